Context: an optimization exercise on an open-source flow, tuned for small area and few clock cycles. The choices shown serve that exercise and are no tape-out recipe.
At most, simulation tests tie the RTL to the original design; equivalence was not proved.
Runs are listed by start time; runs that overlapped did not see each other's results, and the first one shown may already differ from the original design.
Not every run is shown, and edits may drop behaviour that the tests do not exercise.
No functional check of the RTL was part of runs 1 and 4.
Power figures rest on the tool's default switching activity, not on a simulated workload.

<file path="flow/config.mk">
export PLATFORM = sky130hd
export DESIGN_NAME = mbcodec
export DESIGN_NICKNAME = mbcodec
export VERILOG_FILES = /design/flow/design.v
export SDC_FILE = /design/flow/constraint.sdc
export NUM_CORES = 4
export LEC_CHECK = 0
export CAP_MARGIN = 20
export CORE_MARGIN = 2
export CORE_UTILIZATION = 40
export PLACE_DENSITY = 0.6
export SLEW_MARGIN = 20
</file>
<file path="flow/constraint.sdc">
create_clock -name core_clock -period 10.0 [get_ports {clk}]
set_input_delay 2.0000 -clock core_clock [delete_from_list [all_inputs] [get_ports {clk}]]
set_output_delay 2.0000 -clock core_clock [all_outputs]
set_load 0.01 [all_outputs]
</file>
<file path="flow/design.v">
module mb_crc16 (
    input  wire [15:0] crc_in,
    input  wire [7:0]  data,
    output reg  [15:0] crc_out
);
    integer i;
    always @* begin
        crc_out = crc_in ^ {8'h00, data};
        for (i = 0; i < 8; i = i + 1) begin
            if (crc_out[0])
                crc_out = (crc_out >> 1) ^ 16'hA001;
            else
                crc_out = crc_out >> 1;
        end
    end
endmodule
module mb_encoder (
    input  wire        clk,
    input  wire        rst,
    input  wire        req_valid,
    output wire        req_ready,
    input  wire        req_kind,       
    input  wire [15:0] req_tid,
    input  wire [7:0]  req_unit,
    input  wire [7:0]  req_fc,
    input  wire [15:0] req_addr,
    input  wire [15:0] req_qty,
    input  wire [15:0] req_value,
    input  wire        wd_valid,
    output wire        wd_ready,
    input  wire [7:0]  wd_byte,
    output reg         tx_valid,
    input  wire        tx_ready,
    output reg  [7:0]  tx_byte,
    output reg         tx_last,
    output reg         tx_err
);
    localparam S_IDLE   = 3'd0;
    localparam S_REJ    = 3'd1;
    localparam S_HDR    = 3'd2;
    localparam S_DATA   = 3'd3;
    localparam S_CRC_LO = 3'd4;
    localparam S_CRC_HI = 3'd5;
    reg  [2:0]  state;
    reg         kind;
    reg  [15:0] tid;
    reg  [7:0]  unit;
    reg  [7:0]  fc;
    reg  [15:0] addr;
    reg  [15:0] qty;
    reg  [15:0] value;
    reg  [3:0]  idx;       
    reg  [7:0]  dleft;     
    reg  [15:0] crc;
    wire [16:0] req_end  = {1'b0, req_addr} + {1'b0, req_qty};
    wire        range_ok = (req_end <= 17'h10000);
    wire        qty_coil = (req_qty >= 16'd1) && (req_qty <= 16'd2000);
    wire        qty_reg  = (req_qty >= 16'd1) && (req_qty <= 16'd125);
    reg         req_ok;
    always @* begin
        case (req_fc)
            8'h01, 8'h0F: req_ok = qty_coil && range_ok;
            8'h03, 8'h10: req_ok = qty_reg && range_ok;
            8'h06:        req_ok = (req_qty == 16'd1);
            default:      req_ok = 1'b0;
        endcase
    end
    wire        multi    = (fc == 8'h0F) || (fc == 8'h10);
    wire [15:0] word2    = (fc == 8'h06) ? value : qty;
    wire [15:0] qty_p7   = qty + 16'd7;
    wire [7:0]  bc       = (fc == 8'h10) ? {qty[6:0], 1'b0} : qty_p7[10:3];
    wire [15:0] mbap_len = multi ? (16'd7 + {8'h00, bc}) : 16'd6;
    wire [3:0]  hdr_end  = multi ? 4'd12 : 4'd11;
    reg [7:0] hdr_byte;
    always @* begin
        case (idx)
            4'd0:    hdr_byte = tid[15:8];
            4'd1:    hdr_byte = tid[7:0];
            4'd2:    hdr_byte = 8'h00;
            4'd3:    hdr_byte = 8'h00;
            4'd4:    hdr_byte = mbap_len[15:8];
            4'd5:    hdr_byte = mbap_len[7:0];
            4'd6:    hdr_byte = unit;
            4'd7:    hdr_byte = fc;
            4'd8:    hdr_byte = addr[15:8];
            4'd9:    hdr_byte = addr[7:0];
            4'd10:   hdr_byte = word2[15:8];
            4'd11:   hdr_byte = word2[7:0];
            4'd12:   hdr_byte = bc;
            default: hdr_byte = 8'h00;
        endcase
    end
    wire       last_data = (dleft == 8'd1);
    wire [7:0] coil_mask = (fc == 8'h0F && last_data && qty[2:0] != 3'd0)
                           ? (8'hFF >> (4'd8 - {1'b0, qty[2:0]})) : 8'hFF;
    always @* begin
        tx_valid = 1'b0;
        tx_byte  = 8'h00;
        tx_last  = 1'b0;
        tx_err   = 1'b0;
        case (state)
            S_REJ: begin
                tx_valid = 1'b1;
                tx_last  = 1'b1;
                tx_err   = 1'b1;
            end
            S_HDR: begin
                tx_valid = 1'b1;
                tx_byte  = hdr_byte;
                tx_last  = kind && !multi && (idx == hdr_end);
            end
            S_DATA: begin
                tx_valid = wd_valid;
                tx_byte  = wd_byte & coil_mask;
                tx_last  = kind && last_data;
            end
            S_CRC_LO: begin
                tx_valid = 1'b1;
                tx_byte  = crc[7:0];
            end
            S_CRC_HI: begin
                tx_valid = 1'b1;
                tx_byte  = crc[15:8];
                tx_last  = 1'b1;
            end
            default: ;
        endcase
    end
    assign req_ready = (state == S_IDLE);
    assign wd_ready  = (state == S_DATA) && tx_ready;
    wire        tx_fire = tx_valid && tx_ready;
    wire [15:0] crc_next;
    mb_crc16 u_crc (.crc_in(crc), .data(tx_byte), .crc_out(crc_next));
    always @(posedge clk) begin
        if (rst) begin
            state <= S_IDLE;
            kind  <= 1'b0;
            tid   <= 16'h0000;
            unit  <= 8'h00;
            fc    <= 8'h00;
            addr  <= 16'h0000;
            qty   <= 16'h0000;
            value <= 16'h0000;
            idx   <= 4'd0;
            dleft <= 8'd0;
            crc   <= 16'hFFFF;
        end else begin
            case (state)
                S_IDLE: begin
                    if (req_valid) begin
                        kind  <= req_kind;
                        tid   <= req_tid;
                        unit  <= req_unit;
                        fc    <= req_fc;
                        addr  <= req_addr;
                        qty   <= req_qty;
                        value <= req_value;
                        idx   <= req_kind ? 4'd0 : 4'd6;
                        crc   <= 16'hFFFF;
                        state <= req_ok ? S_HDR : S_REJ;
                    end
                end
                S_REJ: begin
                    if (tx_ready)
                        state <= S_IDLE;
                end
                S_HDR: begin
                    if (tx_ready) begin
                        crc <= crc_next;
                        idx <= idx + 4'd1;
                        if (idx == hdr_end) begin
                            if (multi) begin
                                dleft <= bc;
                                state <= S_DATA;
                            end else if (kind) begin
                                state <= S_IDLE;
                            end else begin
                                state <= S_CRC_LO;
                            end
                        end
                    end
                end
                S_DATA: begin
                    if (tx_fire) begin
                        crc   <= crc_next;
                        dleft <= dleft - 8'd1;
                        if (last_data)
                            state <= kind ? S_IDLE : S_CRC_LO;
                    end
                end
                S_CRC_LO: begin
                    if (tx_ready)
                        state <= S_CRC_HI;
                end
                S_CRC_HI: begin
                    if (tx_ready)
                        state <= S_IDLE;
                end
                default: state <= S_IDLE;
            endcase
        end
    end
endmodule
module mb_decoder (
    input  wire        clk,
    input  wire        rst,
    input  wire        rx_valid,
    output wire        rx_ready,
    input  wire [7:0]  rx_byte,
    input  wire        rx_last,
    input  wire        rx_kind,       
    output reg         pd_valid,
    input  wire        pd_ready,
    output reg  [7:0]  pd_byte,
    output reg         dec_valid,
    input  wire        dec_ready,
    output reg  [1:0]  dec_status,    
    output reg  [15:0] dec_tid,
    output reg  [7:0]  dec_unit,
    output reg  [2:0]  dec_class,     
    output reg  [7:0]  dec_fc,
    output reg  [15:0] dec_a,
    output reg  [15:0] dec_b
);
    localparam ST_OK    = 2'd0;
    localparam ST_TRUNC = 2'd1;
    localparam ST_CRC   = 2'd2;
    localparam ST_MALF  = 2'd3;
    localparam C_INVALID = 3'd0;
    localparam C_EXC     = 3'd1;
    localparam C_REGS    = 3'd2;
    localparam C_COILS   = 3'd3;
    localparam C_WR      = 3'd4;
    reg  [10:0] cnt;           
    reg         kind;
    reg  [7:0]  hdr [0:11];    
    reg  [7:0]  prev1;         
    reg  [7:0]  prev2;         
    reg  [15:0] crc;           
    assign rx_ready = !dec_valid && (!pd_valid || pd_ready);
    wire rx_fire  = rx_valid && rx_ready;
    wire kind_cur = (cnt == 11'd0) ? rx_kind : kind;
    wire [15:0] crc_upd;
    mb_crc16 u_crc (.crc_in(crc), .data(prev2), .crc_out(crc_upd));
    wire [15:0] crc_next = (cnt < 11'd2) ? 16'hFFFF : crc_upd;
    reg [7:0] s [0:11];
    integer k;
    always @* begin
        for (k = 0; k < 12; k = k + 1)
            s[k] = (cnt == k) ? rx_byte : hdr[k];
    end
    wire [11:0] n      = {1'b0, cnt} + 12'd1;
    wire [15:0] pid    = {s[2], s[3]};
    wire [15:0] mlen   = {s[4], s[5]};
    wire [16:0] tcp_n  = {1'b0, mlen} + 17'd6;
    reg  [1:0]  f_status;
    reg  [10:0] npdu;
    reg  [7:0]  p0, p1, p2, p3, p4;
    always @* begin
        if (kind_cur) begin
            p0 = s[7]; p1 = s[8]; p2 = s[9]; p3 = s[10]; p4 = s[11];
            npdu = mlen[10:0] - 11'd1;
            if (n < 12'd6)
                f_status = ST_TRUNC;
            else if (pid != 16'h0000 || mlen < 16'd2)
                f_status = ST_MALF;
            else if ({5'd0, n} < tcp_n)
                f_status = ST_TRUNC;
            else if ({5'd0, n} > tcp_n)
                f_status = ST_MALF;
            else
                f_status = ST_OK;
        end else begin
            p0 = s[1]; p1 = s[2]; p2 = s[3]; p3 = s[4]; p4 = s[5];
            npdu = n[10:0] - 11'd3;
            if (n < 12'd4)
                f_status = ST_TRUNC;
            else if (crc_next != {rx_byte, prev1})
                f_status = ST_CRC;
            else
                f_status = ST_OK;
        end
    end
    reg [2:0]  p_class;
    reg [15:0] p_a, p_b;
    always @* begin
        p_class = C_INVALID;
        p_a     = 16'h0000;
        p_b     = 16'h0000;
        if (p0[7]) begin
            if (npdu == 11'd2) begin
                p_class = C_EXC;
                p_a     = {8'h00, p1};
            end
        end else begin
            case (p0)
                8'h01: begin
                    if (npdu >= 11'd2 && npdu == {3'd0, p1} + 11'd2) begin
                        p_class = C_COILS;
                        p_a     = {8'h00, p1};
                    end
                end
                8'h03: begin
                    if (npdu >= 11'd2 && npdu == {3'd0, p1} + 11'd2 && !p1[0]) begin
                        p_class = C_REGS;
                        p_a     = {8'h00, p1};
                    end
                end
                8'h06, 8'h0F, 8'h10: begin
                    if (npdu == 11'd5) begin
                        p_class = C_WR;
                        p_a     = {p1, p2};
                        p_b     = {p3, p4};
                    end
                end
                default: ;
            endcase
        end
    end
    wire       pd_emit = kind_cur ? (cnt >= 11'd7) : (cnt >= 11'd3);
    wire [7:0] pd_val  = kind_cur ? rx_byte : prev2;
    always @(posedge clk) begin
        if (rst) begin
            cnt        <= 11'd0;
            kind       <= 1'b0;
            prev1      <= 8'h00;
            prev2      <= 8'h00;
            crc        <= 16'hFFFF;
            pd_valid   <= 1'b0;
            pd_byte    <= 8'h00;
            dec_valid  <= 1'b0;
            dec_status <= 2'd0;
            dec_tid    <= 16'h0000;
            dec_unit   <= 8'h00;
            dec_class  <= 3'd0;
            dec_fc     <= 8'h00;
            dec_a      <= 16'h0000;
            dec_b      <= 16'h0000;
        end else begin
            if (pd_valid && pd_ready)
                pd_valid <= 1'b0;
            if (dec_valid && dec_ready)
                dec_valid <= 1'b0;
            if (rx_fire) begin
                kind  <= kind_cur;
                prev1 <= rx_byte;
                prev2 <= prev1;
                crc   <= crc_next;
                if (cnt < 11'd12)
                    hdr[cnt[3:0]] <= rx_byte;
                if (pd_emit) begin
                    pd_valid <= 1'b1;
                    pd_byte  <= pd_val;
                end
                if (rx_last) begin
                    cnt        <= 11'd0;
                    dec_valid  <= 1'b1;
                    dec_status <= f_status;
                    dec_tid    <= kind_cur ? {s[0], s[1]} : 16'h0000;
                    dec_unit   <= kind_cur ? s[6] : s[0];
                    dec_class  <= p_class;
                    dec_fc     <= p0;
                    dec_a      <= p_a;
                    dec_b      <= p_b;
                end else if (cnt != 11'h7FF) begin
                    cnt <= cnt + 11'd1;
                end
            end
        end
    end
endmodule
module mbcodec (
    input  wire        clk,
    input  wire        rst,
    input  wire        req_valid,
    output wire        req_ready,
    input  wire        req_kind,
    input  wire [15:0] req_tid,
    input  wire [7:0]  req_unit,
    input  wire [7:0]  req_fc,
    input  wire [15:0] req_addr,
    input  wire [15:0] req_qty,
    input  wire [15:0] req_value,
    input  wire        wd_valid,
    output wire        wd_ready,
    input  wire [7:0]  wd_byte,
    output wire        tx_valid,
    input  wire        tx_ready,
    output wire [7:0]  tx_byte,
    output wire        tx_last,
    output wire        tx_err,
    input  wire        rx_valid,
    output wire        rx_ready,
    input  wire [7:0]  rx_byte,
    input  wire        rx_last,
    input  wire        rx_kind,
    output wire        pd_valid,
    input  wire        pd_ready,
    output wire [7:0]  pd_byte,
    output wire        dec_valid,
    input  wire        dec_ready,
    output wire [1:0]  dec_status,
    output wire [15:0] dec_tid,
    output wire [7:0]  dec_unit,
    output wire [2:0]  dec_class,
    output wire [7:0]  dec_fc,
    output wire [15:0] dec_a,
    output wire [15:0] dec_b
);
    mb_encoder u_enc (
        .clk(clk), .rst(rst),
        .req_valid(req_valid), .req_ready(req_ready), .req_kind(req_kind),
        .req_tid(req_tid), .req_unit(req_unit), .req_fc(req_fc),
        .req_addr(req_addr), .req_qty(req_qty), .req_value(req_value),
        .wd_valid(wd_valid), .wd_ready(wd_ready), .wd_byte(wd_byte),
        .tx_valid(tx_valid), .tx_ready(tx_ready), .tx_byte(tx_byte),
        .tx_last(tx_last), .tx_err(tx_err)
    );
    mb_decoder u_dec (
        .clk(clk), .rst(rst),
        .rx_valid(rx_valid), .rx_ready(rx_ready), .rx_byte(rx_byte),
        .rx_last(rx_last), .rx_kind(rx_kind),
        .pd_valid(pd_valid), .pd_ready(pd_ready), .pd_byte(pd_byte),
        .dec_valid(dec_valid), .dec_ready(dec_ready), .dec_status(dec_status),
        .dec_tid(dec_tid), .dec_unit(dec_unit), .dec_class(dec_class),
        .dec_fc(dec_fc), .dec_a(dec_a), .dec_b(dec_b)
    );
endmodule
</file>
<file path="flow/run.sh">
#!/bin/bash
# synth_recipe.tcl (not shown) runs the flow's synth.tcl, then flattens the netlist and writes it again
# the make line also repeats each setting of config.mk as NAME=value (left out here)
make -C /OpenROAD-flow-scripts/flow DESIGN_CONFIG=/design/flow/config.mk WORK_HOME=/design/flow/orfs CLKGATE_MAP_FILE= SYNTH_SCRIPT=/design/flow/synth_recipe.tcl finish
</file>
==> results of run 1 <==
[path summary, 6_finish.rpt]
kind	start	endpoint	slack, ns	cells after the start
worst max-delay path	u_enc.fc[4]$_SDFFE_PP0P_	tx_byte[2]	3.60	12
worst min-delay path	u_enc.tid[13]$_SDFFE_PP0P_	u_enc.tid[13]$_SDFFE_PP0P_	0.46	2
worst max register to register	u_dec.cnt[2]$_SDFFE_PP0P_	u_dec.dec_b[2]$_SDFFE_PP0P_	4.02	14
worst min register to register	u_enc.tid[13]$_SDFFE_PP0P_	u_enc.tid[13]$_SDFFE_PP0P_	0.46	2
[per-stage QoR]
step	power, mW	worst slack, ns	area, um2	hold slack (ns)	std cells
floorplan	1.82	5.04	18600	0.433	2186
global placement	2.03	3.54	21000	0.440	2870
detailed placement	2.03	3.45	21000	0.441	2871
CTS	3.53	3.57	22400	0.455	2941
global route	3.64	3.40	22400	0.470	2941
finish	3.51	3.60	22400	0.457	2941
[cell type report]
cell class                      instances  share of cell area (%)
Sequential cell                       331                    33.9
Tap cell                              607                    3.40
Clock inverter                         18                    1.12
Multi-Input combinational cell       1665                    46.1
Clock buffer                           52                    4.94
Inverter                               43                   0.722
Timing Repair Buffer                  225                    9.86
[worst max-delay path, stage by stage (launching register included)]
cell	delay, ns
dfxtp_1	0.44
or4b_1	0.55
or2_1	0.46
o21ai_0	0.42
ha_1	0.34
nor2_1	0.06
a22o_1	0.20
nand2_1	0.06
o22ai_1	0.09
a211o_1	0.32
a21oi_1	0.30
nand2_1	0.08
clkdlybuf4s50_1	0.50
[Yosys cell counts (7+ instances only)]
library cell | count | area share, %
nor3_1 | 54 | 1.4
o211ai_1 | 17 | 0.68
nand3_1 | 58 | 1.6
a222oi_1 | 9 | 0.48
a21oi_1 | 181 | 4.9
a32o_1 | 10 | 0.54
xnor2_1 | 54 | 2.5
nor2_1 | 165 | 3.3
o21a_1 | 8 | 0.32
nor4_1 | 27 | 0.91
o221a_2 | 8 | 0.48
a311oi_1 | 11 | 0.52
or3_1 | 25 | 0.84
and3_1 | 10 | 0.34
nand4_1 | 21 | 0.70
mux2_2 | 15 | 0.91
or4_1 | 7 | 0.28
clkbuf_1 | 118 | 2.4
ha_1 | 52 | 3.5
a22o_1 | 23 | 1.1
nor3b_1 | 7 | 0.28
xor2_1 | 38 | 1.8
nand2b_1 | 13 | 0.44
a21o_1 | 17 | 0.68
nand2_1 | 394 | 7.9
a22oi_1 | 30 | 1.2
a211oi_1 | 20 | 0.81
and2_1 | 12 | 0.40
a31oi_1 | 9 | 0.30
buf_2 | 10 | 0.27
mux2i_1 | 72 | 3.9
o21ai_0 | 103 | 2.8
o22ai_1 | 25 | 0.84
edfxtp_1 | 96 | 15
inv_1 | 42 | 0.85
o221ai_1 | 19 | 0.89
dfxtp_1 | 235 | 25
nor2b_1 | 26 | 0.87
buf_1 | 9 | 0.18
[metal layers]
layer / GRT usage (%) / part of all wire [%] / vias to the layer above
met4: 8.50 / 3.0 / 0
met2: 42.2 / 46 / 581
met5: 0 / 0 / -
met1: 34.8 / 45 / 8358
met3: 3.74 / 5.9 / 109
li1: - / - / 8162
[kinds of logic after synthesis]
group / after synthesis / synth area share (%)
AOI/OAI and AO/OA: 563 / 20.2
xor gates and xnor gates: 94 / 4.56
adders and majority gates: 53 / 3.60
and+or+nand+nor: 864 / 21.7
DFF: 331 / 40.7
buffers and inverters: 190 / 4.18
muxes: 91 / 5.13
[power breakdown]
group	switching (mW)	internal [mW]
combinational	0.331	0.209
clock	0.588	0.909
sequential	0.0451	1.42
total	0.965	2.54
==> reports/qor.txt, run 1 <==
Status - finished clean
Fin. Hold Viols - 0
Cell area after synthesis - 18,600 um2
H-tree depth - 2
Yosys cell types - 105
Clock sink total - 331
Net count, final - 2,464
Via Count - 17,200
IO Port Bufs - 199
Skew-Pair Late Insertion Delay - 0.57 ns
Slew Limit Fails - 0
Fill cells - 4,463
Startpoint class of the critical path - flip-flop
Post-CTS Resized - 0
CP arrival - 4.40 ns
Leak Pwr - 8.27 nW
Main flop type after synthesis - dfxtp_1
Post-route ant nets - 0
MaxCap Viol Count - 0
Global-route wire length before repair - 96.8 mm
Max Clk Rate - 156 MHz
Multi-input logic area - 10,300 um2
Die W - 220 um
Worst ir drop on vdd - 153 uV
Postcts setup bufs - 0
Seq/Total Area, Yosys - 40.7%
Vias per cell - 5.85
Core Util, Final - 48.4%
CP Class - flip-flop to output port
GRT Total Usage - 25.7%
Mean post-synth cell area - 8.53 um2
Max_slew headroom - 27.8%
Crit path required time - 8.00 ns
Die ar. - 48,300 um2
Overflow left after global routing - 0
Async SR Flop Fraction - 0%
Clk Tree Root Cell - clkbuf_16
Setup TNS - 0 ns
EDFF count, synth - 96
Hold Buf Count CTS - 0
Layout area overhead - 20.0%
Total CTS buffers - 38
RSZ-0062 raised after global routing - false
Post-DP HPWL - 45.2 mm
Placer Congestion - 0.943
Skew final - 0.0301 ns
TritonCTS clock tree - done
Period Utilization, post-route - 64.0%
I/O Pins - 200
Antenna diode count - 0
Row count - 79
DR pass1 iterations - 6
Critical Path Sink Type - output port
Setup Viol. Count Final - 0
Commonest cells after routing, fill and taps aside - nand2_1 (393), dfxtp_1 (235), clkdlybuf4s50_1 (198)
Clock Tree Buf Depth - 3
Initial antenna violation count - 0
Reg area - 7590 um2
Final WL - 63.5 mm
Max FFs per register - 96
DRC - 0
Routed wire length per instance - 21.6 um
HP Class - flip-flop to flip-flop
Clock-pin transition on the worst setup and hold timing paths - 0.06 ns
Synthesized net count - 2,346
Crit path max fanout - 13
CORE AREA - 46,300 um2
Seq cells post-synth - 331
Syn. warnings - 4
Pwr/cell area - 157 nW/um2
Worst slew pin tran - 1.08 ns
Starting Density - 40.3%
Die H - 220 um
Commonest non-fill, non-tap cell in the layout - nand2_1
Pin count of the biggest net entering global routing - 98
Mapped Cells - 2,186
Share of cells above drive strength 1 - 6.51%
Vias in the first global route - 16,500
Fin crit period - 6.40 ns
Starting DRT DRC Count - 1,786
==> run 2, diff against run 1 <==
==> flow/design.v (replaced) <==
module mb_crc16 (
    input  wire [15:0] crc_in,
    input  wire [7:0]  data,
    output reg  [15:0] crc_out
);
    integer i;
    always @* begin
        crc_out = crc_in ^ {8'h00, data};
        for (i = 0; i < 8; i = i + 1) begin
            if (crc_out[0])
                crc_out = (crc_out >> 1) ^ 16'hA001;
            else
                crc_out = crc_out >> 1;
        end
    end
endmodule
module mb_encoder (
    input  wire        clk,
    input  wire        rst,
    input  wire        req_valid,
    output wire        req_ready,
    input  wire        req_kind,       
    input  wire [15:0] req_tid,
    input  wire [7:0]  req_unit,
    input  wire [7:0]  req_fc,
    input  wire [15:0] req_addr,
    input  wire [15:0] req_qty,
    input  wire [15:0] req_value,
    input  wire        wd_valid,
    output wire        wd_ready,
    input  wire [7:0]  wd_byte,
    output wire        tx_valid,
    input  wire        tx_ready,
    output reg  [7:0]  tx_byte,
    output wire        tx_last,
    output wire        tx_err
);
    reg  [8:0]  q;         
    reg  [15:0] crc;
    wire [11:0] end_lo   = {1'b0, req_addr[10:0]} + {1'b0, req_qty[10:0]};
    wire        range_ok = ~&req_addr[15:11] || (end_lo <= 12'd2048);
    wire        qty_nz   = |req_qty;
    wire        qty_coil = qty_nz && (req_qty <= 16'd2000);
    wire        qty_reg  = qty_nz && (req_qty <= 16'd125);
    reg         req_ok;
    always @* begin
        case (req_fc)
            8'h01, 8'h0F: req_ok = qty_coil && range_ok;
            8'h03, 8'h10: req_ok = qty_reg && range_ok;
            8'h06:        req_ok = (req_qty == 16'd1);
            default:      req_ok = 1'b0;
        endcase
    end
    wire        is0f     = (req_fc == 8'h0F);
    wire        is10     = (req_fc == 8'h10);
    wire        multi    = is0f || is10;
    wire [10:0] qty_p7   = req_qty[10:0] + 11'd7;
    wire [7:0]  bc       = is10 ? {req_qty[6:0], 1'b0} : qty_p7[10:3];
    wire [8:0]  mbap_len = multi ? (9'd7 + {1'b0, bc}) : 9'd6;
    wire [15:0] word2    = (req_fc == 8'h06) ? req_value : req_qty;
    wire        rtu0 = (q == 9'd0) && !req_kind;
    wire [8:0]  e    = {q[8:3], q[2] | rtu0, q[1] | rtu0, q[0]};
    wire [9:0]  t    = {1'b0, e} - {1'b0, mbap_len} - 10'd5;
    wire        t0   = (t == 10'd0);
    wire        t1   = (t == 10'd1);
    wire        t2   = (t == 10'd2);
    wire        in_data = (e >= 9'd13) && (t[9] || t0);
    reg [7:0] hdr_byte;
    always @* begin
        case (e[3:0])
            4'd0:    hdr_byte = req_tid[15:8];
            4'd1:    hdr_byte = req_tid[7:0];
            4'd4:    hdr_byte = {7'd0, mbap_len[8]};
            4'd5:    hdr_byte = mbap_len[7:0];
            4'd6:    hdr_byte = req_unit;
            4'd7:    hdr_byte = req_fc;
            4'd8:    hdr_byte = req_addr[15:8];
            4'd9:    hdr_byte = req_addr[7:0];
            4'd10:   hdr_byte = word2[15:8];
            4'd11:   hdr_byte = word2[7:0];
            4'd12:   hdr_byte = bc;
            default: hdr_byte = 8'h00;
        endcase
    end
    wire [7:0] coil_mask = (is0f && t0 && req_qty[2:0] != 3'd0)
                           ? (8'hFF >> (4'd8 - {1'b0, req_qty[2:0]})) : 8'hFF;
    always @* begin
        if (!req_ok)
            tx_byte = 8'h00;
        else if (t1)
            tx_byte = crc[7:0];
        else if (t2)
            tx_byte = crc[15:8];
        else if (in_data)
            tx_byte = wd_byte & coil_mask;
        else
            tx_byte = hdr_byte;
    end
    assign tx_err    = !req_ok;
    assign tx_last   = !req_ok || (req_kind ? t0 : t2);
    assign tx_valid  = req_valid && (!in_data || wd_valid);
    assign wd_ready  = in_data && tx_ready;
    assign req_ready = tx_ready && tx_last && (!in_data || wd_valid);
    wire        tx_fire = tx_valid && tx_ready;
    wire [15:0] crc_next;
    mb_crc16 u_crc (.crc_in(crc), .data(tx_byte), .crc_out(crc_next));
    always @(posedge clk) begin
        if (rst) begin
            q   <= 9'd0;
            crc <= 16'hFFFF;
        end else if (tx_fire) begin
            if (tx_last) begin
                q   <= 9'd0;
                crc <= 16'hFFFF;
            end else begin
                q   <= e + 9'd1;
                if (!t1)
                    crc <= crc_next;
            end
        end
    end
endmodule
module mb_decoder (
    input  wire        clk,
    input  wire        rst,
    input  wire        rx_valid,
    output wire        rx_ready,
    input  wire [7:0]  rx_byte,
    input  wire        rx_last,
    input  wire        rx_kind,       
    output wire        pd_valid,
    input  wire        pd_ready,
    output wire [7:0]  pd_byte,
    output wire        dec_valid,
    input  wire        dec_ready,
    output reg  [1:0]  dec_status,    
    output wire [15:0] dec_tid,
    output wire [7:0]  dec_unit,
    output reg  [2:0]  dec_class,     
    output wire [7:0]  dec_fc,
    output wire [15:0] dec_a,
    output wire [15:0] dec_b
);
    localparam ST_OK    = 2'd0;
    localparam ST_TRUNC = 2'd1;
    localparam ST_CRC   = 2'd2;
    localparam ST_MALF  = 2'd3;
    localparam C_INVALID = 3'd0;
    localparam C_EXC     = 3'd1;
    localparam C_REGS    = 3'd2;
    localparam C_COILS   = 3'd3;
    localparam C_WR      = 3'd4;
    reg         rec;           
    reg  [9:0]  cnt;           
    reg         kind;
    reg  [7:0]  prev1, prev2;  
    reg  [15:0] crc;           
    reg  [15:0] tid;           
    reg         hbad;          
    reg         lsat;          
    reg  [9:0]  mlen;          
    reg  [7:0]  unit, fc;      
    reg  [7:0]  a_hi, a_lo;    
    reg  [7:0]  b_hi, b_lo;    
    wire [9:0] pos      = rec ? 10'd0 : cnt;
    wire       first    = (pos == 10'd0);
    wire       kind_cur = first ? rx_kind : kind;
    wire       pd_pos   = kind ? (pos >= 10'd7) : (pos >= 10'd3);
    assign pd_valid = rx_valid && pd_pos;
    assign pd_byte  = kind ? rx_byte : prev2;
    assign rx_ready = rec ? dec_ready : (!pd_pos || pd_ready);
    wire   rx_fire  = rx_valid && rx_ready;
    assign dec_valid = rec;
    wire [15:0] crc_upd;
    mb_crc16 u_crc (.crc_in(first ? 16'hFFFF : crc), .data(rx_byte), .crc_out(crc_upd));
    wire [9:0] fpos   = kind_cur ? (pos - 10'd6) : pos;
    wire       fc_wr  = (fc == 8'h06) || (fc == 8'h0F) || (fc == 8'h10);
    always @(posedge clk) begin
        if (rst) begin
            rec  <= 1'b0;
            cnt  <= 10'd0;
        end else begin
            if (rec && dec_ready)
                rec <= 1'b0;
            if (rx_fire) begin
                if (rx_last) begin
                    rec <= 1'b1;
                    cnt <= pos;
                end else begin
                    cnt <= pos + 10'd1;
                end
            end else if (rec && dec_ready) begin
                cnt <= 10'd0;
            end
        end
    end
    always @(posedge clk) begin
        if (rx_fire) begin
            kind  <= kind_cur;
            prev1 <= rx_byte;
            prev2 <= prev1;
            crc   <= crc_upd;
            case (pos)
                10'd0: tid[15:8] <= rx_byte;
                10'd1: tid[7:0]  <= rx_byte;
                10'd2: hbad      <= |rx_byte;
                10'd3: hbad      <= hbad | (|rx_byte);
                10'd4: begin
                    lsat       <= |rx_byte[7:2];
                    mlen[9:8]  <= rx_byte[1:0];
                end
                10'd5: begin
                    mlen[7:0]  <= rx_byte;
                    hbad       <= hbad | (!lsat && mlen[9:8] == 2'd0 && rx_byte[7:1] == 7'd0);
                end
                default: ;
            endcase
            case (fpos)
                10'd0: unit <= rx_byte;
                10'd1: fc   <= rx_byte;
                10'd2: begin
                    a_hi <= fc_wr ? rx_byte : 8'h00;
                    a_lo <= rx_byte;
                end
                10'd3: if (fc_wr) a_lo <= rx_byte;
                10'd4: b_hi <= rx_byte;
                10'd5: b_lo <= rx_byte;
                default: ;
            endcase
        end
    end
    wire [9:0]  m_cnt  = cnt - (kind ? 10'd6 : 10'd2);
    wire [10:0] tcp_end = {1'b0, mlen} + 11'd5;    
    always @* begin
        if (kind) begin
            if (cnt < 10'd5)
                dec_status = ST_TRUNC;
            else if (hbad)
                dec_status = ST_MALF;
            else if (lsat || {1'b0, cnt} < tcp_end)
                dec_status = ST_TRUNC;
            else if ({1'b0, cnt} > tcp_end)
                dec_status = ST_MALF;
            else
                dec_status = ST_OK;
        end else begin
            if (cnt < 10'd3)
                dec_status = ST_TRUNC;
            else if (crc != 16'h0000)
                dec_status = ST_CRC;
            else
                dec_status = ST_OK;
        end
    end
    always @* begin
        dec_class = C_INVALID;
        if (fc[7]) begin
            if (m_cnt == 10'd2)
                dec_class = C_EXC;
        end else if (fc == 8'h01) begin
            if (m_cnt == {2'b00, a_lo} + 10'd2)
                dec_class = C_COILS;
        end else if (fc == 8'h03) begin
            if (m_cnt == {2'b00, a_lo} + 10'd2 && !a_lo[0])
                dec_class = C_REGS;
        end else if (fc_wr) begin
            if (m_cnt == 10'd5)
                dec_class = C_WR;
        end
    end
    assign dec_tid  = tid;
    assign dec_unit = unit;
    assign dec_fc   = fc;
    assign dec_a    = {a_hi, a_lo};
    assign dec_b    = {b_hi, b_lo};
endmodule
module mbcodec (
    input  wire        clk,
    input  wire        rst,
    input  wire        req_valid,
    output wire        req_ready,
    input  wire        req_kind,
    input  wire [15:0] req_tid,
    input  wire [7:0]  req_unit,
    input  wire [7:0]  req_fc,
    input  wire [15:0] req_addr,
    input  wire [15:0] req_qty,
    input  wire [15:0] req_value,
    input  wire        wd_valid,
    output wire        wd_ready,
    input  wire [7:0]  wd_byte,
    output wire        tx_valid,
    input  wire        tx_ready,
    output wire [7:0]  tx_byte,
    output wire        tx_last,
    output wire        tx_err,
    input  wire        rx_valid,
    output wire        rx_ready,
    input  wire [7:0]  rx_byte,
    input  wire        rx_last,
    input  wire        rx_kind,
    output wire        pd_valid,
    input  wire        pd_ready,
    output wire [7:0]  pd_byte,
    output wire        dec_valid,
    input  wire        dec_ready,
    output wire [1:0]  dec_status,
    output wire [15:0] dec_tid,
    output wire [7:0]  dec_unit,
    output wire [2:0]  dec_class,
    output wire [7:0]  dec_fc,
    output wire [15:0] dec_a,
    output wire [15:0] dec_b
);
    mb_encoder u_enc (
        .clk(clk), .rst(rst),
        .req_valid(req_valid), .req_ready(req_ready), .req_kind(req_kind),
        .req_tid(req_tid), .req_unit(req_unit), .req_fc(req_fc),
        .req_addr(req_addr), .req_qty(req_qty), .req_value(req_value),
        .wd_valid(wd_valid), .wd_ready(wd_ready), .wd_byte(wd_byte),
        .tx_valid(tx_valid), .tx_ready(tx_ready), .tx_byte(tx_byte),
        .tx_last(tx_last), .tx_err(tx_err)
    );
    mb_decoder u_dec (
        .clk(clk), .rst(rst),
        .rx_valid(rx_valid), .rx_ready(rx_ready), .rx_byte(rx_byte),
        .rx_last(rx_last), .rx_kind(rx_kind),
        .pd_valid(pd_valid), .pd_ready(pd_ready), .pd_byte(pd_byte),
        .dec_valid(dec_valid), .dec_ready(dec_ready), .dec_status(dec_status),
        .dec_tid(dec_tid), .dec_unit(dec_unit), .dec_class(dec_class),
        .dec_fc(dec_fc), .dec_a(dec_a), .dec_b(dec_b)
    );
endmodule
==> run 2 against run 1 <==
Still clean. Non-clock buffer count rose by 54. Synthesized area is 43% lower. Setup slack got worse by 3.4 ns. Die area down 43%.
==> reports/qor.txt, run 2 <==
GRT Total Usage - 24.2% (was 25.7%)
Worst path bufs/invs - 6 (was 1)
Starting Density - 40.7% (was 40.3%)
Routed wire length per instance - 19.6 um (was 21.6 um)
EDFF count, synth - 109 (was 96)
Total CTS buffers - 17 (was 38)
Main flop type after synthesis - edfxtp_1 (was dfxtp_1)
Starting DRT DRC Count - 905 (was 1,786)
Largest regs - u_dec.crc x16, u_dec.tid x16, u_enc.crc x16
Seq cells post-synth - 145 (was 331)
Vias in the first global route - 9,632 (was 16,500)
Startpoint class of the critical path - input port (was flip-flop)
Layout area overhead - 33.8% (was 20.0%)
Period Utilization, post-route - 97.9% (was 64.0%)
Crit path max fanout - 8 (was 13)
Yosys cell types - 91 (was 105)
Overflow left after global routing - 0 (unchanged)
Async SR Flop Fraction - 0% (unchanged)
H-tree depth - 4 (was 2)
Fin crit period - 9.79 ns (was 6.40 ns)
Mapped Cells - 1,143 (was 2,186)
DRC - 0 (unchanged)
Commonest non-fill, non-tap cell in the layout - clkdlybuf4s50_1 (was nand2_1)
Post-DP HPWL - 26.5 mm (was 45.2 mm)
Vias per cell - 5.64 (was 5.85)
Clk Tree Root Cell - clkbuf_16 (unchanged)
Met3 WL - 1.97 mm (was 3.74 mm)
Fin. Hold Viols - 0 (unchanged)
HP Class - flip-flop to flip-flop (unchanged)
MaxCap Viol Count - 0 (unchanged)
CORE AREA - 26,000 um2 (was 46,300 um2)
Mean post-synth cell area - 9.25 um2 (was 8.53 um2)
Global-route wire length before repair - 53.6 mm (was 96.8 mm)
Row count - 59 (was 79)
I/O Pins - 200 (unchanged)
Syn. warnings - 3 (was 4)
Seq/Total Area, Yosys - 37.8% (was 40.7%)
Critical Path Sink Type - output port (unchanged)
Clock sink total - 145 (was 331)
Top delay family on crit path - simple AND/OR/NAND/NOR gates (was compound AO/OA/AOI/OAI gates)
Commonest cells after routing, fill and taps aside - clkdlybuf4s50_1 (193), edfxtp_1 (109), nor2_1 (102) (was nand2_1 (393), dfxtp_1 (235), clkdlybuf4s50_1 (198))
Antenna diode count - 0 (unchanged)
Skew final - 0.0152 ns (was 0.0301 ns)
Die W - 167 um (was 220 um)
Post-route ant nets - 0 (unchanged)
Slowest cell delay on critical path - 0.54 ns (was 0.55 ns)
DR pass1 iterations - 8 (was 6)
IO Port Bufs - 199 (unchanged)
Net count, final - 1,558 (was 2,464)
CP max-delay cell - or4_1 (was or4b_1)
Share of cells above drive strength 1 - 12.5% (was 6.51%)
Synth top cells by count - edfxtp_1 (109), nor2_1 (104), nand2_1 (82) (was nand2_1 (394), dfxtp_1 (235), a21oi_1 (181))
Max_slew headroom - 36.1% (was 27.8%)
Synth area leaders - edfxtp_1 (31%), ha_1 (6.9%), dfxtp_1 (6.8%), xnor2_1 (5.1%), nor2_1 (3.7%) (was dfxtp_1 (25%), edfxtp_1 (15%), nand2_1 (7.9%), a21oi_1 (4.9%), mux2i_1 (3.9%))
Worst slew pin tran - 0.956 ns (was 1.08 ns)
Slew Limit Fails - 0 (unchanged)
Post-Route M1 WL - 15.4 mm (was 28.7 mm)
Final WL - 34.1 mm (was 63.5 mm)
TritonCTS clock tree - done (unchanged)
Hold Buf Count CTS - 0 (unchanged)
DR top layer - met4 (unchanged)
Pwr/cell area - 117 nW/um2 (was 157 nW/um2)
Clock Tree Buf Depth - 2 (was 3)
Via Count - 9,810 (was 17,200)
Clock-pin transition on the worst setup and hold timing paths - 0.06 ns (about the same)
Initial antenna violation count - 0 (unchanged)
CP arrival - 7.79 ns (was 4.40 ns)
Placer Congestion - 1.02 (was 0.943)
Die H - 167 um (was 220 um)
Leak Pwr - 5.29 nW (was 8.27 nW)
Max Clk Rate - 102 MHz (was 156 MHz)
Routed wl met2 - 16.0 mm (was 29.2 mm)
Total power - 1.65 mW (was 3.51 mW)
Synthesized net count - 1,311 (was 2,346)
Status - finished clean (unchanged)
Hold_ws - 0.418 ns (was 0.457 ns)
Die ar. - 27,800 um2 (was 48,300 um2)
Area fraction of the dominant cell type after synthesis - 30.9% (was 25.2%)
Cell area after synthesis - 10,600 um2 (was 18,600 um2)
Leading area contributor after synthesis - edfxtp_1 (was dfxtp_1)
Most frequent cell after synthesis - edfxtp_1 (was nand2_1)
Worst ir drop on vdd - 101 uV (was 153 uV)
Crit path required time - 8.00 ns (about the same)
CP Class - input port to output port (was flip-flop to output port)
Setup Viol. Count Final - 0 (unchanged)
Skew-Pair Late Insertion Delay - 0.42 ns (was 0.57 ns)
Pin count of the biggest net entering global routing - 42 (was 98)
==> run 2: cell count changes in the layout (fill, tap and decap cells not counted), sizes merged, moves of 16 or more <==
cell / previous run / this run
buf: 27 / 80
nand2: 394 / 82
a21oi: 182 / 63
nor2b: 26 / 10
inv: 43 / 62
clkbuf: 52 / 17
nor2: 166 / 104
a22oi: 30 / 11
nand3: 59 / 35
nor3: 55 / 24
mux2i: 73 / 20
dfxtp: 235 / 36
o21ai: 106 / 61
==> run 2: final timing paths <==
check	end	slack, ns	start	cells after the start
worst max-delay path	tx_byte[0]	0.21	req_qty[0]	28
worst min register to register	u_dec.prev2[1]$_DFFE_PP_	0.42	u_dec.prev1[1]$_DFFE_PP_	0
worst max register to register	u_enc.crc[0]$_SDFFE_PP1P_	4.11	u_enc.q[0]$_SDFFE_PP0P_	23
worst min-delay path	u_dec.prev2[1]$_DFFE_PP_	0.42	u_dec.prev1[1]$_DFFE_PP_	0
==> run 2: logic make-up after synthesis <==
family	count (synthesis)	synth area share [%]
buf+inv	110	4.09
flops	145	37.8
compound gates	279	18.2
fa+ha+maj	61	7.43
xor+xnor	106	8.98
simple gates	408	20.1
mux	34	3.42
==> run 2: routing by layer <==
layer / vias up / GRT usage (%)
li1: 4741 / -
met1: 4682 / 32.8
met2: 341 / 39.8
met3: 46 / 4.54
met4: 0 / 6.78
met5: - / 0
==> run 2: what timing repair did <==
item | in CTS | in global routing
endpoints found under the hold margin | 0 | 0
setup buffers | 0 | 5
setup endpoints to repair | 0 | 10
resized for setup | 0 | 39
==> run 2: stage by stage <==
| stage | setup TNS, ns | instance area, um2 | worst slack, ns | instances | util, % |
|---|---|---|---|---|---|
| detailed placement | 0 | 13400 | 0.0450 | 1701 | 51.4 |
| global placement | 0 | 13400 | 0.136 | 1701 | 51.4 |
| floorplan | 0 | 10600 | 0.956 | 1143 | - |
| global route | -0.215 | 14100 | -0.0657 | 1738 | 54.4 |
| finish | 0 | 14100 | 0.211 | 1738 | 54.4 |
| CTS | 0 | 13900 | 0.0292 | 1733 | 53.6 |
==> run 2: worst register-to-register path: stages (launching register included) <==
cell and delay, ns:
dfxtp_1 0.43, nor4_1 0.46, a31o_2 0.29, ha_1 0.24
ha_1 0.22, inv_1 0.07, fa_1 0.23, nor2b_4 0.06
o31a_1 0.28, a211o_1 0.32, a2111oi_4 0.36, o21ai_4 0.15
o32ai_4 0.41, buf_4 0.19, a311oi_1 0.06, a21o_1 0.20
a21oi_1 0.19, buf_4 0.14, o21ai_0 0.06, a22o_1 0.33
xor2_1 0.19, xnor2_2 0.23, xnor3_1 0.45, o31a_1 0.24
==> run 2: report_power, final <==
part | switching [mW] | internal (mW)
clock | 0.254 | 0.344
combinational | 0.189 | 0.172
sequential | 0.0187 | 0.675
total | 0.462 | 1.19
==> run 2: cell type report <==
class	instances	area [um2]
fillers	2329	11800
clock buffers	17	425
clock inverters	15	133
flip-flops and latches	145	3990
repair buffers	279	2620
multi-input cells	888	6330
well taps	335	419
inverters	59	221
Testbench counts for the RTL of run 2, summed over its fixed seeds: cycles 95,853.
==> run 3, diff against run 2 <==
--- a/flow/design.v
+++ b/flow/design.v
@@ -36,11 +36,13 @@
     output wire        tx_err
 );
-    reg  [8:0]  q;         
+    reg  [3:0]  q;         
+    reg  [7:0]  d;         
     reg  [15:0] crc;
-    wire [11:0] end_lo   = {1'b0, req_addr[10:0]} + {1'b0, req_qty[10:0]};
-    wire        range_ok = ~&req_addr[15:11] || (end_lo <= 12'd2048);
+    wire [10:0] qm1      = req_qty[10:0] - 11'd1;
+    wire        range_ok = ~&req_addr[15:11] || (req_addr[10:0] <= ~qm1);
     wire        qty_nz   = |req_qty;
-    wire        qty_coil = qty_nz && (req_qty <= 16'd2000);
-    wire        qty_reg  = qty_nz && (req_qty <= 16'd125);
+    wire        qty_coil = qty_nz && ~|req_qty[15:11] && ~&req_qty[10:5]
+                           && !(req_qty[10:4] == 7'h7D && |req_qty[3:0]);    
+    wire        qty_reg  = qty_nz && ~|req_qty[15:7] && ~&req_qty[6:1];      
     reg         req_ok;
     always @* begin
@@ -55,18 +57,17 @@
     wire        is10     = (req_fc == 8'h10);
     wire        multi    = is0f || is10;
-    wire [10:0] qty_p7   = req_qty[10:0] + 11'd7;
-    wire [7:0]  bc       = is10 ? {req_qty[6:0], 1'b0} : qty_p7[10:3];
-    wire [8:0]  mbap_len = multi ? (9'd7 + {1'b0, bc}) : 9'd6;
+    wire [7:0]  bcm1     = is10 ? {qm1[6:0], 1'b1} : qm1[10:3];    
+    wire [7:0]  bc       = bcm1 + 8'd1;
+    wire [8:0]  mbap_len = multi ? ({1'b0, bcm1} + 9'd8) : 9'd6;
     wire [15:0] word2    = (req_fc == 8'h06) ? req_value : req_qty;
-    wire        rtu0 = (q == 9'd0) && !req_kind;
-    wire [8:0]  e    = {q[8:3], q[2] | rtu0, q[1] | rtu0, q[0]};
-    wire [9:0]  t    = {1'b0, e} - {1'b0, mbap_len} - 10'd5;
-    wire        t0   = (t == 10'd0);
-    wire        t1   = (t == 10'd1);
-    wire        t2   = (t == 10'd2);
-    wire        in_data = (e >= 9'd13) && (t[9] || t0);
+    wire [3:0]  e         = (q == 4'd0 && !req_kind) ? 4'd6 : q;
+    wire        in_data   = (e == 4'd13);
+    wire        last_data = (d == bcm1);
+    wire        crc_lo    = (e == 4'd14);
+    wire        crc_hi    = (e == 4'd15);
+    wire        body_end  = in_data ? last_data : (e == 4'd11 && !multi);
     reg [7:0] hdr_byte;
     always @* begin
-        case (e[3:0])
+        case (e)
             4'd0:    hdr_byte = req_tid[15:8];
             4'd1:    hdr_byte = req_tid[7:0];
@@ -83,12 +84,12 @@
         endcase
     end
-    wire [7:0] coil_mask = (is0f && t0 && req_qty[2:0] != 3'd0)
+    wire [7:0] coil_mask = (is0f && last_data && req_qty[2:0] != 3'd0)
                            ? (8'hFF >> (4'd8 - {1'b0, req_qty[2:0]})) : 8'hFF;
     always @* begin
         if (!req_ok)
             tx_byte = 8'h00;
-        else if (t1)
+        else if (crc_lo)
             tx_byte = crc[7:0];
-        else if (t2)
+        else if (crc_hi)
             tx_byte = crc[15:8];
         else if (in_data)
@@ -98,5 +99,5 @@
     end
     assign tx_err    = !req_ok;
-    assign tx_last   = !req_ok || (req_kind ? t0 : t2);
+    assign tx_last   = !req_ok || (req_kind ? body_end : crc_hi);
     assign tx_valid  = req_valid && (!in_data || wd_valid);
     assign wd_ready  = in_data && tx_ready;
@@ -107,13 +108,20 @@
     always @(posedge clk) begin
         if (rst) begin
-            q   <= 9'd0;
+            q   <= 4'd0;
+            d   <= 8'd0;
             crc <= 16'hFFFF;
         end else if (tx_fire) begin
             if (tx_last) begin
-                q   <= 9'd0;
+                q   <= 4'd0;
+                d   <= 8'd0;
                 crc <= 16'hFFFF;
             end else begin
-                q   <= e + 9'd1;
-                if (!t1)
+                if (body_end)
+                    q <= 4'd14;
+                else if (!in_data)
+                    q <= e + 4'd1;
+                if (in_data)
+                    d <= d + 8'd1;
+                if (!crc_lo)
                     crc <= crc_next;
             end
@@ -157,14 +165,10 @@
     reg  [15:0] crc;           
     reg  [15:0] tid;           
-    reg         hbad;          
-    reg         lsat;          
-    reg  [9:0]  mlen;          
     reg  [7:0]  unit, fc;      
     reg  [7:0]  a_hi, a_lo;    
-    reg  [7:0]  b_hi, b_lo;    
     wire [9:0] pos      = rec ? 10'd0 : cnt;
     wire       first    = (pos == 10'd0);
     wire       kind_cur = first ? rx_kind : kind;
-    wire       pd_pos   = kind ? (pos >= 10'd7) : (pos >= 10'd3);
+    wire       pd_pos   = kind ? (|pos[9:3] || &pos[2:0]) : (|pos[9:2] || &pos[1:0]);
     assign pd_valid = rx_valid && pd_pos;
     assign pd_byte  = kind ? rx_byte : prev2;
@@ -174,4 +178,7 @@
     wire [15:0] crc_upd;
     mb_crc16 u_crc (.crc_in(first ? 16'hFFFF : crc), .data(rx_byte), .crc_out(crc_upd));
+    wire       hbad = crc[11];     
+    wire       lsat = crc[10];     
+    wire [9:0] mlen = crc[9:0];    
     wire [9:0] fpos   = kind_cur ? (pos - 10'd6) : pos;
     wire       fc_wr  = (fc == 8'h06) || (fc == 8'h0F) || (fc == 8'h10);
@@ -200,20 +207,25 @@
             prev1 <= rx_byte;
             prev2 <= prev1;
-            crc   <= crc_upd;
-            case (pos)
-                10'd0: tid[15:8] <= rx_byte;
-                10'd1: tid[7:0]  <= rx_byte;
-                10'd2: hbad      <= |rx_byte;
-                10'd3: hbad      <= hbad | (|rx_byte);
-                10'd4: begin
-                    lsat       <= |rx_byte[7:2];
-                    mlen[9:8]  <= rx_byte[1:0];
-                end
-                10'd5: begin
-                    mlen[7:0]  <= rx_byte;
-                    hbad       <= hbad | (!lsat && mlen[9:8] == 2'd0 && rx_byte[7:1] == 7'd0);
-                end
-                default: ;
-            endcase
+            if (!kind_cur) begin
+                crc <= crc_upd;
+            end else begin
+                case (pos)
+                    10'd2: crc[11] <= |rx_byte;
+                    10'd3: crc[11] <= hbad | (|rx_byte);
+                    10'd4: begin
+                        crc[10]   <= |rx_byte[7:2];
+                        crc[9:8]  <= rx_byte[1:0];
+                    end
+                    10'd5: begin
+                        crc[7:0]  <= rx_byte;
+                        crc[11]   <= hbad | (!lsat && mlen[9:8] == 2'd0 && rx_byte[7:1] == 7'd0);
+                    end
+                    default: ;
+                endcase
+            end
+            if (kind_cur ? (pos == 10'd0) : (pos == 10'd4))
+                tid[15:8] <= rx_byte;
+            if (kind_cur ? (pos == 10'd1) : (pos == 10'd5))
+                tid[7:0]  <= rx_byte;
             case (fpos)
                 10'd0: unit <= rx_byte;
@@ -224,6 +236,4 @@
                 end
                 10'd3: if (fc_wr) a_lo <= rx_byte;
-                10'd4: b_hi <= rx_byte;
-                10'd5: b_lo <= rx_byte;
                 default: ;
             endcase
@@ -234,5 +244,5 @@
     always @* begin
         if (kind) begin
-            if (cnt < 10'd5)
+            if (~|cnt[9:3] && !(cnt[2] && |cnt[1:0]))
                 dec_status = ST_TRUNC;
             else if (hbad)
@@ -245,5 +255,5 @@
                 dec_status = ST_OK;
         end else begin
-            if (cnt < 10'd3)
+            if (~|cnt[9:2] && !(&cnt[1:0]))
                 dec_status = ST_TRUNC;
             else if (crc != 16'h0000)
@@ -273,5 +283,5 @@
     assign dec_fc   = fc;
     assign dec_a    = {a_hi, a_lo};
-    assign dec_b    = {b_hi, b_lo};
+    assign dec_b    = kind ? {prev2, prev1} : tid;
 endmodule
 module mbcodec (
==> flow/flow/run.sh (new file) <==
#!/bin/bash
# The standard layout, with two changes: the port buffers are the
# smallest buffer (buf_1) rather than a delay buffer, and clock tree
# synthesis adds no dummy loads. Everything else is standard.sh unchanged.
set -euo pipefail
cd "$(dirname "$0")/.."
export BUFFER_PORTS_ARGS="-buffer_cell sky130_fd_sc_hd__buf_1"
export CTS_ARGS="-sink_clustering_enable -repair_clock_nets -dont_use_dummy_load -buf_list sky130_fd_sc_hd__clkbuf_4"
bash standard.sh > standard.log 2>&1
==> flow/standard.sh (new file) <==
#!/bin/bash
# synth_recipe.tcl (not shown) runs the flow's synth.tcl, then flattens the netlist and writes it again
# the make line also repeats each setting of config.mk as NAME=value (left out here)
make -C /OpenROAD-flow-scripts/flow DESIGN_CONFIG=/design/flow/config.mk WORK_HOME=/design/flow/orfs CLKGATE_MAP_FILE= SYNTH_SCRIPT=/design/flow/synth_recipe.tcl "${@:-finish}"
--- a/flow/config.mk
+++ b/flow/config.mk
@@ -8,5 +8,5 @@
 export CAP_MARGIN = 20
 export CORE_MARGIN = 2
-export CORE_UTILIZATION = 40
-export PLACE_DENSITY = 0.6
+export CORE_UTILIZATION = 65
+export PLACE_DENSITY = 0.75
 export SLEW_MARGIN = 20
removed: flow/run.sh
==> run 3 against run 2 <==
Still clean. Register-to-register slack improved by 0.54 ns. Critical path depth fell by 12. Die area fell by 42%. Critical endpoint is now tx_last. Highest routed layer unchanged.
==> reports/qor.txt, run 3 <==
Total power - 1.04 mW (was 1.65 mW)
Post-route ant nets - 0 (unchanged)
I/O Pins - 200 (unchanged)
Starting DRT DRC Count - 1,330 (was 905)
Row count - 44 (was 59)
Leading area contributor after synthesis - edfxtp_1 (unchanged)
Final WL - 30.9 mm (was 34.1 mm)
Routed wire length per instance - 20.9 um (was 19.6 um)
CORE AREA - 14,600 um2 (was 26,000 um2)
Synthesized net count - 1,283 (was 1,311)
Net count, final - 1,447 (was 1,558)
Syn. warnings - 3 (unchanged)
Main flop type after synthesis - edfxtp_1 (unchanged)
Status - finished clean (unchanged)
Post-CTS Resized - 0 (unchanged)
Clock power frac - 21.8% (was 36.2%)
Largest family of logic cells by synthesized area - simple AND/OR/NAND/NOR gates (unchanged)
Slowest cell delay on critical path - 0.76 ns (was 0.54 ns)
Commonest non-fill, non-tap cell in the layout - buf_1 (was clkdlybuf4s50_1)
Global-route wire length before repair - 47.6 mm (was 53.6 mm)
Hold Buf Count CTS - 0 (unchanged)
Vias in the first global route - 8,965 (was 9,632)
Area fraction of the dominant cell type after synthesis - 24.7% (was 30.9%)
Area share of and/or/nand/nor cells after synthesis - 23.5% (was 20.1%)
Postcts setup bufs - 0 (unchanged)
GRT Total Usage - 37.6% (was 24.2%)
Setup Viol. Count Final - 0 (unchanged)
Fin. Hold Viols - 0 (unchanged)
Leak Pwr - 3.70 nW (was 5.29 nW)
Startpoint class of the critical path - input port (unchanged)
Share of cells above drive strength 1 - 7.70% (was 12.5%)
Seq cells post-synth - 120 (was 145)
Post-synthesis mux area share - 4.88% (was 3.42%)
Switching share of total power - 30.7% (was 28.0%)
H-tree depth - 4 (unchanged)
HP Class - flip-flop to flip-flop (unchanged)
Sequential power share - 54.6% (was 42.0%)
Commonest cells after routing, fill and taps aside - buf_1 (199), nor2_1 (98), edfxtp_1 (81) (was clkdlybuf4s50_1 (193), edfxtp_1 (109), nor2_1 (102))
Vias per cell - 6.69 (was 5.64)
Pwr/cell area - 97.0 nW/um2 (was 117 nW/um2)
Total CTS buffers - 17 (unchanged)
Max_slew headroom - 26.8% (was 36.1%)
Clock-pin transition on the worst setup and hold timing paths - 0.09 ns (was 0.06 ns)
Pin count of the biggest net entering global routing - 38 (was 42)
Synth area leaders - edfxtp_1 (25%), dfxtp_1 (7.9%), xnor2_1 (5.1%), ha_1 (5.0%), nor2_1 (3.7%) (was edfxtp_1 (31%), ha_1 (6.9%), dfxtp_1 (6.8%), xnor2_1 (5.1%), nor2_1 (3.7%))
Yosys cell types - 93 (was 91)
Fin area - 10,800 um2 (was 14,100 um2)
Setup TNS - 0 ns (unchanged)
MaxCap Viol Count - 0 (unchanged)
Placer Congestion - 1.07 (was 1.02)
Most frequent cell after synthesis - nor2_1 (was edfxtp_1)
DRC - 0 (unchanged)
Layout area overhead - 9.28% (was 33.8%)
Post-DP HPWL - 23.9 mm (was 26.5 mm)
RSZ-0062 raised after global routing - false
Crit path cell chain - buf_1, nor4_1, a31oi_1, nor2b_1, inv_1, ha_1, nand4_1, nor2_1, o21ai_0, o2111a_1, o211a_1, or2_2, inv_1, nor2_1, inv_1, buf_1
Seq/Total Area, Yosys - 32.6% (was 37.8%)
Clock sink total - 120 (was 145)
Synth top cells by count - nor2_1 (98), edfxtp_1 (81), nand2_1 (80) (was edfxtp_1 (109), nor2_1 (104), nand2_1 (82))
Overflow left after global routing - 0 (unchanged)
Comb power frac - 23.6% (was 21.8%)
XOR/XNOR share of the synthesized area - 7.19% (was 8.98%)
Final WS setup - 1.57 ns (was 0.211 ns)
Int Pwr - 0.723 mW (was 1.19 mW)
Hold_ws - 0.454 ns (was 0.418 ns)
Worst path bufs/invs - 5 (was 6)
Clock Tree Buf Depth - 2 (unchanged)
TritonCTS clock tree - done (unchanged)
Adder-Cell Fraction of Synth Area - 5.16% (was 7.43%)
Period Utilization, post-route - 84.3% (was 97.9%)
DR pass1 iterations - 6 (was 8)
Placed instance area - 10,600 um2 (was 13,400 um2)
IO Port Bufs - 199 (unchanged)
Via Count - 9,928 (was 9,810)
Skew-Pair Late Insertion Delay - 0.55 ns (was 0.42 ns)
EDFF count, synth - 81 (was 109)
Clk Tree Root Cell - clkbuf_4 (was clkbuf_16)
Die W - 127 um (was 167 um)
Max Clk Rate - 119 MHz (was 102 MHz)
Critical Path Sink Type - output port (unchanged)
Cell area after synthesis - 9840 um2 (was 10,600 um2)
Initial antenna violation count - 1 (was 0)
CP arrival - 6.43 ns (was 7.79 ns)
Worst ir drop on vdd - 101 uV (about the same)
Async SR Flop Fraction - 0% (unchanged)
Die H - 127 um (was 167 um)
Compound-cell area share of the yosys netlist - 22.2% (was 18.2%)
Fin crit period - 8.43 ns (was 9.79 ns)
CP Class - input port to output port (unchanged)
Skew final - 0.0480 ns (was 0.0152 ns)
Crit path max fanout - 17 (was 8)
CP most frequent cell - inv_1
Die ar. - 16,100 um2 (was 27,800 um2)
Largest regs - u_dec.crc x16, u_dec.tid x16, u_enc.crc x16 (unchanged)
Worst slew pin tran - 1.09 ns (was 0.956 ns)
Pre-CTS setup slack - 1.70 ns (was 0.0450 ns)
Top delay family on crit path - simple AND/OR/NAND/NOR gates (unchanged)
Starting Density - 67.2% (was 40.7%)
Sw power - 0.320 mW (was 0.462 mW)
CP max-delay cell - nor4_1 (was or4_1)
Crit path required time - 8.00 ns (about the same)
Mapped Cells - 1,136 (was 1,143)
Slew Limit Fails - 0 (unchanged)
Mean post-synth cell area - 8.66 um2 (was 9.25 um2)
-- run 3: cell types whose count changed in the layout (fill, tap and decap cells not counted), sizes merged, moves of 18 or more --
cell,previous run,this run
buf,80,211
clkdlybuf4s50,193,0
edfxtp,109,81
ha,58,39
inv,62,38
nor3,24,42
xor2,43,22
-- run 3: stage by stage --
stage / cells / utilization (%)
final: 1483 / 73.5
after global routing: 1483 / 73.5
after CTS: 1482 / 73.4
after detailed placement: 1465 / 72.6
after global placement: 1465 / 72.5
after floorplan: 1136 / -
-- run 3: kinds of logic after synthesis --
| family | after synthesis |
|---|---|
| mux | 42 |
| buf+inv | 105 |
| simple gates | 433 |
| compound gates | 316 |
| fa+ha+maj | 40 |
| flops | 120 |
| xor+xnor | 80 |
-- run 3: power groups by stage --
| stage | Combinational [mW] | Sequential, mW | Clock, mW |
|---|---|---|---|
| 2_1_floorplan | 0.164 | 0.573 | 0 |
| 3_3_place_gp | 0.235 | 0.579 | 0 |
| 3_5_place_dp | 0.239 | 0.580 | 0 |
| 4_1_cts | 0.241 | 0.569 | 0.227 |
| 5_1_grt | 0.268 | 0.571 | 0.247 |
| 6_report | 0.246 | 0.570 | 0.227 |
-- run 3: final timing paths --
path	start	to	slack [ns]	cells past startpoint
setup / recovery	req_qty[4]	tx_last	1.57	16
hold / removal	u_dec.prev1[1]$_DFFE_PP_	u_dec.prev2[1]$_DFFE_PP_	0.45	0
setup reg to reg	u_dec.cnt[7]$_SDFFE_PP0P_	u_dec.unit[5]$_DFFE_PP_	4.65	12
hold reg to reg	u_dec.prev1[1]$_DFFE_PP_	u_dec.prev2[1]$_DFFE_PP_	0.45	0
-- run 3: final cells by class --
type                            count  area (um2)
Multi-Input combinational cell    911        6200
Fill cell                        1169        3890
Sequential cell                   120        3210
Timing Repair Buffer              211         837
Tap cell                          184         230
Inverter                           39         146
Clock buffer                       17         128
Antenna cell                        1        2.50
-- run 3: layer usage --
layer,wire (um),track usage [%]
met1,13100,54.4
met2,13500,57.2
met3,3620,8.00
met4,668,11.2
met5,0,0
Testbench counts for the RTL of run 3, summed over its fixed seeds: cycles 95,853.
==> run 4, diff against run 3 <==
--- a/flow/design.v
+++ b/flow/design.v
@@ -60,42 +60,39 @@
     wire [7:0]  bc       = bcm1 + 8'd1;
     wire [8:0]  mbap_len = multi ? ({1'b0, bcm1} + 9'd8) : 9'd6;
-    wire [15:0] word2    = (req_fc == 8'h06) ? req_value : req_qty;
     wire [3:0]  e         = (q == 4'd0 && !req_kind) ? 4'd6 : q;
     wire        in_data   = (e == 4'd13);
-    wire        last_data = (d == bcm1);
+    wire        last_data = (d == 8'd0);
     wire        crc_lo    = (e == 4'd14);
     wire        crc_hi    = (e == 4'd15);
     wire        body_end  = in_data ? last_data : (e == 4'd11 && !multi);
-    reg [7:0] hdr_byte;
-    always @* begin
-        case (e)
-            4'd0:    hdr_byte = req_tid[15:8];
-            4'd1:    hdr_byte = req_tid[7:0];
-            4'd4:    hdr_byte = {7'd0, mbap_len[8]};
-            4'd5:    hdr_byte = mbap_len[7:0];
-            4'd6:    hdr_byte = req_unit;
-            4'd7:    hdr_byte = req_fc;
-            4'd8:    hdr_byte = req_addr[15:8];
-            4'd9:    hdr_byte = req_addr[7:0];
-            4'd10:   hdr_byte = word2[15:8];
-            4'd11:   hdr_byte = word2[7:0];
-            4'd12:   hdr_byte = bc;
-            default: hdr_byte = 8'h00;
-        endcase
-    end
-    wire [7:0] coil_mask = (is0f && last_data && req_qty[2:0] != 3'd0)
-                           ? (8'hFF >> (4'd8 - {1'b0, req_qty[2:0]})) : 8'hFF;
-    always @* begin
-        if (!req_ok)
-            tx_byte = 8'h00;
-        else if (crc_lo)
-            tx_byte = crc[7:0];
-        else if (crc_hi)
-            tx_byte = crc[15:8];
-        else if (in_data)
-            tx_byte = wd_byte & coil_mask;
-        else
-            tx_byte = hdr_byte;
-    end
+    wire [2:0] qr      = req_qty[2:0];
+    wire       mask_on = is0f && last_data && qr != 3'd0;
+    wire [7:0] keep;
+    genvar k;
+    generate
+        for (k = 0; k < 8; k = k + 1) begin : g_keep
+            assign keep[k] = !mask_on || (qr > k);
+        end
+    endgenerate
+    wire [15:0] sel  = 16'd1 << e;
+    wire        is06 = (req_fc == 8'h06);
+    wire [7:0]  body =
+          ({8{sel[0]}}  & req_tid[15:8])
+        | ({8{sel[1]}}  & req_tid[7:0])
+        | ({8{sel[4]}}  & {7'd0, mbap_len[8]})
+        | ({8{sel[5]}}  & mbap_len[7:0])
+        | ({8{sel[6]}}  & req_unit)
+        | ({8{sel[7]}}  & req_fc)
+        | ({8{sel[8]}}  & req_addr[15:8])
+        | ({8{sel[9]}}  & req_addr[7:0])
+        | ({8{sel[10] &  is06}} & req_value[15:8])
+        | ({8{sel[10] & !is06}} & req_qty[15:8])
+        | ({8{sel[11] &  is06}} & req_value[7:0])
+        | ({8{sel[11] & !is06}} & req_qty[7:0])
+        | ({8{sel[12]}} & bc)
+        | ({8{sel[13]}} & wd_byte & keep)
+        | ({8{sel[14]}} & crc[7:0])
+        | ({8{sel[15]}} & crc[15:8]);
+    always @* tx_byte = {8{req_ok}} & body;
     assign tx_err    = !req_ok;
     assign tx_last   = !req_ok || (req_kind ? body_end : crc_hi);
@@ -109,10 +106,8 @@
         if (rst) begin
             q   <= 4'd0;
-            d   <= 8'd0;
             crc <= 16'hFFFF;
         end else if (tx_fire) begin
             if (tx_last) begin
                 q   <= 4'd0;
-                d   <= 8'd0;
                 crc <= 16'hFFFF;
             end else begin
@@ -122,5 +117,7 @@
                     q <= e + 4'd1;
                 if (in_data)
-                    d <= d + 8'd1;
+                    d <= d - 8'd1;
+                else
+                    d <= bcm1;
                 if (!crc_lo)
                     crc <= crc_next;
@@ -181,5 +178,6 @@
     wire       lsat = crc[10];     
     wire [9:0] mlen = crc[9:0];    
-    wire [9:0] fpos   = kind_cur ? (pos - 10'd6) : pos;
+    wire       hz     = ~|pos[9:4];
+    wire [3:0] fpos   = kind_cur ? (pos[3:0] - 4'd6) : pos[3:0];
     wire       fc_wr  = (fc == 8'h06) || (fc == 8'h0F) || (fc == 8'h10);
     always @(posedge clk) begin
@@ -210,12 +208,12 @@
                 crc <= crc_upd;
             end else begin
-                case (pos)
-                    10'd2: crc[11] <= |rx_byte;
-                    10'd3: crc[11] <= hbad | (|rx_byte);
-                    10'd4: begin
+                if (hz) case (pos[3:0])
+                    4'd2: crc[11] <= |rx_byte;
+                    4'd3: crc[11] <= hbad | (|rx_byte);
+                    4'd4: begin
                         crc[10]   <= |rx_byte[7:2];
                         crc[9:8]  <= rx_byte[1:0];
                     end
-                    10'd5: begin
+                    4'd5: begin
                         crc[7:0]  <= rx_byte;
                         crc[11]   <= hbad | (!lsat && mlen[9:8] == 2'd0 && rx_byte[7:1] == 7'd0);
@@ -224,22 +222,26 @@
                 endcase
             end
-            if (kind_cur ? (pos == 10'd0) : (pos == 10'd4))
+            if (hz && fpos == (kind_cur ? 4'd10 : 4'd4))
                 tid[15:8] <= rx_byte;
-            if (kind_cur ? (pos == 10'd1) : (pos == 10'd5))
+            if (hz && fpos == (kind_cur ? 4'd11 : 4'd5))
                 tid[7:0]  <= rx_byte;
-            case (fpos)
-                10'd0: unit <= rx_byte;
-                10'd1: fc   <= rx_byte;
-                10'd2: begin
+            if (hz) case (fpos)
+                4'd0: unit <= rx_byte;
+                4'd1: fc   <= rx_byte;
+                4'd2: begin
                     a_hi <= fc_wr ? rx_byte : 8'h00;
                     a_lo <= rx_byte;
                 end
-                10'd3: if (fc_wr) a_lo <= rx_byte;
+                4'd3: if (fc_wr) a_lo <= rx_byte;
                 default: ;
             endcase
         end
     end
-    wire [9:0]  m_cnt  = cnt - (kind ? 10'd6 : 10'd2);
-    wire [10:0] tcp_end = {1'b0, mlen} + 11'd5;    
+    wire [10:0] tcp_end  = {1'b0, mlen} + 11'd5;           
+    wire        tcp_lt   = lsat || ({1'b0, cnt} < tcp_end);
+    wire        tcp_eq   = ({1'b0, cnt} == tcp_end);
+    wire        m_is2    = (cnt == (kind ? 10'd8 : 10'd4));
+    wire        m_is5    = (cnt == (kind ? 10'd11 : 10'd7));
+    wire        m_is_bc  = (cnt == {2'b00, a_lo} + (kind ? 10'd8 : 10'd4));
     always @* begin
         if (kind) begin
@@ -248,7 +250,7 @@
             else if (hbad)
                 dec_status = ST_MALF;
-            else if (lsat || {1'b0, cnt} < tcp_end)
+            else if (tcp_lt)
                 dec_status = ST_TRUNC;
-            else if ({1'b0, cnt} > tcp_end)
+            else if (!tcp_eq)
                 dec_status = ST_MALF;
             else
@@ -266,14 +268,14 @@
         dec_class = C_INVALID;
         if (fc[7]) begin
-            if (m_cnt == 10'd2)
+            if (m_is2)
                 dec_class = C_EXC;
         end else if (fc == 8'h01) begin
-            if (m_cnt == {2'b00, a_lo} + 10'd2)
+            if (m_is_bc)
                 dec_class = C_COILS;
         end else if (fc == 8'h03) begin
-            if (m_cnt == {2'b00, a_lo} + 10'd2 && !a_lo[0])
+            if (m_is_bc && !a_lo[0])
                 dec_class = C_REGS;
         end else if (fc_wr) begin
-            if (m_cnt == 10'd5)
+            if (m_is5)
                 dec_class = C_WR;
         end
==> flow/flow/run.sh (replaced) <==
#!/bin/bash
# The standard layout (standard.sh) with these changes:
# - synthesis: the standard flow's own synthesis script, but ABC maps for area
#   (flow/area.abc) and adders are left to ABC (no full/half-adder cells);
#   the registers are those of the standard synthesis;
# - the port buffers are the smallest buffer (buf_1), not a delay buffer;
# - clock tree synthesis uses clkbuf_8 and adds no dummy loads.
set -euo pipefail
cd "$(dirname "$0")/.."
W=$PWD
export FLOW_SYNTH_TCL=$W/synth_recipe.tcl
export AREA_ABC_SCRIPT=$W/flow/area.abc
export BUFFER_PORTS_ARGS="-buffer_cell sky130_fd_sc_hd__buf_1"
export CTS_ARGS="-sink_clustering_enable -repair_clock_nets -dont_use_dummy_load -buf_list sky130_fd_sc_hd__clkbuf_8"
sed -e "s|SYNTH_SCRIPT=[^ ]*|SYNTH_SCRIPT=$W/flow/synth_area.tcl ADDER_MAP_FILE=|" standard.sh > area_flow.sh
grep -q "synth_area.tcl ADDER_MAP_FILE=" area_flow.sh
bash area_flow.sh > standard.log 2>&1
==> flow/flow/area.abc (new file) <==
strash
&get -n
&fraig -x
&put
scorr
dc2
strash
&get -n
&dch -f
&nf
&put
==> flow/flow/synth_area.tcl (new file) <==
# The standard synthesis (synth_recipe.tcl, unchanged), with ABC mapping
# for area: every abc call gets flow/area.abc as its script.
proc abc {args} {
  set i [lsearch -exact $args -script]
  if {$i >= 0} {
    set args [lreplace $args [expr {$i + 1}] [expr {$i + 1}] $::env(AREA_ABC_SCRIPT)]
  }
  yosys abc {*}$args
}
source $::env(FLOW_SYNTH_TCL)
--- a/flow/config.mk
+++ b/flow/config.mk
@@ -8,5 +8,5 @@
 export CAP_MARGIN = 20
 export CORE_MARGIN = 2
-export CORE_UTILIZATION = 65
-export PLACE_DENSITY = 0.75
+export CORE_UTILIZATION = 45
+export PLACE_DENSITY = 0.6
 export SLEW_MARGIN = 20
==> run 4 against run 3 <==
Wire length down 17%. Hold slack worse by 0.0073 ns. Clock power up 37%. Sequential cell count unchanged. Utilization down 19 points. Global-route usage down 9.1 points. Cell area down 16%. Register-to-register slack worse by 0.09 ns. Critical endpoint unchanged. Largest cell class unchanged.
==> reports/qor.txt, run 4 <==
Post-synthesis mux area share - 4.39% (was 4.88%)
Hold Buf Count CTS - 0 (unchanged)
Fin crit period - 8.18 ns (was 8.43 ns)
Area fraction of the dominant cell type after synthesis - 35.1% (was 24.7%)
Die W - 134 um (was 127 um)
Global-route wire length before repair - 39.5 mm (was 47.6 mm)
Yosys cell types - 57 (was 93)
Die ar. - 18,000 um2 (was 16,100 um2)
Skew final - 0.0244 ns (was 0.0480 ns)
Most frequent cell after synthesis - nor2_1 (unchanged)
Syn. warnings - 3 (unchanged)
CP most frequent cell - buf_1 (was inv_1)
Routed wire length per instance - 20.1 um (was 20.9 um)
Starting DRT DRC Count - 771 (was 1,330)
Synthesized net count - 925 (was 1,283)
Setup TNS - 0 ns (unchanged)
Largest regs - u_dec.crc x16, u_dec.tid x16, u_enc.crc x16 (unchanged)
Post-DP HPWL - 19.6 mm (was 23.9 mm)
Slowest cell delay on critical path - 0.72 ns (was 0.76 ns)
Overflow left after global routing - 0 (unchanged)
Leading area contributor after synthesis - edfxtp_1 (unchanged)
DRC - 0 (unchanged)
Seq cells post-synth - 120 (unchanged)
Status - finished clean (unchanged)
CP arrival - 6.18 ns (was 6.43 ns)
Initial antenna violation count - 0 (was 1)
Crit path max fanout - 16 (was 17)
Pwr/cell area - 123 nW/um2 (was 97.0 nW/um2)
XOR/XNOR share of the synthesized area - 8.37% (was 7.19%)
Worst slew pin tran - 0.981 ns (was 1.09 ns)
Max Clk Rate - 122 MHz (was 119 MHz)
Commonest non-fill, non-tap cell in the layout - buf_1 (unchanged)
Clock-pin transition on the worst setup and hold timing paths - 0.06 ns (was 0.09 ns)
Crit path cell chain - buf_1, or4_1, or3_1, xnor2_1, o2bb2ai_1, o21ai_0, a22oi_1, o221ai_1, a31oi_1, nor2_1, nor2b_1, buf_4, clkinv_1, buf_1 (was buf_1, nor4_1, a31oi_1, nor2b_1, inv_1, ha_1, nand4_1, nor2_1, o21ai_0, o2111a_1, o211a_1, or2_2, inv_1, nor2_1, inv_1, buf_1)
TritonCTS clock tree - done (unchanged)
Slew Limit Fails - 0 (unchanged)
HP Class - flip-flop to flip-flop (unchanged)
Commonest cells after routing, fill and taps aside - buf_1 (199), nor2_1 (90), edfxtp_1 (89) (was buf_1 (199), nor2_1 (98), edfxtp_1 (81))
Post-CTS Resized - 0 (unchanged)
Seq/Total Area, Yosys - 43.3% (was 32.6%)
Leak Pwr - 2.96 nW (was 3.70 nW)
Fin. Hold Viols - 0 (unchanged)
Area share of and/or/nand/nor cells after synthesis - 20.9% (was 23.5%)
Final WS setup - 1.82 ns (was 1.57 ns)
Mapped Cells - 818 (was 1,136)
Synth area leaders - edfxtp_1 (35%), dfxtp_1 (8.2%), nor2_1 (4.4%), xnor2_1 (4.4%), a21oi_1 (4.2%) (was edfxtp_1 (25%), dfxtp_1 (7.9%), xnor2_1 (5.1%), ha_1 (5.0%), nor2_1 (3.7%))
DR pass1 iterations - 8 (was 6)
Main flop type after synthesis - edfxtp_1 (unchanged)
Crit path required time - 8.00 ns (about the same)
Share of cells above drive strength 1 - 3.42% (was 7.70%)
Reg area - 3290 um2 (was 3210 um2)
Clk Tree Root Cell - clkbuf_8 (was clkbuf_4)
CP Class - input port to output port (unchanged)
Total CTS buffers - 17 (unchanged)
Vias in the first global route - 7,003 (was 8,965)
Fill cells - 1,568 (was 1,169)
Final WL - 25.6 mm (was 30.9 mm)
MaxCap Viol Count - 0 (unchanged)
I/O Pins - 200 (unchanged)
Setup Viol. Count Final - 0 (unchanged)
Max_slew headroom - 34.1% (was 26.8%)
Die H - 134 um (was 127 um)
Antenna diode count - 0 (was 1)
Layout area overhead - 18.4% (was 9.28%)
Final cell count without fillers - 1,273 (was 1,483)
Adder-Cell Fraction of Synth Area - 0.395% (was 5.16%)
Post-route ant nets - 0 (unchanged)
Mean post-synth cell area - 9.30 um2 (was 8.66 um2)
Row count - 47 (was 44)
RSZ-0062 raised after global routing - false (unchanged)
Critical Path Sink Type - output port (unchanged)
IO Port Bufs - 199 (unchanged)
Clock sink total - 120 (unchanged)
GRT Total Usage - 28.5% (was 37.6%)
Worst ir drop on vdd - 84.3 uV (was 101 uV)
EDFF count, synth - 89 (was 81)
Pin count of the biggest net entering global routing - 37 (was 38)
Worst path bufs/invs - 4 (was 5)
Placed Instances - 1,256 (was 1,465)
Synth top cells by count - nor2_1 (90), edfxtp_1 (89), nand2_1 (82) (was nor2_1 (98), edfxtp_1 (81), nand2_1 (80))
Postcts setup bufs - 0 (unchanged)
Async SR Flop Fraction - 0% (unchanged)
Top delay family on crit path - simple AND/OR/NAND/NOR gates (unchanged)
Pre-CTS setup slack - 1.93 ns (was 1.70 ns)
Clock Tree Buf Depth - 2 (unchanged)
Placed instance area - 8780 um2 (was 10,600 um2)
Starting Density - 45.9% (was 67.2%)
Placer Congestion - 1.00 (was 1.07)
Multi-input logic area - 4250 um2 (was 6200 um2)
Largest family of logic cells by synthesized area - compound AO/OA/AOI/OAI gates (was simple AND/OR/NAND/NOR gates)
Net count, final - 1,162 (was 1,447)
CP max-delay cell - or4_1 (was nor4_1)
Cell area after synthesis - 7610 um2 (was 9840 um2)
Startpoint class of the critical path - input port (unchanged)
Skew-Pair Late Insertion Delay - 0.43 ns (was 0.55 ns)
Via Count - 7,650 (was 9,928)
Hold_ws - 0.447 ns (was 0.454 ns)
Vias per cell - 6.01 (was 6.69)
H-tree depth - 4 (unchanged)
Fin area - 9010 um2 (was 10,800 um2)
Period Utilization, post-route - 81.8% (was 84.3%)
Compound-cell area share of the yosys netlist - 21.7% (was 22.2%)
CORE AREA - 16,600 um2 (was 14,600 um2)
[run 4: final cells by class]
class	count	share of cell area, %
repair buffers	218	9.87
clock buffers	17	2.60
flip-flops and latches	120	36.6
multi-input cells	679	47.1
inverters	19	0.792
well taps	220	3.06
[run 4: final timing paths]
| path | startpoint | to | slack, ns | cells past startpoint |
|---|---|---|---|---|
| worst min register to register | u_dec.prev1[0]$_DFFE_PP_ | u_dec.prev2[0]$_DFFE_PP_ | 0.45 | 0 |
| worst max register to register | u_enc.d[1]$_DFFE_PP_ | u_enc.crc[0]$_SDFFE_PP1P_ | 4.56 | 15 |
| worst min-delay path | u_dec.prev1[0]$_DFFE_PP_ | u_dec.prev2[0]$_DFFE_PP_ | 0.45 | 0 |
| worst max-delay path | req_qty[1] | tx_last | 1.82 | 14 |
[run 4: cells by family after synthesis]
family | after synthesis
xor gates and xnor gates | 68
buffers and inverters | 19
muxes | 30
and+or+nand+nor | 328
DFF | 120
adders and majority gates | 3
AOI/OAI and AO/OA | 250
[run 4: power by group]
part	switching (mW)	total, mW	internal (mW)
registers	0.0199	0.586	0.566
logic	0.132	0.211	0.0796
clock network	0.161	0.310	0.149
total	0.313	1.11	0.795
[run 4: metrics by stage]
step / total power, mW / utilization, %
2_1_floorplan: 0.718 / -
3_3_place_gp: 0.806 / 52.9
3_5_place_dp: 0.806 / 52.9
4_1_cts: 1.12 / 54.3
5_1_grt: 1.16 / 54.3
6_report: 1.11 / 54.3
[run 4: layer usage]
metal | up-vias | track usage (%) | part of all wire, %
met3 | 42 | 7.11 | 8.0
met5 | - | 0 | 0
met1 | 3646 | 41.3 | 45
met4 | 0 | 7.95 | 1.9
met2 | 333 | 42.6 | 45
li1 | 3629 | - | -
==> run 5, diff against run 4 <==
--- a/flow/design.v
+++ b/flow/design.v
@@ -92,6 +92,5 @@
         | ({8{sel[12]}} & bc)
         | ({8{sel[13]}} & wd_byte & keep)
-        | ({8{sel[14]}} & crc[7:0])
-        | ({8{sel[15]}} & crc[15:8]);
+        | ({8{sel[14] | sel[15]}} & crc[7:0]);
     always @* tx_byte = {8{req_ok}} & body;
     assign tx_err    = !req_ok;
@@ -120,5 +119,7 @@
                 else
                     d <= bcm1;
-                if (!crc_lo)
+                if (crc_lo)
+                    crc[7:0] <= crc[15:8];
+                else
                     crc <= crc_next;
             end
==> run 5 against run 4 <==
Global-route usage down 0.31 points. Die area down 0.72%. Sequential power about the same. Synthesized area down 0.74%. Hold slack worse by 0.0020 ns. Register-to-register slack better by 0.33 ns. Wire length down 1.1%. Highest routed layer unchanged. Non-clock buffer count unchanged. Critical endpoint unchanged. Count of clock-buffer cells in the layout unchanged. Combinational power up 6%. Still clean.
==> reports/qor.txt, run 5 <==
Synthesized net count - 907 (was 925)
Async SR Flop Fraction - 0% (unchanged)
Layout area overhead - 18.5% (was 18.4%)
TritonCTS clock tree - done (unchanged)
Hold Path Stages - 0 (unchanged)
Overflow left after global routing - 0 (unchanged)
Crit path required time - 8.00 ns (about the same)
Vias in the first global route - 7,001 (was 7,003)
Slew Limit Fails - 0 (unchanged)
DRC - 0 (unchanged)
Switching share of total power - 28.5% (was 28.2%)
Mapped Cells - 800 (was 818)
Starting DRT DRC Count - 669 (was 771)
Int Pwr - 0.802 mW (was 0.795 mW)
Clock sink total - 120 (unchanged)
Placed Instances - 1,237 (was 1,256)
Starting Density - 45.7% (was 45.9%)
Fin area - 8960 um2 (was 9010 um2)
Row count - 47 (unchanged)
Hold Buf Count CTS - 0 (unchanged)
Total CTS buffers - 17 (unchanged)
Skew-Pair Late Insertion Delay - 0.43 ns (about the same)
Antenna diode count - 0 (unchanged)
Setup Viol. Count Final - 0 (unchanged)
HP Class - flip-flop to flip-flop (unchanged)
Commonest non-fill, non-tap cell in the layout - buf_1 (unchanged)
MaxCap Viol Count - 0 (unchanged)
Commonest cells after routing, fill and taps aside - buf_1 (199), edfxtp_1 (89), nor2_1 (83) (was buf_1 (199), nor2_1 (90), edfxtp_1 (89))
Met3 WL - 1.74 mm (was 2.06 mm)
Routed wire length per instance - 20.2 um (was 20.1 um)
Reg area - 3290 um2 (unchanged)
Routed wl met2 - 12.1 mm (was 11.5 mm)
Initial antenna violation count - 0 (unchanged)
Comb power frac - 19.9% (was 19.1%)
RR Startpoint - u_dec.cnt[5]$_SDFFE_PP0P_ (was u_enc.d[1]$_DFFE_PP_)
Main flop type after synthesis - edfxtp_1 (unchanged)
Reg2reg path depth - 13 (was 15)
Via Count - 7,463 (was 7,650)
Reg2reg setup slack - 4.89 ns (was 4.56 ns)
DR pass1 iterations - 8 (unchanged)
Synth top cells by count - edfxtp_1 (89), nor2_1 (83), nand2_1 (73) (was nor2_1 (90), edfxtp_1 (89), nand2_1 (82))
Sequential power share - 52.5% (was 52.9%)
Max_slew headroom - 27.8% (was 34.1%)
H-tree depth - 4 (unchanged)
Pwr/cell area - 125 nW/um2 (was 123 nW/um2)
CORE AREA - 16,500 um2 (was 16,600 um2)
Final WS setup - 2.05 ns (was 1.82 ns)
Cell area after synthesis - 7550 um2 (was 7610 um2)
Period Utilization, post-route - 79.5% (was 81.8%)
Die H - 134 um (about the same)
Most frequent cell after synthesis - edfxtp_1 (was nor2_1)
RSZ-0062 raised after global routing - false (unchanged)
CP arrival - 5.95 ns (was 6.18 ns)
Area fraction of the dominant cell type after synthesis - 35.4% (was 35.1%)
Hold endpoint - u_dec.prev2[0]$_DFFE_PP_ (unchanged)
EDFF count, synth - 89 (unchanged)
Crit path cell chain - buf_1, or4_1, nor3_1, xnor2_1, o2111a_1, nand3_1, o211ai_1, a211oi_1, o22a_1, nor2_1, clkinv_1, buf_1 (was buf_1, or4_1, or3_1, xnor2_1, o2bb2ai_1, o21ai_0, a22oi_1, o221ai_1, a31oi_1, nor2_1, nor2b_1, buf_4, clkinv_1, buf_1)
Seq cells post-synth - 120 (unchanged)
Startpoint class of the critical path - input port (unchanged)
Post-DP HPWL - 19.0 mm (was 19.6 mm)
I/O Pins - 200 (unchanged)
Synth area leaders - edfxtp_1 (35%), dfxtp_1 (8.2%), xnor2_1 (4.9%), nor2_1 (4.1%), o21ai_0 (4.0%) (was edfxtp_1 (35%), dfxtp_1 (8.2%), nor2_1 (4.4%), xnor2_1 (4.4%), a21oi_1 (4.2%))
Postcts setup bufs - 0 (unchanged)
Worst slew pin tran - 1.06 ns (was 0.981 ns)
Fin crit period - 7.95 ns (was 8.18 ns)
GRT Total Usage - 28.2% (was 28.5%)
Post-route ant nets - 0 (unchanged)
Final WL - 25.3 mm (was 25.6 mm)
Yosys cell types - 66 (was 57)
Pin count of the biggest net entering global routing - 36 (was 37)
Pre-CTS setup slack - 2.16 ns (was 1.93 ns)
Leak Pwr - 2.97 nW (was 2.96 nW)
Share of cells above drive strength 1 - 3.57% (was 3.42%)
Clk Tree Root Cell - clkbuf_8 (unchanged)
Critical Path Sink Type - output port (unchanged)
Setup TNS - 0 ns (unchanged)
Mean post-synth cell area - 9.44 um2 (was 9.30 um2)
Placed instance area - 8710 um2 (was 8780 um2)
Leading area contributor after synthesis - edfxtp_1 (unchanged)
IO Port Bufs - 199 (unchanged)
Clock-pin transition on the worst setup and hold timing paths - 0.06 ns (about the same)
CP max-delay cell - or4_1 (unchanged)
Clock Tree Buf Depth - 2 (unchanged)
DR top layer - met4 (unchanged)
Worst Setup SP - req_qty[0] (was req_qty[1])
CP Class - input port to output port (unchanged)
Crit path max fanout - 15 (was 16)
Post-Route M1 WL - 10.8 mm (was 11.6 mm)
Syn. warnings - 3 (unchanged)
Clock power frac - 27.6% (was 28.0%)
Skew final - 0.0222 ns (was 0.0244 ns)
Largest regs - u_dec.crc x16, u_dec.tid x16, u_enc.crc x16 (unchanged)
Slowest cell delay on critical path - 0.75 ns (was 0.72 ns)
Fin. Hold Viols - 0 (unchanged)
Max Clk Rate - 126 MHz (was 122 MHz)
Hold_sp - u_dec.prev1[0]$_DFFE_PP_ (unchanged)
Die ar. - 17,800 um2 (was 18,000 um2)
CP most frequent cell - buf_1 (unchanged)
Final cell count without fillers - 1,255 (was 1,273)
Vias per cell - 5.95 (was 6.01)
Core Util, Final - 54.2% (was 54.3%)
Placer Congestion - 0.944 (was 1.00)
Worst R2R End - u_dec.a_lo[6]$_DFFE_PP_ (was u_enc.crc[0]$_SDFFE_PP1P_)
Net count, final - 1,144 (was 1,162)
Multi-input logic area - 4200 um2 (was 4250 um2)
Sw power - 0.319 mW (was 0.313 mW)
Fill cells - 1,591 (was 1,568)
Global-route wire length before repair - 39.1 mm (was 39.5 mm)
Seq/Total Area, Yosys - 43.6% (was 43.3%)
Post-CTS Resized - 0 (unchanged)
Die W - 134 um (about the same)
Status - finished clean (unchanged)
Worst ir drop on vdd - 69.8 uV (was 84.3 uV)
## run 5: layout make-up
cell class              count  area share [%]
multi-input cells         663            46.9
flip-flops and latches    120            36.8
repair buffers            218            9.91
well taps                 220            3.07
clock buffers              17            2.61
inverters                  17           0.712
## run 5: worst max-delay path: cells and delay by family
kind / cells / cell delay (ns)
xor+xnor: 1 / 0.27
compound gates: 4 / 0.81
simple gates: 4 / 1.84
buf+inv: 3 / 1.02
## run 5: cells by family after synthesis
kind of cell    count (synthesis)  synth area share, %
flops                         120                 43.6
buf+inv                        17                0.845
fa+ha+maj                       1                0.132
mux                            32                 4.65
compound gates                248                 21.7
simple gates                  315                 20.7
xor+xnor                       67                 8.33
## run 5: metrics by stage
step | power [mW] | hold WS [ns]
global placement | 0.819 | 0.428
global route | 1.17 | 0.457
floorplan | 0.727 | 0.422
detailed placement | 0.819 | 0.433
finish | 1.12 | 0.445
CTS | 1.13 | 0.439
## run 5: how the worst max path moves through the flow
| stage | end | slack (ns) | cells after the start |
|---|---|---|---|
| 2_1_floorplan | tx_last | 3.16 | 10 |
| 3_3_place_gp | tx_last | 2.28 | 12 |
| 3_5_place_dp | tx_last | 2.16 | 12 |
| 4_1_cts | tx_last | 2.15 | 12 |
| 5_1_grt | tx_last | 1.75 | 12 |
| 6_report | tx_last | 2.05 | 12 |
## run 5: power groups by stage
| stage | clock, mW | sequential, mW | combinational, mW |
|---|---|---|---|
| floorplan | 0 | 0.598 | 0.129 |
| global placement | 0 | 0.598 | 0.221 |
| detailed placement | 0 | 0.598 | 0.221 |
| CTS | 0.316 | 0.588 | 0.222 |
| global route | 0.338 | 0.590 | 0.245 |
| finish | 0.310 | 0.588 | 0.223 |
## run 5: layer usage
metal / global-route usage (%) / vias up
met1: 36.4 / 3475
met3: 4.79 / 47
met2: 48.1 / 376
met4: 9.52 / 0
li1: - / 3565
met5: 0 / -
Testbench counts for the RTL of run 5, summed over its fixed seeds: cycles 95,853.
==> run 6, diff against run 5 <==
==> flow/flow/area.abc (replaced) <==
strash
&get -n
&fraig -x
&put
scorr
dc2
strash
&get -n
&dch -f
&nf -R 1000 -F 10 -A 10
&st
&dch -f
&nf -R 1000 -F 10 -A 10
&st
&dch -f
&nf -R 1000 -F 10 -A 10
&st
&dch -f
&nf -R 1000 -F 10 -A 10
&put
==> run 6 against run 5 <==
Synthesized area down 3.3%. Utilization up 0.59 points. Still clean. Sequential power about the same. Combinational power down 3%. Setup slack worse by 0.27 ns.
==> reports/qor.txt, run 6 <==
I/O Pins - 200 (unchanged)
CP max-delay cell - a211oi_2 (was or4_1)
Largest family of logic cells by synthesized area - compound AO/OA/AOI/OAI gates (unchanged)
Row count - 46 (was 47)
Worst R2R End - u_dec.tid[0]$_DFFE_PP_ (was u_dec.a_lo[6]$_DFFE_PP_)
Global-route wire length before repair - 37.3 mm (was 39.1 mm)
Post-route ant nets - 0 (unchanged)
Die H - 131 um (was 134 um)
Setup Viol. Count Final - 0 (unchanged)
Hold Path Stages - 0 (unchanged)
Slowest cell delay on critical path - 0.76 ns (was 0.75 ns)
Reg2reg path depth - 10 (was 13)
Most frequent cell after synthesis - nor2_1 (was edfxtp_1)
Main flop type after synthesis - edfxtp_1 (unchanged)
RSZ-0062 raised after global routing - false (unchanged)
Leak Pwr - 2.82 nW (was 2.97 nW)
Mean post-synth cell area - 9.28 um2 (was 9.44 um2)
Worst slew pin tran - 0.985 ns (was 1.06 ns)
Placer Congestion - 0.964 (was 0.944)
DR pass1 iterations - 6 (was 8)
Share of cells above drive strength 1 - 3.72% (was 3.57%)
HP Class - flip-flop to flip-flop (unchanged)
Clock-pin transition on the worst setup and hold timing paths - 0.08 ns (was 0.06 ns)
Hold_ws - 0.440 ns (was 0.445 ns)
EDFF count, synth - 89 (unchanged)
Period Utilization, post-route - 82.2% (was 79.5%)
Total power - 1.11 mW (was 1.12 mW)
Async SR Flop Fraction - 0% (unchanged)
Overflow left after global routing - 0 (unchanged)
Leading area contributor after synthesis - edfxtp_1 (unchanged)
Final WS setup - 1.78 ns (was 2.05 ns)
Seq cells post-synth - 120 (unchanged)
Synth area leaders - edfxtp_1 (37%), dfxtp_1 (8.5%), xnor2_1 (5.6%), nor2_1 (5.4%), a21oi_1 (5.1%) (was edfxtp_1 (35%), dfxtp_1 (8.2%), xnor2_1 (4.9%), nor2_1 (4.1%), o21ai_0 (4.0%))
Hold Buf Count CTS - 0 (unchanged)
Switching share of total power - 28.6% (was 28.5%)
Via Count - 7,245 (was 7,463)
TritonCTS clock tree - done (unchanged)
Met1 Use GR - 34.3% (was 36.4%)
Critical Path Sink Type - output port (unchanged)
Crit path max fanout - 12 (was 15)
Reg area - 3290 um2 (unchanged)
Crit path cell chain - buf_1, or4_1, or2_0, xnor2_1, a22oi_1, o21ai_0, o21ai_0, o211ai_1, a222oi_1, nor3_1, nor3_1, a41oi_1, a211oi_2, clkinv_1, buf_1 (was buf_1, or4_1, nor3_1, xnor2_1, o2111a_1, nand3_1, o211ai_1, a211oi_1, o22a_1, nor2_1, clkinv_1, buf_1)
Mapped Cells - 787 (was 800)
Pin count of the biggest net entering global routing - 37 (was 36)
Worst ir drop on vdd - 87.6 uV (was 69.8 uV)
Final WL - 24.3 mm (was 25.3 mm)
Reg2reg setup slack - 4.71 ns (was 4.89 ns)
Clk Tree Root Cell - clkbuf_8 (unchanged)
Clock Tree Buf Depth - 2 (unchanged)
Status - finished clean (unchanged)
Slew Limit Fails - 0 (unchanged)
Hold_sp - u_dec.prev1[3]$_DFFE_PP_ (was u_dec.prev1[0]$_DFFE_PP_)
Adder-Cell Fraction of Synth Area - 0% (was 0.132%)
CP arrival - 6.22 ns (was 5.95 ns)
Post-DP HPWL - 18.5 mm (was 19.0 mm)
Largest regs - u_dec.crc x16, u_dec.tid x16, u_enc.crc x16 (unchanged)
Seq/Total Area, Yosys - 45.1% (was 43.6%)
Fill cells - 1,508 (was 1,591)
Clock sink total - 120 (unchanged)
XOR/XNOR share of the synthesized area - 7.80% (was 8.33%)
Core Util, Final - 54.8% (was 54.2%)
Final cell count without fillers - 1,237 (was 1,255)
Vias in the first global route - 6,785 (was 7,001)
MaxCap Viol Count - 0 (unchanged)
Die ar. - 17,300 um2 (was 17,800 um2)
DRC - 0 (unchanged)
Postcts setup bufs - 0 (unchanged)
Commonest cells after routing, fill and taps aside - buf_1 (199), nor2_1 (105), edfxtp_1 (89) (was buf_1 (199), edfxtp_1 (89), nor2_1 (83))
IO Port Bufs - 199 (unchanged)
CP Class - input port to output port (unchanged)
Post-synthesis mux area share - 4.40% (was 4.65%)
RR Startpoint - u_dec.cnt[4]$_SDFFE_PP0P_ (was u_dec.cnt[5]$_SDFFE_PP0P_)
Max Clk Rate - 122 MHz (was 126 MHz)
Worst path bufs/invs - 3 (unchanged)
Skew final - 0.0249 ns (was 0.0222 ns)
Area fraction of the dominant cell type after synthesis - 36.6% (was 35.4%)
Int Pwr - 0.795 mW (was 0.802 mW)
Yosys cell types - 49 (was 66)
Die W - 131 um (was 134 um)
Synthesized net count - 894 (was 907)
Clock power frac - 28.0% (was 27.6%)
Total CTS buffers - 17 (unchanged)
Pwr/cell area - 128 nW/um2 (was 125 nW/um2)
Sequential power share - 52.6% (was 52.5%)
Skew-Pair Late Insertion Delay - 0.44 ns (was 0.43 ns)
Placed instance area - 8470 um2 (was 8710 um2)
Area share of and/or/nand/nor cells after synthesis - 20.4% (was 20.7%)
Setup TNS - 0 ns (unchanged)
Antenna diode count - 0 (unchanged)
Fin crit period - 8.22 ns (was 7.95 ns)
Starting Density - 46.0% (was 45.7%)
H-tree depth - 4 (unchanged)
Compound-cell area share of the yosys netlist - 21.4% (was 21.7%)
GR Layer Usage met3 - 5.71% (was 4.79%)
Commonest non-fill, non-tap cell in the layout - buf_1 (unchanged)
Cell area after synthesis - 7300 um2 (was 7550 um2)
Startpoint class of the critical path - input port (unchanged)
Routed wire length per instance - 19.7 um (was 20.2 um)
Fin. Hold Viols - 0 (unchanged)
Comb power frac - 19.4% (was 19.9%)
Syn. warnings - 3 (unchanged)
Layout area overhead - 19.2% (was 18.5%)
Initial antenna violation count - 0 (unchanged)
Hold endpoint - u_dec.prev2[3]$_DFFE_PP_ (was u_dec.prev2[0]$_DFFE_PP_)
Vias per cell - 5.86 (was 5.95)
GRT Total Usage - 27.6% (was 28.2%)
GR peak layer - met2 (unchanged)
Met2 GRT Util - 45.8% (was 48.1%)
Placed Instances - 1,220 (was 1,237)
Max_slew headroom - 33.5% (was 27.8%)
Post-CTS Resized - 0 (unchanged)
Crit path required time - 8.00 ns (about the same)
Synth top cells by count - nor2_1 (105), edfxtp_1 (89), a21oi_1 (74) (was edfxtp_1 (89), nor2_1 (83), nand2_1 (73))
Fin area - 8700 um2 (was 8960 um2)
CORE AREA - 15,900 um2 (was 16,500 um2)
Top delay family on crit path - compound AO/OA/AOI/OAI gates (was simple AND/OR/NAND/NOR gates)
Net count, final - 1,130 (was 1,144)
Multi-input logic area - 3960 um2 (was 4200 um2)
Pre-CTS setup slack - 1.90 ns (was 2.16 ns)
Starting DRT DRC Count - 576 (was 669)
Sw power - 0.319 mW (about the same)
run 6: changes by cell type after synthesis, moves of 5 or more:
cell and change:
nor2_1 +22, a21oi_1 +15, nand2_1 -12, o22ai_1 +8
o211ai_1 -7, nand3_1 +6, nor2b_1 -5, xnor2_1 +5
run 6: how the worst max path moves through the flow:
stage | cells after the start | endpoint | from | slack [ns]
after floorplan | 13 | tx_last | req_qty[3] | 2.50
after detailed placement | 15 | tx_last | req_qty[4] | 1.90
after global routing | 17 | tx_last | req_qty[1] | 1.41
after CTS | 15 | tx_last | req_qty[4] | 1.88
after global placement | 15 | tx_last | req_qty[4] | 1.47
final | 15 | tx_last | req_qty[4] | 1.78
run 6: final cells by class:
class | instances | area share [%]
Clock buffer | 17 | 2.69
Inverter | 17 | 0.733
Multi-Input combinational cell | 650 | 45.5
Sequential cell | 120 | 37.8
Tap cell | 216 | 3.11
Timing Repair Buffer | 217 | 10.1
run 6: kinds of logic after synthesis:
logic type	Yosys count
buffers and inverters	17
AO/OA/AOI/OAI	245
flip-flops	120
multiplexers	29
AND/OR/NAND/NOR	311
XOR/XNOR	65
run 6: layer usage:
metal / part of all wire (%) / up-vias
met5: 0 / -
met3: 7.5 / 46
met1: 41 / 3332
met4: 3.6 / 0
li1: - / 3493
met2: 48 / 374
run 6: power by group through the flow:
| stage | Clock, mW | Combinational (mW) | Sequential [mW] |
|---|---|---|---|
| CTS | 0.318 | 0.214 | 0.585 |
| global placement | 0 | 0.214 | 0.596 |
| floorplan | 0 | 0.125 | 0.596 |
| finish | 0.312 | 0.216 | 0.586 |
| global route | 0.337 | 0.236 | 0.588 |
| detailed placement | 0 | 0.212 | 0.596 |
==> run 7, diff against run 6 <==
--- a/flow/design.v
+++ b/flow/design.v
@@ -176,7 +176,8 @@
     wire [15:0] crc_upd;
     mb_crc16 u_crc (.crc_in(first ? 16'hFFFF : crc), .data(rx_byte), .crc_out(crc_upd));
+    wire       over = crc[12];     
     wire       hbad = crc[11];     
     wire       lsat = crc[10];     
-    wire [9:0] mlen = crc[9:0];    
+    wire [9:0] rem  = crc[9:0];    
     wire       hz     = ~|pos[9:4];
     wire [3:0] fpos   = kind_cur ? (pos[3:0] - 4'd6) : pos[3:0];
@@ -209,8 +210,14 @@
                 crc <= crc_upd;
             end else begin
-                if (hz) case (pos[3:0])
+                if (!hz || pos[3:0] > 4'd5) begin
+                    if (rem == 10'd0)
+                        crc[12] <= 1'b1;
+                    else
+                        crc[9:0] <= rem - 10'd1;
+                end else case (pos[3:0])
                     4'd2: crc[11] <= |rx_byte;
                     4'd3: crc[11] <= hbad | (|rx_byte);
                     4'd4: begin
+                        crc[12]   <= 1'b0;
                         crc[10]   <= |rx_byte[7:2];
                         crc[9:8]  <= rx_byte[1:0];
@@ -218,5 +225,5 @@
                     4'd5: begin
                         crc[7:0]  <= rx_byte;
-                        crc[11]   <= hbad | (!lsat && mlen[9:8] == 2'd0 && rx_byte[7:1] == 7'd0);
+                        crc[11]   <= hbad | (!lsat && rem[9:8] == 2'd0 && rx_byte[7:1] == 7'd0);
                     end
                     default: ;
@@ -239,7 +246,6 @@
         end
     end
-    wire [10:0] tcp_end  = {1'b0, mlen} + 11'd5;           
-    wire        tcp_lt   = lsat || ({1'b0, cnt} < tcp_end);
-    wire        tcp_eq   = ({1'b0, cnt} == tcp_end);
+    wire        tcp_lt   = lsat || (rem != 10'd0);    
+    wire        tcp_eq   = !over;                        
     wire        m_is2    = (cnt == (kind ? 10'd8 : 10'd4));
     wire        m_is5    = (cnt == (kind ? 10'd11 : 10'd7));
--- a/flow/config.mk
+++ b/flow/config.mk
@@ -9,4 +9,5 @@
 export CORE_MARGIN = 2
 export CORE_UTILIZATION = 45
+export GPL_TIMING_DRIVEN = 0
 export PLACE_DENSITY = 0.6
 export SLEW_MARGIN = 20
==> run 7 against run 6 <==
Still clean. Synthesized area is 0.51% lower. Wire length is 7.5% lower. Setup slack worse by 0.048 ns. Count of clock-buffer cells in the layout stayed put. Via count is 2.0% lower. Sequential share of layout area is 0.49 points higher. Clock power hardly changed. Combinational power is 13% lower. Fmax is 0.59% lower. Utilization is 0.50 points lower. Synthesized cell count is 0.89% lower. Sequential power hardly changed.
==> reports/qor.txt, run 7 <==
Status - finished clean (unchanged)
CORE AREA - 15,800 um2 (was 15,900 um2)
Async SR Flop Fraction - 0% (unchanged)
Postcts setup bufs - 0 (unchanged)
Startpoint class of the critical path - input port (unchanged)
Clock sink total - 120 (unchanged)
Main flop type after synthesis - edfxtp_1 (unchanged)
CP arrival - 6.26 ns (was 6.22 ns)
Most frequent cell after synthesis - nor2_1 (unchanged)
Max Clk Rate - 121 MHz (was 122 MHz)
Slew Limit Fails - 0 (unchanged)
Commonest cells after routing, fill and taps aside - buf_1 (198), nor2_1 (106), edfxtp_1 (89) (was buf_1 (199), nor2_1 (105), edfxtp_1 (89))
MaxCap Viol Count - 0 (unchanged)
Antenna diode count - 0 (unchanged)
Crit path cell chain - buf_1, or3_1, nor2_1, nand2_1, nor3_1, nand2b_1, xnor2_1, o22ai_1, a21oi_1, a221oi_1, nor3_1, nor4_1, a41oi_1, a211oi_2, buf_4, clkinv_1, buf_1 (was buf_1, or4_1, or2_0, xnor2_1, a22oi_1, o21ai_0, o21ai_0, o211ai_1, a222oi_1, nor3_1, nor3_1, a41oi_1, a211oi_2, clkinv_1, buf_1)
Critical Path Sink Type - output port (unchanged)
Placed instance area - 8350 um2 (was 8470 um2)
Placer Congestion - 0.962 (was 0.964)
Mapped Cells - 780 (was 787)
CP max-delay cell - a211oi_2 (unchanged)
Skew-Pair Late Insertion Delay - 0.44 ns (about the same)
Syn. warnings - 3 (unchanged)
Routed wire length per instance - 18.5 um (was 19.7 um)
I/O Pins - 200 (unchanged)
Worst slew pin tran - 1.04 ns (was 0.985 ns)
Crit path max fanout - 11 (was 12)
Post-route ant nets - 0 (unchanged)
Fin crit period - 8.26 ns (was 8.22 ns)
Max_slew headroom - 29.9% (was 33.5%)
Clk Tree Root Cell - clkbuf_8 (unchanged)
Cell area after synthesis - 7260 um2 (was 7300 um2)
TritonCTS clock tree - done (unchanged)
H-tree depth - 4 (unchanged)
Row count - 46 (unchanged)
Seq/Total Area, Yosys - 45.3% (was 45.1%)
HP Class - flip-flop to flip-flop (unchanged)
DRC - 0 (unchanged)
Commonest non-fill, non-tap cell in the layout - buf_1 (unchanged)
Vias in the first global route - 6,633 (was 6,785)
Leading area contributor after synthesis - edfxtp_1 (unchanged)
Mean post-synth cell area - 9.31 um2 (was 9.28 um2)
Starting Density - 45.9% (was 46.0%)
Setup Viol. Count Final - 0 (unchanged)
Largest regs - u_dec.crc x16, u_dec.tid x16, u_enc.crc x16 (unchanged)
Die H - 131 um (about the same)
Final cell count without fillers - 1,217 (was 1,237)
Synth area leaders - edfxtp_1 (37%), dfxtp_1 (8.5%), nor2_1 (5.5%), xnor2_1 (4.5%), o21ai_0 (4.3%) (was edfxtp_1 (37%), dfxtp_1 (8.5%), xnor2_1 (5.6%), nor2_1 (5.4%), a21oi_1 (5.1%))
Skew final - 0.0259 ns (was 0.0249 ns)
Multi-input logic area - 3930 um2 (was 3960 um2)
Placed Instances - 1,200 (was 1,220)
Fin. Hold Viols - 0 (unchanged)
Total CTS buffers - 17 (unchanged)
Die W - 131 um (about the same)
Share of cells above drive strength 1 - 3.00% (was 3.72%)
Starting DRT DRC Count - 584 (was 576)
RSZ-0062 raised after global routing - false (unchanged)
Fill cells - 1,532 (was 1,508)
Global-route wire length before repair - 34.5 mm (was 37.3 mm)
Worst ir drop on vdd - 74.5 uV (was 87.6 uV)
Total power - 1.08 mW (was 1.11 mW)
Via Count - 7,102 (was 7,245)
Final WL - 22.5 mm (was 24.3 mm)
Post-CTS Resized - 0 (unchanged)
Crit path required time - 8.00 ns (about the same)
Pwr/cell area - 126 nW/um2 (was 128 nW/um2)
Clock Tree Buf Depth - 2 (unchanged)
EDFF count, synth - 89 (unchanged)
Overflow left after global routing - 0 (unchanged)
Leak Pwr - 2.85 nW (was 2.82 nW)
Clock-pin transition on the worst setup and hold timing paths - 0.07 ns (was 0.08 ns)
Layout area overhead - 18.3% (was 19.2%)
Slowest cell delay on critical path - 0.56 ns (was 0.76 ns)
Die ar. - 17,200 um2 (was 17,300 um2)
Initial antenna violation count - 0 (unchanged)
Setup TNS - 0 ns (unchanged)
Hold Buf Count CTS - 0 (unchanged)
Post-DP HPWL - 17.0 mm (was 18.5 mm)
Pin count of the biggest net entering global routing - 35 (was 37)
Reg area - 3290 um2 (unchanged)
IO Port Bufs - 199 (unchanged)
Synth top cells by count - nor2_1 (106), edfxtp_1 (89), nand2_1 (74) (was nor2_1 (105), edfxtp_1 (89), a21oi_1 (74))
Area fraction of the dominant cell type after synthesis - 36.8% (was 36.6%)
CP Class - input port to output port (unchanged)
Synthesized net count - 887 (was 894)
GRT Total Usage - 26.4% (was 27.6%)
DR pass1 iterations - 7 (was 6)
Seq cells post-synth - 120 (unchanged)
Period Utilization, post-route - 82.6% (was 82.2%)
Fin area - 8590 um2 (was 8700 um2)
Yosys cell types - 53 (was 49)
Net count, final - 1,110 (was 1,130)
Vias per cell - 5.84 (was 5.86)
-- run 7: cell types whose count changed in the layout (fill, tap and decap cells not counted), moves of 5 or more --
| cell | delta |
|---|---|
| xor2_1 | +9 |
| nand2_1 | +13 |
| a221oi_1 | +6 |
| buf_4 | -16 |
| a31oi_1 | +5 |
| xnor2_1 | -10 |
| a21oi_1 | -16 |
| o22a_1 | -5 |
| a22oi_1 | -10 |
| nor3_1 | -8 |
-- run 7: kinds of logic (layout without fill, tap and decap cells) --
logic type,count (synthesis),in the layout,synth area share (%)
xor gates and xnor gates,64,64,7.72
muxes,29,29,4.44
buffers and inverters,20,241,1.03
DFF,120,120,45.3
and+or+nand+nor,316,316,20.8
AOI/OAI and AO/OA,231,231,20.6
-- run 7: cell type report --
class	instances	share of cell area, %
Timing Repair Buffer	204	9.17
Multi-Input combinational cell	640	45.8
Tap cell	216	3.15
Inverter	20	0.874
Sequential cell	120	38.3
Clock buffer	17	2.72
-- run 7: worst paths after layout --
kind                                  start                  endpoint  slack (ns)  depth (start not counted)
hold / removal     u_dec.prev1[1]$_DFFE_PP_  u_dec.prev2[1]$_DFFE_PP_        0.45                          0
setup reg to reg  u_dec.cnt[9]$_SDFFE_PP0P_   u_dec.tid[12]$_DFFE_PP_        5.22                         10
hold reg to reg    u_dec.prev1[1]$_DFFE_PP_  u_dec.prev2[1]$_DFFE_PP_        0.45                          0
setup / recovery                 req_qty[1]                   tx_last        1.74                         17
-- run 7: metal layers --
| metal | GRT usage, % | vias to the layer above | share of wire [%] |
|---|---|---|---|
| li1 | - | 3416 | - |
| met1 | 33.8 | 3322 | 42 |
| met2 | 43.6 | 327 | 48 |
| met3 | 6.82 | 37 | 7.4 |
| met4 | 8.89 | 0 | 2.0 |
| met5 | 0 | - | 0 |
-- run 7: report_power, final --
part / internal, mW / switching (mW)
clock network: 0.149 / 0.164
logic: 0.0702 / 0.117
registers: 0.565 / 0.0185
total: 0.784 / 0.299
-- run 7: worst max-delay path, delay by kind of cell --
kind,cells,cell delay [ns]
compound gates,5,1.24
simple gates,7,1.77
xor+xnor,1,0.18
buf+inv,4,1.05
-- run 7: through the flow --
step,hold slack (ns),setup WS (ns),utilization (%)
2_1_floorplan,0.422,2.55,-
3_3_place_gp,0.430,0.482,52.3
3_5_place_dp,0.434,1.79,52.8
4_1_cts,0.449,1.79,54.3
5_1_grt,0.451,1.39,54.3
6_report,0.449,1.74,54.3
Testbench counts for the RTL of run 7, summed over its fixed seeds: cycles 95,853.
==> run 8, diff against run 7 <==
--- a/flow/flow/run.sh
+++ b/flow/flow/run.sh
@@ -5,5 +5,5 @@
 #   the registers are those of the standard synthesis;
 # - the port buffers are the smallest buffer (buf_1), not a delay buffer;
-# - clock tree synthesis uses clkbuf_8 and adds no dummy loads.
+# - clock tree synthesis uses clkbuf_4 (clkbuf_8 at the root) and adds no dummy loads.
 set -euo pipefail
 cd "$(dirname "$0")/.."
@@ -12,5 +12,5 @@
 export AREA_ABC_SCRIPT=$W/flow/area.abc
 export BUFFER_PORTS_ARGS="-buffer_cell sky130_fd_sc_hd__buf_1"
-export CTS_ARGS="-sink_clustering_enable -repair_clock_nets -dont_use_dummy_load -buf_list sky130_fd_sc_hd__clkbuf_8"
+export CTS_ARGS="-sink_clustering_enable -repair_clock_nets -dont_use_dummy_load -buf_list sky130_fd_sc_hd__clkbuf_4 -root_buf sky130_fd_sc_hd__clkbuf_8"
 sed -e "s|SYNTH_SCRIPT=[^ ]*|SYNTH_SCRIPT=$W/flow/synth_area.tcl ADDER_MAP_FILE=|" standard.sh > area_flow.sh
 grep -q "synth_area.tcl ADDER_MAP_FILE=" area_flow.sh
--- a/flow/config.mk
+++ b/flow/config.mk
@@ -8,6 +8,6 @@
 export CAP_MARGIN = 20
 export CORE_MARGIN = 2
-export CORE_UTILIZATION = 45
+export CORE_UTILIZATION = 65
 export GPL_TIMING_DRIVEN = 0
-export PLACE_DENSITY = 0.6
+export PLACE_DENSITY = 0.75
 export SLEW_MARGIN = 20
==> run 8 against run 7 <==
Critical path depth did not move. Combinational power increased by 7%. Non-clock buffer count increased by 1. Global-route usage grew 20 points. Wire length is 20% higher. Clock skew increased by 0.029 ns. Largest cell class unchanged. Highest routed layer is now met5.
==> reports/qor.txt, run 8 <==
Synth area leaders - edfxtp_1 (37%), dfxtp_1 (8.5%), nor2_1 (5.5%), xnor2_1 (4.5%), o21ai_0 (4.3%) (unchanged)
I/O Pins - 200 (unchanged)
Die W - 110 um (was 131 um)
Crit path max fanout - 11 (unchanged)
Die H - 110 um (was 131 um)
Setup Viol. Count Final - 0 (unchanged)
Starting DRT DRC Count - 1,193 (was 584)
Commonest cells after routing, fill and taps aside - buf_1 (198), nor2_1 (106), edfxtp_1 (89) (unchanged)
Hold Buf Count CTS - 0 (unchanged)
HP Class - flip-flop to flip-flop (unchanged)
Layout area overhead - 15.8% (was 18.3%)
Mapped Cells - 780 (unchanged)
Commonest non-fill, non-tap cell in the layout - buf_1 (unchanged)
H-tree depth - 4 (unchanged)
Share of cells above drive strength 1 - 2.99% (was 3.00%)
IO Port Bufs - 199 (unchanged)
Post-DP HPWL - 19.1 mm (was 17.0 mm)
Placer Congestion - 1.01 (was 0.962)
Hold endpoint - u_dec.prev2[1]$_DFFE_PP_ (unchanged)
RSZ-0062 raised after global routing - false (unchanged)
Hold_sp - u_dec.prev1[1]$_DFFE_PP_ (unchanged)
EDFF count, synth - 89 (unchanged)
Postcts setup bufs - 0 (unchanged)
Seq cells post-synth - 120 (unchanged)
Hold Path Stages - 0 (unchanged)
Total CTS buffers - 17 (unchanged)
Overflow left after global routing - 0 (unchanged)
Met1 Use GR - 49.6% (was 33.8%)
Post-CTS Resized - 0 (unchanged)
Worst R2R End - u_dec.tid[8]$_DFFE_PP_ (was u_dec.tid[12]$_DFFE_PP_)
Period Utilization, post-route - 84.4% (was 82.6%)
CP Class - input port to output port (unchanged)
Met2 GRT Util - 75.0% (was 43.6%)
Routed wire length per instance - 23.6 um (was 18.5 um)
Clock-pin transition on the worst setup and hold timing paths - 0.11 ns (was 0.07 ns)
MaxCap Viol Count - 0 (unchanged)
Setup TNS - 0 ns (unchanged)
Fill cells - 697 (was 1,532)
Leading area contributor after synthesis - edfxtp_1 (unchanged)
Final WL - 27.0 mm (was 22.5 mm)
CP max-delay cell - a211oi_2 (unchanged)
Reg area - 3290 um2 (unchanged)
Via Count - 8,039 (was 7,102)
Skew final - 0.0546 ns (was 0.0259 ns)
Main flop type after synthesis - edfxtp_1 (unchanged)
GR Layer Usage met3 - 19.1% (was 6.82%)
Synth top cells by count - nor2_1 (106), edfxtp_1 (89), nand2_1 (74) (unchanged)
Yosys cell types - 53 (unchanged)
Multi-input logic area - 3930 um2 (about the same)
Starting Density - 66.7% (was 45.9%)
Row count - 38 (was 46)
Status - finished clean (unchanged)
CP arrival - 6.44 ns (was 6.26 ns)
Fin. Hold Viols - 0 (unchanged)
CORE AREA - 10,900 um2 (was 15,800 um2)
Largest regs - u_dec.crc x16, u_dec.tid x16, u_enc.crc x16 (unchanged)
Total power - 1.03 mW (was 1.08 mW)
Vias per cell - 7.03 (was 5.84)
Worst slew pin tran - 1.19 ns (was 1.04 ns)
Mean post-synth cell area - 9.31 um2 (unchanged)
Pwr/cell area - 123 nW/um2 (was 126 nW/um2)
Worst ir drop on vdd - 119 uV (was 74.5 uV)
Synthesized net count - 887 (unchanged)
GRT Total Usage - 46.3% (was 26.4%)
Async SR Flop Fraction - 0% (unchanged)
Cell area after synthesis - 7260 um2 (unchanged)
Leak Pwr - 2.81 nW (was 2.85 nW)
DRC - 0 (unchanged)
Area fraction of the dominant cell type after synthesis - 36.8% (unchanged)
DR pass1 iterations - 7 (unchanged)
Startpoint class of the critical path - input port (unchanged)
Max_slew headroom - 20.2% (was 29.9%)
Reg2reg path depth - 10 (unchanged)
Clock Tree Buf Depth - 2 (unchanged)
Slew Limit Fails - 0 (unchanged)
Most frequent cell after synthesis - nor2_1 (unchanged)
TritonCTS clock tree - done (unchanged)
Die ar. - 12,000 um2 (was 17,200 um2)
Clk Tree Root Cell - clkbuf_8 (unchanged)
Initial antenna violation count - 2 (was 0)
Pin count of the biggest net entering global routing - 35 (unchanged)
Clock sink total - 120 (unchanged)
Seq/Total Area, Yosys - 45.3% (unchanged)
Crit path cell chain - buf_1, or3_1, nor2_1, nand2_1, nor3_1, nand2b_1, xnor2_1, o22ai_1, a21oi_1, a221oi_1, nor3_1, nor4_1, a41oi_1, a211oi_2, buf_4, clkinv_1, buf_1 (unchanged)
GR peak layer - met2 (unchanged)
Vias in the first global route - 7,747 (was 6,633)
Reg2reg setup slack - 4.88 ns (was 5.22 ns)
Syn. warnings - 3 (unchanged)
Fin crit period - 8.44 ns (was 8.26 ns)
Max Clk Rate - 118 MHz (was 121 MHz)
Critical Path Sink Type - output port (unchanged)
Slowest cell delay on critical path - 0.67 ns (was 0.56 ns)
Post-route ant nets - 0 (unchanged)
Net count, final - 1,111 (was 1,110)
Skew-Pair Late Insertion Delay - 0.44 ns (about the same)
Crit path required time - 8.00 ns (about the same)
RR Startpoint - u_dec.cnt[9]$_SDFFE_PP0P_ (unchanged)
Global-route wire length before repair - 41.3 mm (was 34.5 mm)
## run 8: cells by family (layout without fill, tap and decap cells)
family                    after synthesis  in the layout  share of synthesized area (%)
AOI/OAI and AO/OA                     231            231                           20.6
and+or+nand+nor                       316            316                           20.8
muxes                                  29             29                           4.44
other                                   0              1                              0
buffers and inverters                  20            242                           1.03
xor gates and xnor gates               64             64                           7.72
DFF                                   120            120                           45.3
## run 8: how the worst max path moves through the flow
stage / from / cells after the start / end / slack [ns]
3_5_place_dp: req_qty[1] / 17 / tx_last / 1.65
3_3_place_gp: req_qty[1] / 16 / tx_last / 0.54
5_1_grt: req_qty[1] / 17 / tx_last / 1.09
4_1_cts: req_qty[1] / 17 / tx_last / 1.64
6_report: req_qty[1] / 17 / tx_last / 1.56
2_1_floorplan: req_qty[0] / 14 / tx_last / 2.55
## run 8: metal layers
metal  up-vias  wire length (um)
met5         -                31
met4         2              1910
met3       220              3470
met2       755             12800
met1      3635              8850
li1       3427                 -
## run 8: final cells by class
cell class / instances / area share [%]
inverters: 20 / 0.892
well taps: 140 / 2.08
clock buffers: 17 / 1.59
multi-input cells: 640 / 46.7
repair buffers: 205 / 9.58
flip-flops and latches: 120 / 39.1
diodes: 1 / 0.0297
## run 8: metrics by stage
step / worst slack [ns] / area, um2 / util (%) / cells / hold WS (ns)
global placement: 0.540 / 8190 / 75.2 / 1119 / 0.427
finish: 1.56 / 8410 / 77.3 / 1143 / 0.464
floorplan: 2.55 / 7260 / - / 780 / 0.422
CTS: 1.64 / 8400 / 77.2 / 1141 / 0.464
detailed placement: 1.65 / 8270 / 76.0 / 1124 / 0.438
global route: 1.09 / 8410 / 77.2 / 1142 / 0.484
## run 8: worst max-delay path: cells and delay by family
family	cells	cell delay [ns]
AO/OA/AOI/OAI	5	1.35
XOR/XNOR	1	0.20
buffers and inverters	4	1.06
AND/OR/NAND/NOR	7	1.81
## run 8: where the power goes
part / leakage, nW / total (mW) / internal, mW / switching (mW)
combinational: 1.65 / 0.201 / 0.0711 / 0.130
sequential: 1.08 / 0.588 / 0.565 / 0.0228
clock: 0.0808 / 0.242 / 0.0832 / 0.159
==> run 9, diff against run 8 <==
--- a/flow/config.mk
+++ b/flow/config.mk
@@ -8,6 +8,6 @@
 export CAP_MARGIN = 20
 export CORE_MARGIN = 2
-export CORE_UTILIZATION = 65
+export CORE_UTILIZATION = 70
 export GPL_TIMING_DRIVEN = 0
-export PLACE_DENSITY = 0.75
+export PLACE_DENSITY = 0.8
 export SLEW_MARGIN = 20
==> run 9 against run 8 <==
Still clean on timing, DRC and antenna. Count of clock-buffer cells in the layout did not move. Fmax rose by 2.4%. Setup slack improved by 0.19 ns. Synthesized area did not move. Total power fell by 1.4%. Critical path depth did not move. Clock skew fell by 0.0062 ns. Critical endpoint unchanged. Combinational power fell by 2%. Cell count fell by 0.44%.
==> reports/qor.txt, run 9 <==
Commonest cells after routing, fill and taps aside - buf_1 (198), nor2_1 (106), edfxtp_1 (89) (unchanged)
Most frequent cell after synthesis - nor2_1 (unchanged)
Seq/Total Area, Yosys - 45.3% (unchanged)
Pin count of the biggest net entering global routing - 35 (unchanged)
Period Utilization, post-route - 82.5% (was 84.4%)
Commonest non-fill, non-tap cell in the layout - buf_1 (unchanged)
GRT Total Usage - 44.5% (was 46.3%)
Initial antenna violation count - 0 (was 2)
Clock sink total - 120 (unchanged)
Worst slew pin tran - 1.02 ns (was 1.19 ns)
Synthesized net count - 887 (unchanged)
Net count, final - 1,111 (unchanged)
Worst ir drop on vdd - 94.3 uV (was 119 uV)
Yosys cell types - 53 (unchanged)
HP Class - flip-flop to flip-flop (unchanged)
Mapped Cells - 780 (unchanged)
Crit path required time - 8.00 ns (about the same)
Async SR Flop Fraction - 0% (unchanged)
Clock-pin transition on the worst setup and hold timing paths - 0.10 ns (was 0.11 ns)
Share of cells above drive strength 1 - 3.09% (was 2.99%)
Setup Viol. Count Final - 0 (unchanged)
Seq cells post-synth - 120 (unchanged)
Post-DP HPWL - 18.7 mm (was 19.1 mm)
DR pass1 iterations - 10 (was 7)
Final WL - 25.2 mm (was 27.0 mm)
Synth area leaders - edfxtp_1 (37%), dfxtp_1 (8.5%), nor2_1 (5.5%), xnor2_1 (4.5%), o21ai_0 (4.3%) (unchanged)
Layout area overhead - 15.6% (was 15.8%)
Area fraction of the dominant cell type after synthesis - 36.8% (unchanged)
Skew-Pair Late Insertion Delay - 0.43 ns (was 0.44 ns)
IO Port Bufs - 199 (unchanged)
Final WS setup - 1.75 ns (was 1.56 ns)
Hold Buf Count CTS - 0 (unchanged)
EDFF count, synth - 89 (unchanged)
Crit path cell chain - buf_1, or3_1, nor2_1, nand2_1, nor3_1, nand2b_1, xnor2_1, o22ai_1, a21oi_1, a221oi_1, nor3_1, nor4_1, a41oi_1, a211oi_2, buf_4, clkinv_1, buf_1 (unchanged)
Status - finished clean (unchanged)
Leading area contributor after synthesis - edfxtp_1 (unchanged)
H-tree depth - 4 (unchanged)
Cell area after synthesis - 7260 um2 (unchanged)
Leak Pwr - 2.81 nW (about the same)
Clock Tree Buf Depth - 2 (unchanged)
Skew final - 0.0484 ns (was 0.0546 ns)
Largest regs - u_dec.crc x16, u_dec.tid x16, u_enc.crc x16 (unchanged)
Crit path max fanout - 11 (unchanged)
Global-route wire length before repair - 38.3 mm (was 41.3 mm)
Pre-CTS setup slack - 1.84 ns (was 1.65 ns)
Die W - 106 um (was 110 um)
Overflow left after global routing - 0 (unchanged)
Critical Path Sink Type - output port (unchanged)
Placed instance area - 8250 um2 (was 8270 um2)
Fin crit period - 8.25 ns (was 8.44 ns)
RSZ-0062 raised after global routing - false (unchanged)
Mean post-synth cell area - 9.31 um2 (unchanged)
Total CTS buffers - 17 (unchanged)
CP arrival - 6.25 ns (was 6.44 ns)
Main flop type after synthesis - edfxtp_1 (unchanged)
CP Class - input port to output port (unchanged)
DRC - 0 (unchanged)
TritonCTS clock tree - done (unchanged)
Clk Tree Root Cell - clkbuf_8 (unchanged)
Starting Density - 71.3% (was 66.7%)
Synth top cells by count - nor2_1 (106), edfxtp_1 (89), nand2_1 (74) (unchanged)
Fin area - 8400 um2 (was 8410 um2)
Via Count - 7,952 (was 8,039)
Slowest cell delay on critical path - 0.54 ns (was 0.67 ns)
Die ar. - 11,200 um2 (was 12,000 um2)
Post-route ant nets - 0 (unchanged)
CORE AREA - 10,200 um2 (was 10,900 um2)
Setup TNS - 0 ns (unchanged)
Routed wire length per instance - 22.1 um (was 23.6 um)
Max_slew headroom - 31.7% (was 20.2%)
Postcts setup bufs - 0 (unchanged)
Syn. warnings - 3 (unchanged)
Row count - 37 (was 38)
Max Clk Rate - 121 MHz (was 118 MHz)
Slew Limit Fails - 0 (unchanged)
Fin. Hold Viols - 0 (unchanged)
I/O Pins - 200 (unchanged)
Vias in the first global route - 7,375 (was 7,747)
CP max-delay cell - a211oi_2 (unchanged)
Pwr/cell area - 121 nW/um2 (was 123 nW/um2)
Startpoint class of the critical path - input port (unchanged)
Starting DRT DRC Count - 1,011 (was 1,193)
MaxCap Viol Count - 0 (unchanged)
Die H - 106 um (was 110 um)
Vias per cell - 6.99 (was 7.03)
Placer Congestion - 1.04 (was 1.01)
Post-CTS Resized - 0 (unchanged)
Antenna diode count - 0 (was 1)
-- run 9: cell counts after synthesis --
Identical to the previous run, type by type.
-- run 9: metrics by stage --
step	util, %	total power, mW	hold slack [ns]	std cells
finish	82.4	1.02	0.451	1138
global route	82.4	1.04	0.452	1138
CTS	82.3	1.00	0.450	1137
detailed placement	81.0	0.784	0.440	1120
global placement	80.3	0.768	0.425	1115
floorplan	-	0.703	0.422	780
-- run 9: final timing paths --
check / slack [ns] / cells past startpoint / endpoint / startpoint
setup reg to reg: 5.10 / 10 / u_dec.tid[3]$_DFFE_PP_ / u_dec.cnt[9]$_SDFFE_PP0P_
hold / removal: 0.45 / 0 / u_dec.prev2[4]$_DFFE_PP_ / u_dec.prev1[4]$_DFFE_PP_
hold reg to reg: 0.45 / 0 / u_dec.prev2[4]$_DFFE_PP_ / u_dec.prev1[4]$_DFFE_PP_
setup / recovery: 1.75 / 17 / tx_last / req_qty[1]
-- run 9: kinds of logic (layout without fill, tap and decap cells) --
family          after synthesis  in the layout  synth area share [%]
compound gates              231            231                  20.6
simple gates                316            316                  20.8
mux                          29             29                  4.44
flops                       120            120                  45.3
buf+inv                      20            242                  1.03
xor+xnor                     64             64                  7.72
-- run 9: layout make-up --
cell class                 instances  area (um2)
clock buffer                      17         134
timing repair buffer             205         793
sequential                       120        3290
tap                              136         170
fill                             593        1790
inverter                          20        75.1
multi-input combinational        640        3930
-- run 9: critical path, delay by kind of cell --
| family | cells | cell delay, ns |
|---|---|---|
| xor+xnor | 1 | 0.19 |
| buf+inv | 4 | 1.07 |
| simple gates | 7 | 1.78 |
| compound gates | 5 | 1.20 |
-- run 9: layer usage --
layer / wire length (um) / GRT usage [%] / up-vias
li1: - / - / 3417
met1: 8370 / 51.6 / 3598
met2: 12000 / 76.2 / 750
met3: 2990 / 9.52 / 187
met4: 1820 / 25.5 / 0
met5: 0 / 0 / -
-- run 9: power by group --
| group | total [mW] | internal [mW] | leakage [nW] | switching, mW |
|---|---|---|---|---|
| Clock | 0.234 | 0.0830 | 0.0808 | 0.151 |
| Combinational | 0.196 | 0.0700 | 1.64 | 0.126 |
| Sequential | 0.586 | 0.565 | 1.08 | 0.0216 |

## afterwards: timing with drivers on the ports
Ports are ideal in the flow. The routed layouts listed here were re-timed in OpenROAD.
Step 1: set_driving_cell puts a clkbuf_16 on clk and a buf_2 on each other input, an assumption about the parent block.
Step 2 moves the port delays by t, midway between the first and last clock arrival at a register: inputs arrive t later, outputs are due t later. That takes back most of the time a late clock gives input paths.
a / b / c = ideal ports / drivers / drivers and shift; a / b = the first two.
run	shift t [ns]	slack for setup (ns)	worst hold slack (ns)	worst setup path at the end
run 1	0.609	3.599 / 3.544 / 3.372	0.457 / 0.457 / 0.457	input to register
run 2	0.461	0.211 / 0.167 / 0.167	0.418 / 0.418 / 0.418	input to output
run 3	0.561	1.571 / 1.552 / 1.552	0.454 / 0.454 / 0.454	input to output
run 4	0.462	1.817 / 1.797 / 1.797	0.447 / 0.447 / 0.447	input to output
run 5	0.459	2.050 / 2.030 / 2.030	0.445 / 0.445 / 0.445	input to output
run 6	0.461	1.784 / 1.765 / 1.765	0.440 / 0.440 / 0.440	input to output
run 7	0.463	1.736 / 1.716 / 1.716	0.449 / 0.449 / 0.449	input to output
run 8	0.449	1.557 / 1.537 / 1.537	0.464 / 0.464 / 0.464	input to output
run 9	0.442	1.752 / 1.731 / 1.731	0.451 / 0.451 / 0.451	input to output
After both steps every run listed still meets setup and hold. The setup slack of run 1, which loses most, moves by -0.055 ns with the drivers and by -0.227 ns with both steps.
